What follows belongs to an exercise in optimizing a design on an open flow for small area and a short achievable clock period; a production flow would make more cautious choices. Function was checked by simulation only, so behaviour that the tests miss may differ from the original. The runs stand in the order in which they began. Some may have run side by side, so a run need not build on the results above it, and the first need not be the original design. Some runs may be left out. An edit can pass the tests and still lose a function that they never use.

[flow/run.sh]
#!/bin/bash
# synth_recipe.tcl (not shown) runs the flow's synth.tcl, then flattens the netlist and writes it again
# the make line also repeats each setting of config.mk as NAME=value (left out here)
make -C /OpenROAD-flow-scripts/flow DESIGN_CONFIG=/design/flow/config.mk WORK_HOME=/design/flow/orfs CLKGATE_MAP_FILE= SYNTH_SCRIPT=/design/flow/synth_recipe.tcl finish
[flow/config.mk]
export PLATFORM = sky130hd
export DESIGN_NAME = tfa_core
export DESIGN_NICKNAME = tfa_core
export VERILOG_FILES = /design/flow/design.v
export SDC_FILE = /design/flow/constraint.sdc
export NUM_CORES = 4
export LEC_CHECK = 0
export CAP_MARGIN = 20
export CORE_MARGIN = 2
export CORE_UTILIZATION = 40
export PLACE_DENSITY = 0.6
export SLEW_MARGIN = 20
[flow/constraint.sdc]
create_clock -name core_clock -period 15.0 [get_ports {clk}]
set_input_delay 3.0000 -clock core_clock [delete_from_list [all_inputs] [get_ports {clk}]]
set_output_delay 3.0000 -clock core_clock [all_outputs]
set_load 0.01 [all_outputs]
[flow/design.v]
module tfa_core (
    input  wire         clk,
    input  wire         rst,
    input  wire         host_we,
    input  wire [6:0]   host_addr,      
    input  wire [31:0]  host_wdata,
    input  wire [31:0]  prog_len,
    output wire [31:0]  pc,             
    input  wire [105:0] prog_rec,
    input  wire         dev_ready,
    output wire         dev_clear,
    output wire         z,
    output wire         rf_we,
    output wire [2:0]   rf_waddr,
    output wire [31:0]  rf_wdata,
    output wire         mem_we,
    output wire [5:0]   mem_waddr,
    output wire [31:0]  mem_wdata,
    output wire         done,
    output wire         fault,
    output wire [2:0]   fault_code,
    output wire [31:0]  fault_idx,
    output wire [31:0]  fault_info,
    output wire [31:0]  fault_cycle,
    output wire [31:0]  cycles,
    output wire [31:0]  stalls,
    output wire [31:0]  cache_hits,
    output wire [31:0]  cache_misses,
    output wire [31:0]  interrupts
);
    localparam [3:0] OP_NOP = 4'd0, OP_ADD = 4'd1, OP_SUB = 4'd2, OP_MUL = 4'd3,
                     OP_AND = 4'd4, OP_SHL = 4'd5, OP_MOV = 4'd6, OP_LOAD = 4'd7,
                     OP_STORE = 4'd8, OP_CMP = 4'd9, OP_JMP = 4'd10, OP_JZ = 4'd11,
                     OP_JNZ = 4'd12, OP_JE = 4'd13;
    localparam [1:0] K_REG = 2'b01, K_IMM = 2'b10;
    localparam [2:0]  SENTINEL_REG   = 3'd7;
    localparam [31:0] SENTINEL_VALUE = 32'd999;
    localparam integer MEM_SIZE = 64;
    localparam [2:0] FC_ADDR = 3'd3, FC_SHIFT = 3'd6;
    reg [31:0] regs [0:7];
    reg [31:0] main_mem [0:MEM_SIZE-1];
    reg [31:0] pc_r;
    reg        z_r;
    reg        c_valid [0:3];
    reg [1:0]  c_tag   [0:3];
    reg [31:0] c_data  [0:15];      
    reg         if_valid;
    reg [31:0]  if_idx;
    reg [105:0] if_rec;
    reg         id_valid;
    reg [31:0]  id_idx;
    reg [3:0]   id_op;
    reg         id_dv;
    reg [2:0]   id_dest;
    reg [31:0]  id_va;
    reg [31:0]  id_vb;
    reg         ex_valid;
    reg [31:0]  ex_idx;
    reg [3:0]   ex_op;
    reg         ex_dv;
    reg [2:0]   ex_dest;
    reg [31:0]  ex_result;
    reg [31:0]  ex_sval;
    reg         mem_valid;
    reg         mem_dv;
    reg [2:0]   mem_dest;
    reg [31:0]  mem_result;
    reg         wb_valid;
    reg         done_r;
    reg         fault_r;
    reg [2:0]   fault_code_r;
    reg [31:0]  fault_idx_r;
    reg [31:0]  fault_info_r;
    reg [31:0]  fault_cycle_r;
    reg [31:0]  cycles_r, stalls_r, hits_r, misses_r, irqs_r;
    wire pc_in_bounds = !pc_r[31] && ($signed(pc_r) < $signed(prog_len));
    wire pipe_empty   = !if_valid && !id_valid && !ex_valid && !mem_valid && !wb_valid;
    wire natural_end  = pipe_empty && !dev_ready && !pc_in_bounds;
    wire running      = !rst && !done_r && !fault_r && !natural_end;
    wire irq_cycle    = running && dev_ready;
    wire normal_cycle = running && !dev_ready;
    wire        ex_is_load  = ex_valid && (ex_op == OP_LOAD);
    wire        ex_is_store = ex_valid && (ex_op == OP_STORE);
    wire        ex_is_mem   = ex_is_load || ex_is_store;
    wire        addr_bad    = ex_result[31] || (ex_result >= MEM_SIZE);
    wire        mem_fault   = ex_is_mem && addr_bad;
    wire [5:0]  maddr   = ex_result[5:0];
    wire [1:0]  m_line  = maddr[3:2];
    wire [1:0]  m_tag   = maddr[5:4];
    wire [1:0]  m_off   = maddr[1:0];
    wire        c_hit   = c_valid[m_line] && (c_tag[m_line] == m_tag);
    wire [31:0] load_data = c_hit ? c_data[{m_line, m_off}] : main_mem[maddr];
    wire [31:0] mem_next_result = ex_is_load ? load_data : ex_result;
    reg  [31:0] ex_next_result;
    reg  [31:0] ex_next_sval;
    reg         ex_writes_z;
    reg         ex_next_z;
    reg         shift_fault;
    always @(*) begin
        ex_next_result = 32'd0;
        ex_next_sval   = 32'd0;
        ex_writes_z    = 1'b0;
        ex_next_z      = z_r;
        shift_fault    = 1'b0;
        case (id_op)
            OP_ADD: ex_next_result = id_va + id_vb;
            OP_SUB: ex_next_result = id_va - id_vb;
            OP_MUL: ex_next_result = id_va * id_vb;
            OP_AND: ex_next_result = id_va & id_vb;
            OP_SHL: begin
                if (id_vb[31])
                    shift_fault = 1'b1;
                else if (id_vb >= 32'd32)
                    ex_next_result = 32'd0;
                else
                    ex_next_result = id_va << id_vb[4:0];
            end
            OP_MOV:   ex_next_result = id_va;
            OP_LOAD:  ex_next_result = id_va;
            OP_STORE: begin
                ex_next_result = id_vb;
                ex_next_sval   = id_va;
            end
            default: ;
        endcase
        if (id_valid) begin
            if (id_op >= OP_ADD && id_op <= OP_SHL) begin
                ex_writes_z = 1'b1;
                ex_next_z   = (ex_next_result == 32'd0);
            end else if (id_op == OP_CMP) begin
                ex_writes_z = 1'b1;
                ex_next_z   = (id_va == id_vb);
            end
        end
    end
    wire ex_fault = id_valid && shift_fault;
    wire z_now = ex_writes_z ? ex_next_z : z_r;
    wire [3:0]  d_op = if_rec[3:0];
    wire [1:0]  d_k0 = if_rec[5:4];
    wire [1:0]  d_k1 = if_rec[7:6];
    wire [1:0]  d_k2 = if_rec[9:8];
    wire [31:0] d_v0 = if_rec[41:10];
    wire [31:0] d_v1 = if_rec[73:42];
    wire [31:0] d_v2 = if_rec[105:74];
    wire d_is_branch = (d_op == OP_JMP) || (d_op == OP_JZ) || (d_op == OP_JNZ) || (d_op == OP_JE);
    wire d_taken = (d_op == OP_JMP) ||
                   (((d_op == OP_JZ) || (d_op == OP_JE)) && z_now) ||
                   ((d_op == OP_JNZ) && !z_now);
    wire d_has_dest = (d_op >= OP_ADD) && (d_op <= OP_LOAD);
    wire        d_src_lo = (d_op == OP_STORE) || (d_op == OP_CMP);
    wire [1:0]  s0_kind  = d_src_lo ? d_k0 : d_k1;
    wire [31:0] s0_val   = d_src_lo ? d_v0 : d_v1;
    wire [1:0]  s1_kind  = d_src_lo ? d_k1 : d_k2;
    wire [31:0] s1_val   = d_src_lo ? d_v1 : d_v2;
    wire [2:0] s0_reg = s0_val[2:0];
    wire [2:0] s1_reg = s1_val[2:0];
    wire s0_wb  = mem_valid && mem_dv && (mem_dest == s0_reg);
    wire s0_mem = ex_valid  && ex_dv  && (ex_dest  == s0_reg);
    wire s0_ex  = id_valid  && id_dv  && (id_dest  == s0_reg);
    wire s1_wb  = mem_valid && mem_dv && (mem_dest == s1_reg);
    wire s1_mem = ex_valid  && ex_dv  && (ex_dest  == s1_reg);
    wire s1_ex  = id_valid  && id_dv  && (id_dest  == s1_reg);
    wire id_is_load = (id_op == OP_LOAD);
    wire s0_hazard = (s0_kind == K_REG) && !s0_wb && !s0_mem && s0_ex && id_is_load;
    wire s1_hazard = (s1_kind == K_REG) && !s1_wb && !s1_mem && s1_ex && id_is_load;
    wire [31:0] s0_fwd = (s0_kind == K_IMM) ? s0_val :
                         s0_wb  ? mem_result :
                         s0_mem ? mem_next_result :
                         s0_ex  ? ex_next_result :
                                  regs[s0_reg];
    wire [31:0] s1_fwd = (s1_kind == K_IMM) ? s1_val :
                         s1_wb  ? mem_result :
                         s1_mem ? mem_next_result :
                         s1_ex  ? ex_next_result :
                                  regs[s1_reg];
    wire d_stall = if_valid && !d_is_branch && (s0_hazard || s1_hazard);
    wire branch_taken = if_valid && d_is_branch && d_taken;
    wire fetch_en     = !d_stall && !branch_taken;
    wire wb_write = normal_cycle && mem_valid && mem_dv;
    wire do_store = normal_cycle && ex_is_store && !addr_bad;
    assign pc           = pc_r;
    assign z            = z_r;
    assign dev_clear    = irq_cycle;
    assign rf_we        = wb_write || irq_cycle;
    assign rf_waddr     = irq_cycle ? SENTINEL_REG : mem_dest;
    assign rf_wdata     = irq_cycle ? SENTINEL_VALUE : mem_result;
    assign mem_we       = do_store;
    assign mem_waddr    = maddr;
    assign mem_wdata    = ex_sval;
    assign done         = done_r;
    assign fault        = fault_r;
    assign fault_code   = fault_code_r;
    assign fault_idx    = fault_idx_r;
    assign fault_info   = fault_info_r;
    assign fault_cycle  = fault_cycle_r;
    assign cycles       = cycles_r;
    assign stalls       = stalls_r;
    assign cache_hits   = hits_r;
    assign cache_misses = misses_r;
    assign interrupts   = irqs_r;
    always @(posedge clk) begin
        if (rst) begin
            if (host_we && host_addr[6])
                regs[host_addr[2:0]] <= host_wdata;
        end else if (rf_we) begin
            regs[rf_waddr] <= rf_wdata;
        end
    end
    always @(posedge clk) begin
        if (rst) begin
            if (host_we && !host_addr[6])
                main_mem[host_addr[5:0]] <= host_wdata;
        end else if (do_store) begin
            main_mem[maddr] <= ex_sval;
        end
    end
    integer j;
    always @(posedge clk) begin
        if (normal_cycle && ex_is_mem && !addr_bad) begin
            if (ex_is_load && !c_hit) begin
                c_tag[m_line] <= m_tag;
                for (j = 0; j < 4; j = j + 1)
                    c_data[{m_line, j[1:0]}] <= main_mem[{maddr[5:2], j[1:0]}];
            end else if (ex_is_store && c_hit) begin
                c_data[{m_line, m_off}] <= ex_sval;
            end
        end
    end
    integer i;
    always @(posedge clk) begin
        if (rst) begin
            for (i = 0; i < 4; i = i + 1)
                c_valid[i] <= 1'b0;
        end else if (normal_cycle && ex_is_load && !addr_bad && !c_hit) begin
            c_valid[m_line] <= 1'b1;
        end
    end
    always @(posedge clk) begin
        if (rst) begin
            pc_r          <= 32'd0;
            z_r           <= 1'b0;
            if_valid      <= 1'b0;
            id_valid      <= 1'b0;
            ex_valid      <= 1'b0;
            mem_valid     <= 1'b0;
            wb_valid      <= 1'b0;
            done_r        <= 1'b0;
            fault_r       <= 1'b0;
            fault_code_r  <= 3'd0;
            fault_idx_r   <= 32'd0;
            fault_info_r  <= 32'd0;
            fault_cycle_r <= 32'd0;
            cycles_r      <= 32'd0;
            stalls_r      <= 32'd0;
            hits_r        <= 32'd0;
            misses_r      <= 32'd0;
            irqs_r        <= 32'd0;
        end else if (!done_r && !fault_r) begin
            if (natural_end) begin
                done_r <= 1'b1;
            end else if (irq_cycle) begin
                irqs_r   <= irqs_r + 32'd1;
                cycles_r <= cycles_r + 32'd1;
            end else begin
                wb_valid  <= mem_valid;
                if (mem_fault) begin
                    fault_r       <= 1'b1;
                    fault_code_r  <= FC_ADDR;
                    fault_idx_r   <= ex_idx;
                    fault_info_r  <= ex_result;
                    fault_cycle_r <= cycles_r;
                end else begin
                    mem_valid  <= ex_valid;
                    mem_dv     <= ex_dv;
                    mem_dest   <= ex_dest;
                    mem_result <= mem_next_result;
                    if (ex_is_load) begin
                        if (c_hit) hits_r   <= hits_r + 32'd1;
                        else       misses_r <= misses_r + 32'd1;
                    end
                    if (ex_fault) begin
                        fault_r       <= 1'b1;
                        fault_code_r  <= FC_SHIFT;
                        fault_idx_r   <= id_idx;
                        fault_info_r  <= id_vb;
                        fault_cycle_r <= cycles_r;
                    end else begin
                        ex_valid  <= id_valid;
                        ex_idx    <= id_idx;
                        ex_op     <= id_op;
                        ex_dv     <= id_dv;
                        ex_dest   <= id_dest;
                        ex_result <= ex_next_result;
                        ex_sval   <= ex_next_sval;
                        z_r       <= z_now;
                        cycles_r  <= cycles_r + 32'd1;
                        if (!if_valid) begin
                            id_valid <= 1'b0;
                        end else if (d_is_branch) begin
                            if (d_taken) begin
                                pc_r     <= d_v0;
                                if_valid <= 1'b0;
                                id_valid <= 1'b0;
                            end else begin
                                id_valid <= 1'b1;
                                id_idx   <= if_idx;
                                id_op    <= d_op;
                                id_dv    <= 1'b0;
                            end
                        end else if (d_stall) begin
                            id_valid <= 1'b0;
                            stalls_r <= stalls_r + 32'd1;
                        end else begin
                            id_valid <= 1'b1;
                            id_idx   <= if_idx;
                            id_op    <= d_op;
                            id_dv    <= d_has_dest;
                            id_dest  <= d_v0[2:0];
                            id_va    <= s0_fwd;
                            id_vb    <= s1_fwd;
                        end
                        if (fetch_en) begin
                            if (pc_in_bounds) begin
                                if_valid <= 1'b1;
                                if_idx   <= pc_r;
                                if_rec   <= prog_rec;
                                pc_r     <= pc_r + 32'd1;
                            end else begin
                                if_valid <= 1'b0;
                            end
                        end
                    end
                end
            end
        end
    end
endmodule
==> flow_summary.html, run 1 <==
<table>
<tr><th>Metric</th><th>Value</th></tr>
<tr><th colspan="2">Route</th></tr>
<tr><td>Routed via count</td><td>127216</td></tr>
<tr><td>Count of antenna-violating nets left after detailed routing</td><td>0</td></tr>
<tr><td>First-pass DRT Iterations</td><td>9</td></tr>
<tr><td>Post-DR vias/cell</td><td>6.36</td></tr>
<tr><td>Overall routed net length</td><td>734000 um</td></tr>
<tr><td>Routed wirelength normalized by instance count</td><td>36.7 um</td></tr>
<tr><td>Drt initial violations</td><td>21058</td></tr>
<tr><td>DRC Markers</td><td>0</td></tr>
<tr><th colspan="2">Global route</th></tr>
<tr><td>Overflow left after global routing</td><td>0</td></tr>
<tr><td>Maximum number of pins on one net before global-route repair</td><td>132</td></tr>
<tr><td>Number of antenna violations at the first check in global routing</td><td>68</td></tr>
<tr><td>GRT Resource Usage Total</td><td>0.306</td></tr>
<tr><td>First-pass GRT wire length</td><td>1010000 um</td></tr>
<tr><td>Vias in the first global route</td><td>122331</td></tr>
<tr><th colspan="2">STA</th></tr>
<tr><td>Final Setup Violations</td><td>0</td></tr>
<tr><td>Crit path setup slack, layout</td><td>2.84 ns</td></tr>
<tr><td>Period Utilization, post-route</td><td>0.810</td></tr>
<tr><td>Slew Limit Headroom</td><td>0.0981</td></tr>
<tr><td>Transition at the pin with the smallest max-transition slack</td><td>1.32 ns</td></tr>
<tr><td>Final period demand of the worst path</td><td>12.16 ns</td></tr>
<tr><td>Final worst clock skew</td><td>0.158 ns</td></tr>
<tr><td>Highest clock rate</td><td>82.3 MHz</td></tr>
<tr><td>RSZ-0062 raised after global routing</td><td>false</td></tr>
<tr><td>Final Max Tran Viols</td><td>0</td></tr>
<tr><td>Setup TNS</td><td>0 ns</td></tr>
<tr><td>Final Hold Violating Endpoints</td><td>0</td></tr>
<tr><th colspan="2">Setup path</th></tr>
<tr><td>Top cell by count, worst path</td><td>sky130_fd_sc_hd__fa_1</td></tr>
<tr><td>Category of the worst setup path capture point</td><td>register</td></tr>
<tr><td>Cell family with the largest share of critical-path delay</td><td>adder cells</td></tr>
<tr><td>FF-to-FF setup slack</td><td>2.84 ns</td></tr>
<tr><td>Slowest library cell on the worst path</td><td>sky130_fd_sc_hd__edfxtp_1</td></tr>
<tr><td>Signal arrival time at the worst endpoint</td><td>12.77 ns</td></tr>
<tr><td>Largest fanout on the critical path</td><td>77</td></tr>
<tr><td>Sum of buffers and inverters on the critical path</td><td>10</td></tr>
<tr><td>Critical setup path kind</td><td>reg2reg</td></tr>
<tr><td>CP Launch Type</td><td>register</td></tr>
<tr><td>Delay of the slowest cell on the worst path</td><td>0.97 ns</td></tr>
<tr><td>Required @ worst endpoint</td><td>15.61 ns</td></tr>
<tr><th colspan="2">Finish</th></tr>
<tr><td>Layout-stage area growth over the synthesis result</td><td>14.2%</td></tr>
<tr><td>Proportion of layout cells with a drive suffix above 1</td><td>0.199</td></tr>
<tr><td>FILL cells</td><td>40292</td></tr>
<tr><td>Core Util, Final</td><td>0.459</td></tr>
<tr><td>Final net count</td><td>14311</td></tr>
<tr><td>Post-Layout Cell Count</td><td>20001</td></tr>
<tr><th colspan="2">Synth</th></tr>
<tr><td>Yosys reg bits</td><td>3514</td></tr>
<tr><td>Yosys cell types</td><td>114</td></tr>
<tr><td>Synthesized instance count</td><td>13197</td></tr>
<tr><td>Synth Warn #</td><td>1</td></tr>
<tr><td>Fraction of registers with async set or reset after synthesis</td><td>0</td></tr>
<tr><td>Number of flops mapped to enable cells by yosys</td><td>3210</td></tr>
<tr><td>Net count after synthesis</td><td>14012</td></tr>
<tr><td>Synth Cell Area</td><td>0.185 sq mm</td></tr>
<tr><td>Commonest register cell after synthesis</td><td>sky130_fd_sc_hd__edfxtp_1</td></tr>
<tr><td>Mean instance size in the synthesized netlist</td><td>14.0 sq um</td></tr>
<tr><td>Portion of the post-synthesis area used by sequential elements</td><td>0.553</td></tr>
<tr><th colspan="2">Run</th></tr>
<tr><td>Max-cap check violation count</td><td>0</td></tr>
<tr><th colspan="2">Clock tree</th></tr>
<tr><td>CTS Hold Bufs</td><td>0</td></tr>
<tr><td>Clock tree from TritonCTS</td><td>done</td></tr>
<tr><td>Clock insertion delay at the later pin of the skew report</td><td>1.07 ns</td></tr>
<tr><td>CTS H-tree lvls</td><td>5</td></tr>
<tr><td>Clock-pin slew on the worst setup and hold paths</td><td>0.06 ns</td></tr>
<tr><td>Total setup buffers inserted after CTS</td><td>0</td></tr>
<tr><td># clock sinks</td><td>3514</td></tr>
<tr><td>CTS buffer count</td><td>375</td></tr>
<tr><td>Clk buf depth</td><td>4</td></tr>
<tr><td>Library cell used as clock root buffer</td><td>sky130_fd_sc_hd__clkbuf_16</td></tr>
<tr><td>Post-CTS sizing</td><td>0</td></tr>
<tr><th colspan="2">Floorplan</th></tr>
<tr><td>Vertical die dimension</td><td>684 um</td></tr>
<tr><td>Die footprint</td><td>0.468 sq mm</td></tr>
<tr><td>Row count</td><td>249</td></tr>
<tr><td>I/O pin count</td><td>551</td></tr>
<tr><td>X dimension of the die</td><td>684 um</td></tr>
<tr><td>Initial standard-cell utilization of the core</td><td>0.402</td></tr>
<tr><td>Core Box Area</td><td>0.460 sq mm</td></tr>
<tr><th colspan="2">Placement</th></tr>
<tr><td>Input/output buffers</td><td>550</td></tr>
<tr><td>Dpl ws</td><td>3.04 ns</td></tr>
<tr><td>Cells after DPL</td><td>19258</td></tr>
<tr><td>Half-perimeter wire length after detailed placement</td><td>472000 um</td></tr>
<tr><td>Final RePlAce weighted congestion</td><td>1.00</td></tr>
<tr><th colspan="2">Min path</th></tr>
<tr><td>Worst Hold Class</td><td>reg2reg</td></tr>
<tr><th colspan="2">Run status</th></tr>
<tr><td>Result of the run</td><td>finished clean</td></tr>
</table>
## state kept, by name, summed over array words and instances, names as in the netlist, 106 cells and up, named ones only
signal	count
c_data	512
if_rec	106
regs	256
main_mem	2048
## placed cells by master (no fill, tap or decap), drive strengths merged, types with 127 or more instances in the layout
master | synthesis | layout
dfxtp | 304 | 304
and3 | 129 | 129
nand2 | 1802 | 1802
and2 | 375 | 375
clkdlybuf4s50 | 0 | 549
buf | 232 | 406
ha | 224 | 224
clkinv | 1 | 158
o21ai | 792 | 792
a21oi | 342 | 342
clkbuf | 801 | 447
nand3 | 231 | 231
mux4 | 1362 | 1362
nor2 | 580 | 580
inv | 528 | 548
mux2 | 195 | 195
xnor2 | 127 | 127
mux2i | 291 | 291
edfxtp | 3210 | 3210
fa | 410 | 410
## worst register-to-register path: cells and delay by family (launching register included)
| kind | cells | cell delay, ns |
|---|---|---|
| AO/OA/AOI/OAI | 3 | 0.60 |
| adder cells (fa/ha/maj) | 10 | 4.33 |
| buffers and inverters | 10 | 2.15 |
| flip-flops | 1 | 0.97 |
| AND/OR/NAND/NOR | 10 | 3.63 |
## logic make-up (layout without fill, tap and decap cells)
family	count (synthesis)	count (layout)	share of synthesized area
flip-flops	3514	3514	0.553
AO/OA/AOI/OAI	1805	1805	0.0615
buffers and inverters	1562	2172	0.0324
adder cells (fa/ha/maj)	634	634	0.0594
XOR/XNOR	253	253	0.0120
other	0	45	0
AND/OR/NAND/NOR	3581	3581	0.0881
multiplexers	1848	1848	0.193
## metrics by stage
stage | instance area, sq um | hold slack [ns]
after CTS | 211000 | 0.393
after floorplan | 185000 | 0.400
final | 211000 | 0.394
after global routing | 211000 | 0.411
after global placement | 199000 | 0.400
after detailed placement | 199000 | 0.405
## cell type report
class	instances	area (sq um)	area share
flip-flops and latches	3514	103000	0.485
inverters	529	1990	0.00941
clock inverters	241	2430	0.0115
diodes	45	113	0.000533
clock buffers	447	9870	0.0467
repair buffers	955	8970	0.0424
multi-input cells	8121	77900	0.368
well taps	6149	7690	0.0364
## routing by layer
metal	share of wire	up-vias	track usage
met1	0.35	65128	0.388
met3	0.13	1876	0.0895
met5	0.00039	-	0
met4	0.075	16	0.193
li1	-	51037	-
met2	0.45	9159	0.462
## path summary, 6_finish.rpt
path / cells past startpoint / from / endpoint
setup / recovery: 33 / id_vb[8] / if_rec[37]
hold / removal: 0 / if_idx[12] / id_idx[12]
setup reg to reg: 33 / id_vb[8] / if_rec[37]
hold reg to reg: 0 / if_idx[12] / id_idx[12]
## synthesized netlist by cell type, types with 14 or more instances
library cell               number  area, sq um
sky130_fd_sc_hd__mux2_2       182         2050
sky130_fd_sc_hd__a311oi_1     109          955
sky130_fd_sc_hd__nand3_1      231         1160
sky130_fd_sc_hd__nor2_1       580         2180
sky130_fd_sc_hd__a311o_1       22          220
sky130_fd_sc_hd__xnor2_1      127         1110
sky130_fd_sc_hd__nand4_1       71          444
sky130_fd_sc_hd__nand2_1     1802         6760
sky130_fd_sc_hd__edfxtp_1    3210        96400
sky130_fd_sc_hd__a31oi_1       29          181
sky130_fd_sc_hd__inv_1        524         1970
sky130_fd_sc_hd__a22oi_1       29          218
sky130_fd_sc_hd__xor2_1       125         1090
sky130_fd_sc_hd__mux2i_1      290         2900
sky130_fd_sc_hd__o221ai_1      15          131
sky130_fd_sc_hd__clkbuf_1     801         3010
sky130_fd_sc_hd__mux4_2      1362        30700
sky130_fd_sc_hd__dfxtp_1      304         6090
sky130_fd_sc_hd__o21a_1        16          120
sky130_fd_sc_hd__buf_4         16          120
sky130_fd_sc_hd__a211oi_1     118          886
sky130_fd_sc_hd__nand3b_1      14          105
sky130_fd_sc_hd__and2_1       374         2340
sky130_fd_sc_hd__o21ai_0      778         3890
sky130_fd_sc_hd__nor4_1        62          388
sky130_fd_sc_hd__o22ai_1       16          100
sky130_fd_sc_hd__a21o_1        46          345
sky130_fd_sc_hd__nand2b_1      54          338
sky130_fd_sc_hd__buf_2         32          160
sky130_fd_sc_hd__nor2b_1       40          250
sky130_fd_sc_hd__buf_1        179          672
sky130_fd_sc_hd__and4_1        15          131
sky130_fd_sc_hd__ha_1         224         2800
sky130_fd_sc_hd__and3_1       128          801
sky130_fd_sc_hd__or3_1         46          288
sky130_fd_sc_hd__a21oi_1      341         1710
sky130_fd_sc_hd__a221oi_1      15          131
sky130_fd_sc_hd__o31ai_1       26          195
sky130_fd_sc_hd__nor3_1        92          460
sky130_fd_sc_hd__a222oi_1      78          781
sky130_fd_sc_hd__o211ai_1      39          293
sky130_fd_sc_hd__fa_1         410         8210
Power of run 1 is not shown: the default activity estimate is doubtful for this run.
==> run 2: changes to the inputs <==
==> flow/design.v (replaced) <==
module tfa_core (
    input  wire         clk,
    input  wire         rst,
    input  wire         host_we,
    input  wire [6:0]   host_addr,
    input  wire [31:0]  host_wdata,
    input  wire [31:0]  prog_len,
    output wire [31:0]  pc,
    input  wire [105:0] prog_rec,
    input  wire         dev_ready,
    output wire         dev_clear,
    output wire         z,
    output wire         rf_we,
    output wire [2:0]   rf_waddr,
    output wire [31:0]  rf_wdata,
    output wire         mem_we,
    output wire [5:0]   mem_waddr,
    output wire [31:0]  mem_wdata,
    output wire         done,
    output wire         fault,
    output wire [2:0]   fault_code,
    output wire [31:0]  fault_idx,
    output wire [31:0]  fault_info,
    output wire [31:0]  fault_cycle,
    output wire [31:0]  cycles,
    output wire [31:0]  stalls,
    output wire [31:0]  cache_hits,
    output wire [31:0]  cache_misses,
    output wire [31:0]  interrupts
);
    localparam [3:0] OP_NOP = 4'd0, OP_ADD = 4'd1, OP_SUB = 4'd2, OP_MUL = 4'd3,
                     OP_AND = 4'd4, OP_SHL = 4'd5, OP_MOV = 4'd6, OP_LOAD = 4'd7,
                     OP_STORE = 4'd8, OP_CMP = 4'd9, OP_JMP = 4'd10, OP_JZ = 4'd11,
                     OP_JNZ = 4'd12, OP_JE = 4'd13;
    localparam [2:0]  SENTINEL_REG   = 3'd7;
    localparam [31:0] SENTINEL_VALUE = 32'd999;
    reg [31:0] regs [0:7];
    reg [31:0] main_mem [0:63];
    reg [31:0] pc_r;
    reg        z_r;
    reg [3:0]  c_valid;
    reg [1:0]  c_tag [0:3];
    reg         if_valid;
    reg [3:0]   if_op;
    reg [2:0]   if_dest;
    reg         if_r0, if_r1;       
    reg [31:0]  if_v0, if_v1;       
    reg         id_valid;
    reg         id_d;
    reg [3:0]   id_op;
    reg         id_dv;              
    reg [2:0]   id_dest;
    reg [31:0]  id_va, id_vb;
    reg         ex_valid;
    reg         ex_ld, ex_st;       
    reg         ex_dv;
    reg [2:0]   ex_dest;
    reg [31:0]  ex_idx;
    reg [31:0]  ex_result;
    reg [31:0]  ex_sval;
    reg         mem_valid;
    reg         mem_dv;
    reg [2:0]   mem_dest;
    reg [31:0]  mem_result;
    reg         wb_valid;
    reg         done_r, fault_r;
    reg [31:0]  cycles_r, stalls_r, hits_r, misses_r, irqs_r;
    wire pc_in_bounds = !pc_r[31] && ($signed(pc_r) < $signed(prog_len));
    wire pipe_empty   = !if_valid && !id_valid && !ex_valid && !mem_valid && !wb_valid;
    wire natural_end  = pipe_empty && !dev_ready && !pc_in_bounds;
    wire active       = !rst && !done_r && !fault_r;
    wire irq_cycle    = active && dev_ready;
    wire stage_cycle  = active && !dev_ready;
    wire normal_cycle = stage_cycle && !natural_end;
    wire        addr_bad  = ex_result[31] || (|ex_result[30:6]);
    wire        mem_fault = (ex_ld || ex_st) && addr_bad;
    wire [5:0]  maddr     = ex_result[5:0];
    wire [1:0]  m_line    = maddr[3:2];
    wire        c_hit     = c_valid[m_line] && (c_tag[m_line] == maddr[5:4]);
    wire [31:0] mem_rd    = main_mem[maddr];
    wire [31:0] mem_next_result = ex_ld ? mem_rd : ex_result;
    wire op_add = (id_op == OP_ADD);
    wire op_sub = (id_op == OP_SUB);
    wire op_mul = (id_op == OP_MUL);
    wire op_and = (id_op == OP_AND);
    wire op_shl = (id_op == OP_SHL);
    wire op_mov = (id_op == OP_MOV);
    wire op_ld  = (id_op == OP_LOAD);
    wire op_st  = (id_op == OP_STORE);
    wire op_cmp = (id_op == OP_CMP);
    wire shift_big   = |id_vb[30:5];
    wire shift_fault = id_valid && op_shl && id_vb[31];
    wire writes_z    = id_valid && (op_add || op_sub || op_mul || op_and || op_shl || op_cmp);
    wire        row_a_en = op_add || op_sub || op_cmp || op_mov || op_ld;
    wire        row_b_en = op_add || op_sub || op_cmp || op_st;
    wire        row_b_inv = op_sub || op_cmp;
    wire [31:0] row_a   = id_va & {32{row_a_en}};
    wire [31:0] row_b   = (id_vb ^ {32{row_b_inv}}) & {32{row_b_en}};
    wire [31:0] row_and = id_va & id_vb & {32{op_and}};
    wire [31:0] row_shl = (id_va << id_vb[4:0]) & {32{op_shl && !shift_big}};
    wire [32:0] bx = {id_vb, 1'b0};
    wire [15:0] bt_one, bt_two, bt_neg;
    wire [31:0] pp [0:15];
    genvar gi;
    generate
        for (gi = 0; gi < 16; gi = gi + 1) begin : g_booth
            wire b0 = bx[2*gi];
            wire b1 = bx[2*gi+1];
            wire b2 = bx[2*gi+2];
            assign bt_one[gi] = op_mul && (b1 ^ b0);
            assign bt_two[gi] = op_mul && ((b2 && !b1 && !b0) || (!b2 && b1 && b0));
            assign bt_neg[gi] = op_mul && b2;
            wire [31:0] mag = ({32{bt_one[gi]}} & id_va) | ({32{bt_two[gi]}} & {id_va[30:0], 1'b0});
            wire [31:0] sel = mag ^ {32{bt_neg[gi]}};
            if (gi == 0) begin : g_first
                assign pp[gi] = sel;
            end else if (gi == 1) begin : g_second
                assign pp[gi] = {sel[29:0], 1'b0, bt_neg[0]};
            end else begin : g_rest
                assign pp[gi] = {sel[31-2*gi:0], 1'b0, bt_neg[gi-1], {(2*gi-2){1'b0}}};
            end
        end
    endgenerate
    wire [31:0] r0  = pp[0] | row_a;
    wire [31:0] r1  = pp[1] | row_b;
    wire [31:0] r2  = pp[2] | row_and;
    wire [31:0] r3  = pp[3] | {31'd0, row_b_inv};
    wire [31:0] r4  = pp[4];
    wire [31:0] r5  = pp[5];
    wire [31:0] r6  = pp[6];
    wire [31:0] r7  = pp[7];
    wire [31:0] r8  = pp[8];
    wire [31:0] r9  = pp[9];
    wire [31:0] r10 = pp[10];
    wire [31:0] r11 = pp[11];
    wire [31:0] r12 = pp[12];
    wire [31:0] r13 = pp[13];
    wire [31:0] r14 = pp[14];
    wire [31:0] r15 = pp[15];
    wire [31:0] r16 = row_shl | {1'b0, bt_neg[15], 30'd0};
    wire [31:0] t0s = r0 ^ r1 ^ r2;
    wire [31:0] t0c = {((r0[30:0] & r1[30:0]) | (r0[30:0] & r2[30:0]) | (r1[30:0] & r2[30:0])), 1'b0};
    wire [31:0] t1s = r3 ^ r4 ^ r5;
    wire [31:0] t1c = {((r3[30:0] & r4[30:0]) | (r3[30:0] & r5[30:0]) | (r4[30:0] & r5[30:0])), 1'b0};
    wire [31:0] t2s = r6 ^ r7 ^ r8;
    wire [31:0] t2c = {((r6[30:0] & r7[30:0]) | (r6[30:0] & r8[30:0]) | (r7[30:0] & r8[30:0])), 1'b0};
    wire [31:0] t3s = r9 ^ r10 ^ r11;
    wire [31:0] t3c = {((r9[30:0] & r10[30:0]) | (r9[30:0] & r11[30:0]) | (r10[30:0] & r11[30:0])), 1'b0};
    wire [31:0] t4s = r12 ^ r13 ^ r14;
    wire [31:0] t4c = {((r12[30:0] & r13[30:0]) | (r12[30:0] & r14[30:0]) | (r13[30:0] & r14[30:0])), 1'b0};
    wire [31:0] t5s = t0s ^ t0c ^ t1s;
    wire [31:0] t5c = {((t0s[30:0] & t0c[30:0]) | (t0s[30:0] & t1s[30:0]) | (t0c[30:0] & t1s[30:0])), 1'b0};
    wire [31:0] t6s = t1c ^ t2s ^ t2c;
    wire [31:0] t6c = {((t1c[30:0] & t2s[30:0]) | (t1c[30:0] & t2c[30:0]) | (t2s[30:0] & t2c[30:0])), 1'b0};
    wire [31:0] t7s = t3s ^ t3c ^ t4s;
    wire [31:0] t7c = {((t3s[30:0] & t3c[30:0]) | (t3s[30:0] & t4s[30:0]) | (t3c[30:0] & t4s[30:0])), 1'b0};
    wire [31:0] t8s = t5s ^ t5c ^ t6s;
    wire [31:0] t8c = {((t5s[30:0] & t5c[30:0]) | (t5s[30:0] & t6s[30:0]) | (t5c[30:0] & t6s[30:0])), 1'b0};
    wire [31:0] t9s = t6c ^ t7s ^ t7c;
    wire [31:0] t9c = {((t6c[30:0] & t7s[30:0]) | (t6c[30:0] & t7c[30:0]) | (t7s[30:0] & t7c[30:0])), 1'b0};
    wire [31:0] t10s = t4c ^ r15 ^ r16;
    wire [31:0] t10c = {((t4c[30:0] & r15[30:0]) | (t4c[30:0] & r16[30:0]) | (r15[30:0] & r16[30:0])), 1'b0};
    wire [31:0] t11s = t8s ^ t8c ^ t9s;
    wire [31:0] t11c = {((t8s[30:0] & t8c[30:0]) | (t8s[30:0] & t9s[30:0]) | (t8c[30:0] & t9s[30:0])), 1'b0};
    wire [31:0] t12s = t9c ^ t10s ^ t10c;
    wire [31:0] t12c = {((t9c[30:0] & t10s[30:0]) | (t9c[30:0] & t10c[30:0]) | (t10s[30:0] & t10c[30:0])), 1'b0};
    wire [31:0] t13s = t11s ^ t11c ^ t12s;
    wire [31:0] t13c = {((t11s[30:0] & t11c[30:0]) | (t11s[30:0] & t12s[30:0]) | (t11c[30:0] & t12s[30:0])), 1'b0};
    wire [31:0] t14s = t13s ^ t13c ^ t12c;
    wire [31:0] t14c = {((t13s[30:0] & t13c[30:0]) | (t13s[30:0] & t12c[30:0]) | (t13c[30:0] & t12c[30:0])), 1'b0};
    wire [31:0] tree_s = t14s;
    wire [31:0] tree_c = t14c;
    wire [31:0] ex_next_result = tree_s + tree_c;
    wire        sum_zero  = ((tree_s ^ tree_c) == {(tree_s[30:0] | tree_c[30:0]), 1'b0});
    wire        ex_fault  = shift_fault;
    wire        z_now     = writes_z ? sum_zero : z_r;
    wire d_is_branch = (if_op == OP_JMP) || (if_op == OP_JZ) || (if_op == OP_JNZ) || (if_op == OP_JE);
    wire d_taken = (if_op == OP_JMP) ||
                   (((if_op == OP_JZ) || (if_op == OP_JE)) && z_now) ||
                   ((if_op == OP_JNZ) && !z_now);
    wire d_has_dest = (if_op >= OP_ADD) && (if_op <= OP_LOAD);
    wire [2:0] s0_reg = if_v0[2:0];
    wire [2:0] s1_reg = if_v1[2:0];
    wire s0_wb  = mem_dv && (mem_dest == s0_reg);
    wire s0_mem = ex_dv  && (ex_dest  == s0_reg);
    wire s0_ex  = id_dv  && (id_dest  == s0_reg);
    wire s1_wb  = mem_dv && (mem_dest == s1_reg);
    wire s1_mem = ex_dv  && (ex_dest  == s1_reg);
    wire s1_ex  = id_dv  && (id_dest  == s1_reg);
    wire id_is_load = id_valid && op_ld;
    wire s0_hazard = if_r0 && !s0_wb && !s0_mem && s0_ex && id_is_load;
    wire s1_hazard = if_r1 && !s1_wb && !s1_mem && s1_ex && id_is_load;
    wire [31:0] s0_fwd = !if_r0  ? if_v0 :
                         s0_wb   ? mem_result :
                         s0_mem  ? mem_next_result :
                         s0_ex   ? ex_next_result :
                                   regs[s0_reg];
    wire [31:0] s1_fwd = !if_r1  ? if_v1 :
                         s1_wb   ? mem_result :
                         s1_mem  ? mem_next_result :
                         s1_ex   ? ex_next_result :
                                   regs[s1_reg];
    wire d_stall      = if_valid && !d_is_branch && (s0_hazard || s1_hazard);
    wire branch_taken = if_valid && d_is_branch && d_taken;
    wire [3:0]  f_op     = prog_rec[3:0];
    wire        f_src_lo = (f_op == OP_STORE) || (f_op == OP_CMP) || (f_op >= OP_JMP);
    wire [1:0]  f_k0 = prog_rec[5:4];
    wire [1:0]  f_k1 = prog_rec[7:6];
    wire [1:0]  f_k2 = prog_rec[9:8];
    wire [31:0] f_v0 = prog_rec[41:10];
    wire [31:0] f_v1 = prog_rec[73:42];
    wire [31:0] f_v2 = prog_rec[105:74];
    wire [31:0] id_idx = pc_r + {31'h7fffffff, !id_d};
    wire wb_write = stage_cycle && mem_dv;
    wire do_store = stage_cycle && ex_st && !addr_bad;
    assign pc           = pc_r;
    assign z            = z_r;
    assign dev_clear    = irq_cycle;
    assign rf_we        = wb_write || irq_cycle;
    assign rf_waddr     = dev_ready ? SENTINEL_REG : mem_dest;
    assign rf_wdata     = dev_ready ? SENTINEL_VALUE : mem_result;
    assign mem_we       = do_store;
    assign mem_waddr    = maddr;
    assign mem_wdata    = ex_sval;
    assign done         = done_r;
    assign fault        = fault_r;
    assign fault_code   = mem_fault ? 3'd3 : 3'd6;
    assign fault_idx    = mem_fault ? ex_idx : id_idx;
    assign fault_info   = mem_fault ? ex_result : id_vb;
    assign fault_cycle  = cycles_r;
    assign cycles       = cycles_r;
    assign stalls       = stalls_r;
    assign cache_hits   = hits_r;
    assign cache_misses = misses_r;
    assign interrupts   = irqs_r;
    always @(posedge clk) begin
        if (rst) begin
            if (host_we && host_addr[6])
                regs[host_addr[2:0]] <= host_wdata;
        end else if (rf_we) begin
            regs[rf_waddr] <= rf_wdata;
        end
    end
    always @(posedge clk) begin
        if (rst) begin
            if (host_we && !host_addr[6])
                main_mem[host_addr[5:0]] <= host_wdata;
        end else if (do_store) begin
            main_mem[maddr] <= ex_sval;
        end
    end
    always @(posedge clk) begin
        if (normal_cycle && ex_ld && !addr_bad && !c_hit)
            c_tag[m_line] <= maddr[5:4];
    end
    always @(posedge clk) begin
        if (rst)
            c_valid <= 4'd0;
        else if (normal_cycle && ex_ld && !addr_bad && !c_hit)
            c_valid[m_line] <= 1'b1;
    end
    wire advance = normal_cycle && !mem_fault && !ex_fault;
    always @(posedge clk) begin
        if (rst) begin
            pc_r      <= 32'd0;
            z_r       <= 1'b0;
            if_valid  <= 1'b0;
            id_valid  <= 1'b0;
            id_dv     <= 1'b0;
            ex_valid  <= 1'b0;
            ex_ld     <= 1'b0;
            ex_st     <= 1'b0;
            ex_dv     <= 1'b0;
            mem_valid <= 1'b0;
            mem_dv    <= 1'b0;
            wb_valid  <= 1'b0;
            done_r    <= 1'b0;
            fault_r   <= 1'b0;
            cycles_r  <= 32'd0;
            stalls_r  <= 32'd0;
            hits_r    <= 32'd0;
            misses_r  <= 32'd0;
            irqs_r    <= 32'd0;
        end else if (!done_r && !fault_r) begin
            if (natural_end) begin
                done_r <= 1'b1;
            end else if (dev_ready) begin
                irqs_r   <= irqs_r + 32'd1;
                cycles_r <= cycles_r + 32'd1;
            end else begin
                wb_valid <= mem_valid;
                if (mem_fault) begin
                    fault_r <= 1'b1;
                end else begin
                    mem_valid <= ex_valid;
                    mem_dv    <= ex_dv;
                    if (ex_ld) begin
                        if (c_hit) hits_r   <= hits_r + 32'd1;
                        else       misses_r <= misses_r + 32'd1;
                    end
                    if (ex_fault) begin
                        fault_r <= 1'b1;
                    end else begin
                        ex_valid <= id_valid;
                        ex_ld    <= id_valid && op_ld;
                        ex_st    <= id_valid && op_st;
                        ex_dv    <= id_dv;
                        z_r      <= z_now;
                        cycles_r <= cycles_r + 32'd1;
                        id_valid <= if_valid && !d_stall && !branch_taken;
                        id_dv    <= if_valid && !d_is_branch && !d_stall && d_has_dest;
                        if (d_stall)
                            stalls_r <= stalls_r + 32'd1;
                        if (branch_taken) begin
                            pc_r     <= if_v0;
                            if_valid <= 1'b0;
                        end else if (!d_stall) begin
                            if_valid <= pc_in_bounds;
                            if (pc_in_bounds)
                                pc_r <= pc_r + 32'd1;
                        end
                    end
                end
            end
        end
    end
    always @(posedge clk) begin
        if (!rst && !done_r && !fault_r && !natural_end && !dev_ready && !mem_fault) begin
            mem_dest   <= ex_dest;
            mem_result <= mem_next_result;
        end
    end
    always @(posedge clk) begin
        if (advance) begin
            ex_dest   <= id_dest;
            ex_idx    <= id_idx;
            ex_result <= ex_next_result;
            ex_sval   <= id_va;
            id_d    <= pc_in_bounds;
            id_op   <= if_op;
            id_dest <= if_dest;
            id_va   <= s0_fwd;
            id_vb   <= s1_fwd;
            if (!d_stall) begin
                if_op   <= f_op;
                if_dest <= f_v0[2:0];
                if_r0   <= f_src_lo ? (f_k0 == 2'b01) : (f_k1 == 2'b01);
                if_v0   <= f_src_lo ? f_v0 : f_v1;
                if_r1   <= f_src_lo ? (f_k1 == 2'b01) : (f_k2 == 2'b01);
                if_v1   <= f_src_lo ? f_v1 : f_v2;
            end
        end
    end
endmodule
==> run 2 against run 1 <==
  * Design area is 27% lower
  * Maximum frequency is 11% higher
  * Synthesized cell count fell by 35%
  * Clock skew shrank 0.068 ns
  * Synthesized area shrank 27%
  * Critical endpoint is now pc_r[7]
==> flow_summary.html, run 2 <==
<table>
<tr><th>Metric</th><th>Value</th></tr>
<tr><th colspan="2">Synth</th></tr>
<tr><td>Fraction of registers with async set or reset after synthesis</td><td>0</td></tr>
<tr><td>Synth Warn #</td><td>1</td></tr>
<tr><td>Portion of the post-synthesis area used by sequential elements</td><td>0.611</td></tr>
<tr><td>Mean instance size in the synthesized netlist</td><td>15.7 sq um</td></tr>
<tr><td>Synth top cells by count</td><td>sky130_fd_sc_hd__edfxtp_1 (2591), sky130_fd_sc_hd__mux4_2 (834), sky130_fd_sc_hd__nor2_1 (552)</td></tr>
<tr><td>Cell taking the most area after synthesis</td><td>sky130_fd_sc_hd__edfxtp_1</td></tr>
<tr><td>Share of Yosys cell area claimed by the top area cell type</td><td>0.579</td></tr>
<tr><td>Yosys reg bits</td><td>2812</td></tr>
<tr><td>Number of flops mapped to enable cells by yosys</td><td>2591</td></tr>
<tr><td>Yosys cell types</td><td>90</td></tr>
<tr><td>Cell with the most instances after synthesis</td><td>sky130_fd_sc_hd__edfxtp_1</td></tr>
<tr><td>Net count after synthesis</td><td>9180</td></tr>
<tr><td>Commonest register cell after synthesis</td><td>sky130_fd_sc_hd__edfxtp_1</td></tr>
<tr><td>Synthesized instance count</td><td>8591</td></tr>
<tr><td>Synth Cell Area</td><td>0.134 sq mm</td></tr>
<tr><td>Largest cells by area after synthesis</td><td>sky130_fd_sc_hd__edfxtp_1 (58%), sky130_fd_sc_hd__mux4_2 (14%), sky130_fd_sc_hd__fa_1 (3.4%)</td></tr>
<tr><th colspan="2">Clock tree</th></tr>
<tr><td>Library cell used as clock root buffer</td><td>sky130_fd_sc_hd__clkbuf_16</td></tr>
<tr><td>CTS H-tree lvls</td><td>5</td></tr>
<tr><td>Clock-pin slew on the worst setup and hold paths</td><td>0.06 ns</td></tr>
<tr><td>Total setup buffers inserted after CTS</td><td>0</td></tr>
<tr><td>Clock insertion delay at the later pin of the skew report</td><td>0.96 ns</td></tr>
<tr><td>Clk buf depth</td><td>4</td></tr>
<tr><td>CTS Hold Bufs</td><td>0</td></tr>
<tr><td># clock sinks</td><td>2812</td></tr>
<tr><td>CTS buffer count</td><td>308</td></tr>
<tr><td>Post-CTS sizing</td><td>0</td></tr>
<tr><td>Clock tree from TritonCTS</td><td>done</td></tr>
<tr><th colspan="2">Finish</th></tr>
<tr><td>Area of the multi-input gates</td><td>0.0487 sq mm</td></tr>
<tr><td>Proportion of layout cells with a drive suffix above 1</td><td>0.200</td></tr>
<tr><td>Register with the most flip-flops</td><td>main_mem</td></tr>
<tr><td>Post-Layout Cell Count</td><td>13691</td></tr>
<tr><td>Most frequent cells in the layout</td><td>sky130_fd_sc_hd__edfxtp_1 (2591), sky130_fd_sc_hd__mux4_2 (834), sky130_fd_sc_hd__clkdlybuf4s50_1 (546), sky130_fd_sc_hd__nor2_1 (484), sky130_fd_sc_hd__inv_1 (388)</td></tr>
<tr><td>Final net count</td><td>9627</td></tr>
<tr><td>Layout-stage area growth over the synthesis result</td><td>15.5%</td></tr>
<tr><td>Flip-flop count of the largest register, all copies and words added</td><td>2048</td></tr>
<tr><td>Largest registers</td><td>main_mem x2048, regs x256</td></tr>
<tr><td>FILL cells</td><td>28587</td></tr>
<tr><td>Most common library cell in the layout ignoring fill and taps</td><td>sky130_fd_sc_hd__edfxtp_1</td></tr>
<tr><td>Area occupied by registers</td><td>0.0823 sq mm</td></tr>
<tr><td>Design area</td><td>0.155 sq mm</td></tr>
<tr><th colspan="2">STA</th></tr>
<tr><td>RSZ-0062 raised after global routing</td><td>false</td></tr>
<tr><td>Final period demand of the worst path</td><td>10.99 ns</td></tr>
<tr><td>Period Utilization, post-route</td><td>0.733</td></tr>
<tr><td>Final Max Tran Viols</td><td>0</td></tr>
<tr><td>Highest clock rate</td><td>91.0 MHz</td></tr>
<tr><td>Slew Limit Headroom</td><td>0.175</td></tr>
<tr><td>Final Hold Violating Endpoints</td><td>0</td></tr>
<tr><td>Final worst clock skew</td><td>0.0899 ns</td></tr>
<tr><td>Setup TNS</td><td>0 ns</td></tr>
<tr><td>Final Setup Violations</td><td>0</td></tr>
<tr><td>Transition at the pin with the smallest max-transition slack</td><td>1.23 ns</td></tr>
<tr><th colspan="2">Global route</th></tr>
<tr><td>Vias in the first global route</td><td>82123</td></tr>
<tr><td>GRT Resource Usage Total</td><td>0.276</td></tr>
<tr><td>Maximum number of pins on one net before global-route repair</td><td>133</td></tr>
<tr><td>Number of antenna violations at the first check in global routing</td><td>34</td></tr>
<tr><td>First-pass GRT wire length</td><td>658000 um</td></tr>
<tr><td>Overflow left after global routing</td><td>0</td></tr>
<tr><th colspan="2">Floorplan</th></tr>
<tr><td>Die footprint</td><td>0.341 sq mm</td></tr>
<tr><td>I/O pin count</td><td>551</td></tr>
<tr><td>Vertical die dimension</td><td>584 um</td></tr>
<tr><td>Initial standard-cell utilization of the core</td><td>0.403</td></tr>
<tr><td>Row count</td><td>212</td></tr>
<tr><td>X dimension of the die</td><td>584 um</td></tr>
<tr><td>Core Box Area</td><td>0.334 sq mm</td></tr>
<tr><th colspan="2">Setup path</th></tr>
<tr><td>Top cell by count, worst path</td><td>sky130_fd_sc_hd__fa_1</td></tr>
<tr><td>Signal arrival time at the worst endpoint</td><td>11.76 ns</td></tr>
<tr><td>R2R depth</td><td>30</td></tr>
<tr><td>Startpoint of the worst-slack reg-to-reg timing path</td><td>id_op[2]</td></tr>
<tr><td>Slowest library cell on the worst path</td><td>sky130_fd_sc_hd__nor2_4</td></tr>
<tr><td>End of the worst register-to-register path</td><td>pc_r[7]</td></tr>
<tr><td>Critical setup path kind</td><td>reg2reg</td></tr>
<tr><td>Category of the worst setup path capture point</td><td>register</td></tr>
<tr><td>Largest fanout on the critical path</td><td>38</td></tr>
<tr><td>Required @ worst endpoint</td><td>15.77 ns</td></tr>
<tr><td>FF-to-FF setup slack</td><td>4.01 ns</td></tr>
<tr><td>CP Launch Type</td><td>register</td></tr>
<tr><td>Delay of the slowest cell on the worst path</td><td>0.73 ns</td></tr>
<tr><th colspan="2">Min path</th></tr>
<tr><td>Worst Hold Class</td><td>reg2reg</td></tr>
<tr><td>Hold_sp</td><td>c_valid[0]</td></tr>
<tr><td>Worst hold stages</td><td>1</td></tr>
<tr><td>WHS Endpoint</td><td>c_valid[0]</td></tr>
<tr><th colspan="2">Placement</th></tr>
<tr><td>Cells after DPL</td><td>13111</td></tr>
<tr><td>Final RePlAce weighted congestion</td><td>0.952</td></tr>
<tr><td>Half-perimeter wire length after detailed placement</td><td>316000 um</td></tr>
<tr><td>Input/output buffers</td><td>549</td></tr>
<tr><td>Placed instance area</td><td>0.145 sq mm</td></tr>
<tr><th colspan="2">Route</th></tr>
<tr><td>Routed via count</td><td>83542</td></tr>
<tr><td>First-pass DRT Iterations</td><td>7</td></tr>
<tr><td>Post-DR vias/cell</td><td>6.10</td></tr>
<tr><td>Overall routed net length</td><td>477000 um</td></tr>
<tr><td>Drt initial violations</td><td>10573</td></tr>
<tr><td>Routed wirelength normalized by instance count</td><td>34.9 um</td></tr>
<tr><td>Count of antenna-violating nets left after detailed routing</td><td>0</td></tr>
<tr><td>DRC Markers</td><td>0</td></tr>
<tr><th colspan="2">Run</th></tr>
<tr><td>Max-cap check violation count</td><td>0</td></tr>
<tr><th colspan="2">Run status</th></tr>
<tr><td>Result of the run</td><td>finished clean</td></tr>
</table>
[run 2: cell types whose count changed in the layout (fill, tap and decap cells not counted), sizes merged, moves of 130 or more]
| cell | delta |
|---|---|
| nand2 | -1424 |
| edfxtp | -619 |
| o21ai | -579 |
| mux4 | -528 |
| and2 | -347 |
| fa | -181 |
| mux2i | -153 |
| buf | -152 |
| xnor2 | +149 |
| inv | -137 |
| a22oi | +130 |
[run 2: cells by family (layout without fill, tap and decap cells)]
logic type	after synthesis	count (layout)	synth area share
AOI/OAI and AO/OA	1134	1134	0.0556
xor gates and xnor gates	434	434	0.0290
adders and majority gates	430	430	0.0524
buffers and inverters	1061	1757	0.0312
DFF	2812	2812	0.611
muxes	1177	1177	0.167
other	1	18	0.0000279
and+or+nand+nor	1542	1542	0.0533
[run 2: per-stage QoR]
step / hold WS, ns / setup WS (ns) / utilization
2_1_floorplan: 0.400 / 1.05 / -
3_3_place_gp: 0.430 / 4.20 / 0.435
3_5_place_dp: 0.441 / 4.17 / 0.435
4_1_cts: 0.454 / 4.13 / 0.465
5_1_grt: 0.467 / 3.52 / 0.465
6_report: 0.458 / 4.01 / 0.465
[run 2: worst max-delay path by stage]
stage / from / to / slack, ns / depth (start not counted)
floorplan: prog_len[1] / register / 1.05 / 14
global placement: id_op[2] / pc_r[7] / 4.20 / 30
detailed placement: id_op[2] / pc_r[7] / 4.17 / 30
CTS: id_op[2] / pc_r[7] / 4.13 / 30
global route: id_op[2] / pc_r[7] / 3.52 / 30
finish: id_op[2] / pc_r[7] / 4.01 / 30
[run 2: worst max-delay path: cells and delay by family, from the launching register on]
kind | cells | cell delay, ns
and+or+nand+nor | 11 | 3.65
adders and majority gates | 7 | 3.42
buffers and inverters | 7 | 1.80
AOI/OAI and AO/OA | 3 | 0.80
xor gates and xnor gates | 2 | 0.52
DFF | 1 | 0.51
[run 2: area by class of cell]
| class | instances | share of cell area |
|---|---|---|
| Clock buffer | 405 | 0.0531 |
| Multi-Input combinational cell | 4718 | 0.314 |
| Timing Repair Buffer | 801 | 0.0483 |
| Sequential cell | 2812 | 0.529 |
| Antenna cell | 17 | 0.000274 |
| Tap cell | 4387 | 0.0353 |
| Clock inverter | 154 | 0.0105 |
| Inverter | 397 | 0.00959 |
[run 2: per-layer routing]
metal,global-route usage,wire length (um),vias up
li1,-,-,34201
met1,0.358,182000,44148
met2,0.442,226000,4352
met3,0.0456,38900,827
met4,0.153,30400,14
met5,0,92,-
Power of run 2 is not shown: the default activity estimate is doubtful for this run.
==> run 3: changes to the inputs <==
--- a/flow/design.v
+++ b/flow/design.v
@@ -42,18 +42,22 @@
     reg [1:0]  c_tag [0:3];
     reg         if_valid;
     reg [3:0]   if_op;
+    reg         if_br, if_jmp, if_jz, if_jnz;    
     reg [2:0]   if_dest;
     reg         if_r0, if_r1;       
     reg [31:0]  if_v0, if_v1;       
     reg         id_valid;
-    reg         id_d;
-    reg [3:0]   id_op;
     reg         id_dv;              
+    reg         id_wz;              
+    reg         id_ld, id_st, id_shl;
+    reg         id_a_en, id_b_en, id_b_inv, id_and;    
+    reg         id_zadd, id_zeq, id_zand, id_zmul, id_zshl;   
     reg [2:0]   id_dest;
     reg [31:0]  id_va, id_vb;
+    reg [15:0]  id_bone, id_btwo, id_bneg;   
+    reg [31:0]  id_idx;
     reg         ex_valid;
-    reg         ex_ld, ex_st;       
-    reg         ex_dv;
+    reg         ex_ld, ex_st, ex_dv;
     reg [2:0]   ex_dest;
     reg [31:0]  ex_idx;
     reg [31:0]  ex_result;
@@ -71,7 +75,6 @@
     wire active       = !rst && !done_r && !fault_r;
     wire irq_cycle    = active && dev_ready;
     wire stage_cycle  = active && !dev_ready;
-    wire normal_cycle = stage_cycle && !natural_end;
     wire        addr_bad  = ex_result[31] || (|ex_result[30:6]);
     wire        mem_fault = (ex_ld || ex_st) && addr_bad;
     wire [5:0]  maddr     = ex_result[5:0];
@@ -79,39 +82,19 @@
     wire        c_hit     = c_valid[m_line] && (c_tag[m_line] == maddr[5:4]);
     wire [31:0] mem_rd    = main_mem[maddr];
     wire [31:0] mem_next_result = ex_ld ? mem_rd : ex_result;
-    wire op_add = (id_op == OP_ADD);
-    wire op_sub = (id_op == OP_SUB);
-    wire op_mul = (id_op == OP_MUL);
-    wire op_and = (id_op == OP_AND);
-    wire op_shl = (id_op == OP_SHL);
-    wire op_mov = (id_op == OP_MOV);
-    wire op_ld  = (id_op == OP_LOAD);
-    wire op_st  = (id_op == OP_STORE);
-    wire op_cmp = (id_op == OP_CMP);
-    wire shift_big   = |id_vb[30:5];
-    wire shift_fault = id_valid && op_shl && id_vb[31];
-    wire writes_z    = id_valid && (op_add || op_sub || op_mul || op_and || op_shl || op_cmp);
-    wire        row_a_en = op_add || op_sub || op_cmp || op_mov || op_ld;
-    wire        row_b_en = op_add || op_sub || op_cmp || op_st;
-    wire        row_b_inv = op_sub || op_cmp;
-    wire [31:0] row_a   = id_va & {32{row_a_en}};
-    wire [31:0] row_b   = (id_vb ^ {32{row_b_inv}}) & {32{row_b_en}};
-    wire [31:0] row_and = id_va & id_vb & {32{op_and}};
-    wire [31:0] row_shl = (id_va << id_vb[4:0]) & {32{op_shl && !shift_big}};
-    wire [32:0] bx = {id_vb, 1'b0};
-    wire [15:0] bt_one, bt_two, bt_neg;
+    wire shift_big = |id_vb[30:5];
+    wire ex_fault  = id_shl && id_vb[31];
+    wire [31:0] row_a   = id_va & {32{id_a_en}};
+    wire [31:0] row_b   = (id_vb ^ {32{id_b_inv}}) & {32{id_b_en}};
+    wire [31:0] row_and = id_va & id_vb & {32{id_and}};
+    wire [31:0] row_shl = (id_va << id_vb[4:0]) & {32{id_shl && !shift_big}};
+    wire [15:0] bt_neg = id_bneg;
     wire [31:0] pp [0:15];
     genvar gi;
     generate
         for (gi = 0; gi < 16; gi = gi + 1) begin : g_booth
-            wire b0 = bx[2*gi];
-            wire b1 = bx[2*gi+1];
-            wire b2 = bx[2*gi+2];
-            assign bt_one[gi] = op_mul && (b1 ^ b0);
-            assign bt_two[gi] = op_mul && ((b2 && !b1 && !b0) || (!b2 && b1 && b0));
-            assign bt_neg[gi] = op_mul && b2;
-            wire [31:0] mag = ({32{bt_one[gi]}} & id_va) | ({32{bt_two[gi]}} & {id_va[30:0], 1'b0});
-            wire [31:0] sel = mag ^ {32{bt_neg[gi]}};
+            wire [31:0] mag = ({32{id_bone[gi]}} & id_va) | ({32{id_btwo[gi]}} & {id_va[30:0], 1'b0});
+            wire [31:0] sel = mag ^ {32{id_bneg[gi]}};
             if (gi == 0) begin : g_first
                 assign pp[gi] = sel;
             end else if (gi == 1) begin : g_second
@@ -124,7 +107,7 @@
     wire [31:0] r0  = pp[0] | row_a;
     wire [31:0] r1  = pp[1] | row_b;
     wire [31:0] r2  = pp[2] | row_and;
-    wire [31:0] r3  = pp[3] | {31'd0, row_b_inv};
+    wire [31:0] r3  = pp[3] | {31'd0, id_b_inv};
     wire [31:0] r4  = pp[4];
     wire [31:0] r5  = pp[5];
     wire [31:0] r6  = pp[6];
@@ -171,14 +154,33 @@
     wire [31:0] tree_s = t14s;
     wire [31:0] tree_c = t14c;
     wire [31:0] ex_next_result = tree_s + tree_c;
-    wire        sum_zero  = ((tree_s ^ tree_c) == {(tree_s[30:0] | tree_c[30:0]), 1'b0});
-    wire        ex_fault  = shift_fault;
-    wire        z_now     = writes_z ? sum_zero : z_r;
-    wire d_is_branch = (if_op == OP_JMP) || (if_op == OP_JZ) || (if_op == OP_JNZ) || (if_op == OP_JE);
-    wire d_taken = (if_op == OP_JMP) ||
-                   (((if_op == OP_JZ) || (if_op == OP_JE)) && z_now) ||
-                   ((if_op == OP_JNZ) && !z_now);
-    wire d_has_dest = (if_op >= OP_ADD) && (if_op <= OP_LOAD);
+    wire [31:0] a_low_zero, b_low_zero;    
+    genvar gk;
+    generate
+        for (gk = 0; gk < 32; gk = gk + 1) begin : g_lowz
+            assign a_low_zero[gk] = ~|id_va[gk:0];
+            assign b_low_zero[gk] = ~|id_vb[gk:0];
+        end
+    endgenerate
+    wire [31:0] b_low_zero_rev;
+    generate
+        for (gk = 0; gk < 32; gk = gk + 1) begin : g_rev
+            assign b_low_zero_rev[gk] = b_low_zero[31-gk];
+        end
+    endgenerate
+    wire z_add = ((id_va ^ id_vb) == {(id_va[30:0] | id_vb[30:0]), 1'b0});
+    wire z_eq  = (id_va == id_vb);
+    wire z_and = ~|(id_va & id_vb);
+    wire z_mul = &(~id_va | b_low_zero_rev);
+    wire z_shl = shift_big || a_low_zero[~id_vb[4:0]];
+    wire sum_zero = (id_zadd && z_add) || (id_zeq && z_eq) || (id_zand && z_and) ||
+                    (id_zmul && z_mul) || (id_zshl && z_shl);
+    wire t_z1 = if_valid && (if_jmp || if_jz);
+    wire t_z0 = if_valid && (if_jmp || if_jnz);
+    wire t_zr = z_r ? t_z1 : t_z0;
+    wire t_ex = sum_zero ? t_z1 : t_z0;
+    wire branch_taken = id_wz ? t_ex : t_zr;
+    wire z_now        = id_wz ? sum_zero : z_r;
     wire [2:0] s0_reg = if_v0[2:0];
     wire [2:0] s1_reg = if_v1[2:0];
     wire s0_wb  = mem_dv && (mem_dest == s0_reg);
@@ -187,21 +189,22 @@
     wire s1_wb  = mem_dv && (mem_dest == s1_reg);
     wire s1_mem = ex_dv  && (ex_dest  == s1_reg);
     wire s1_ex  = id_dv  && (id_dest  == s1_reg);
-    wire id_is_load = id_valid && op_ld;
-    wire s0_hazard = if_r0 && !s0_wb && !s0_mem && s0_ex && id_is_load;
-    wire s1_hazard = if_r1 && !s1_wb && !s1_mem && s1_ex && id_is_load;
-    wire [31:0] s0_fwd = !if_r0  ? if_v0 :
-                         s0_wb   ? mem_result :
-                         s0_mem  ? mem_next_result :
-                         s0_ex   ? ex_next_result :
-                                   regs[s0_reg];
-    wire [31:0] s1_fwd = !if_r1  ? if_v1 :
-                         s1_wb   ? mem_result :
-                         s1_mem  ? mem_next_result :
-                         s1_ex   ? ex_next_result :
-                                   regs[s1_reg];
-    wire d_stall      = if_valid && !d_is_branch && (s0_hazard || s1_hazard);
-    wire branch_taken = if_valid && d_is_branch && d_taken;
+    wire s0_use_ex = if_r0 && !s0_wb && !s0_mem && s0_ex;
+    wire s1_use_ex = if_r1 && !s1_wb && !s1_mem && s1_ex;
+    wire d_stall   = if_valid && !if_br && id_ld && (s0_use_ex || s1_use_ex);
+    wire [31:0] s0_early = !if_r0 ? if_v0 :
+                           s0_wb  ? mem_result :
+                           s0_mem ? mem_next_result :
+                                    regs[s0_reg];
+    wire [31:0] s1_early = !if_r1 ? if_v1 :
+                           s1_wb  ? mem_result :
+                           s1_mem ? mem_next_result :
+                                    regs[s1_reg];
+    wire [31:0] s0_fwd = s0_use_ex ? ex_next_result : s0_early;
+    wire [31:0] s1_fwd = s1_use_ex ? ex_next_result : s1_early;
+    wire d_ok = if_valid && !if_br && !d_stall;
+    wire d_op_z = (if_op == OP_ADD) || (if_op == OP_SUB) || (if_op == OP_MUL) ||
+                  (if_op == OP_AND) || (if_op == OP_SHL) || (if_op == OP_CMP);
     wire [3:0]  f_op     = prog_rec[3:0];
     wire        f_src_lo = (f_op == OP_STORE) || (f_op == OP_CMP) || (f_op >= OP_JMP);
     wire [1:0]  f_k0 = prog_rec[5:4];
@@ -210,7 +213,19 @@
     wire [31:0] f_v0 = prog_rec[41:10];
     wire [31:0] f_v1 = prog_rec[73:42];
     wire [31:0] f_v2 = prog_rec[105:74];
-    wire [31:0] id_idx = pc_r + {31'h7fffffff, !id_d};
+    wire [32:0] d_bx = {s1_fwd & {32{if_op == OP_MUL}}, 1'b0};
+    wire [15:0] d_bone, d_btwo, d_bneg;
+    generate
+        for (gi = 0; gi < 16; gi = gi + 1) begin : g_benc
+            wire b0 = d_bx[2*gi];
+            wire b1 = d_bx[2*gi+1];
+            wire b2 = d_bx[2*gi+2];
+            assign d_bone[gi] = b1 ^ b0;
+            assign d_btwo[gi] = (b2 && !b1 && !b0) || (!b2 && b1 && b0);
+            assign d_bneg[gi] = b2;
+        end
+    endgenerate
+    wire [31:0] pc_seq = (!d_stall && pc_in_bounds) ? pc_r + 32'd1 : pc_r;
     wire wb_write = stage_cycle && mem_dv;
     wire do_store = stage_cycle && ex_st && !addr_bad;
     assign pc           = pc_r;
@@ -241,25 +256,30 @@
             regs[rf_waddr] <= rf_wdata;
         end
     end
-    always @(posedge clk) begin
-        if (rst) begin
-            if (host_we && !host_addr[6])
-                main_mem[host_addr[5:0]] <= host_wdata;
-        end else if (do_store) begin
-            main_mem[maddr] <= ex_sval;
+    wire        mw_en   = rst ? (host_we && !host_addr[6]) : do_store;
+    wire [5:0]  mw_addr = rst ? host_addr[5:0] : maddr;
+    wire [31:0] mw_data = rst ? host_wdata : ex_sval;
+    genvar gw;
+    generate
+        for (gw = 0; gw < 64; gw = gw + 1) begin : g_mem
+            wire we = mw_en && (mw_addr == gw);
+            always @(posedge clk)
+                if (we) main_mem[gw] <= mw_data;
         end
-    end
+    endgenerate
+    wire c_fill = stage_cycle && ex_ld && !addr_bad && !c_hit;
     always @(posedge clk) begin
-        if (normal_cycle && ex_ld && !addr_bad && !c_hit)
+        if (c_fill)
             c_tag[m_line] <= maddr[5:4];
     end
     always @(posedge clk) begin
         if (rst)
             c_valid <= 4'd0;
-        else if (normal_cycle && ex_ld && !addr_bad && !c_hit)
+        else if (c_fill)
             c_valid[m_line] <= 1'b1;
     end
-    wire advance = normal_cycle && !mem_fault && !ex_fault;
+    wire mem_go  = stage_cycle && !mem_fault;      
+    wire advance = mem_go && !ex_fault;            
     always @(posedge clk) begin
         if (rst) begin
             pc_r      <= 32'd0;
@@ -267,6 +287,10 @@
             if_valid  <= 1'b0;
             id_valid  <= 1'b0;
             id_dv     <= 1'b0;
+            id_wz     <= 1'b0;
+            id_ld     <= 1'b0;
+            id_st     <= 1'b0;
+            id_shl    <= 1'b0;
             ex_valid  <= 1'b0;
             ex_ld     <= 1'b0;
             ex_st     <= 1'b0;
@@ -281,51 +305,46 @@
             hits_r    <= 32'd0;
             misses_r  <= 32'd0;
             irqs_r    <= 32'd0;
-        end else if (!done_r && !fault_r) begin
-            if (natural_end) begin
-                done_r <= 1'b1;
-            end else if (dev_ready) begin
-                irqs_r   <= irqs_r + 32'd1;
+        end else begin
+            if (irq_cycle)
+                irqs_r <= irqs_r + 32'd1;
+            if (irq_cycle || (advance && !natural_end))
                 cycles_r <= cycles_r + 32'd1;
-            end else begin
+            if (stage_cycle && natural_end)
+                done_r <= 1'b1;
+            if (stage_cycle && (mem_fault || ex_fault))
+                fault_r <= 1'b1;
+            if (stage_cycle)
                 wb_valid <= mem_valid;
-                if (mem_fault) begin
-                    fault_r <= 1'b1;
-                end else begin
-                    mem_valid <= ex_valid;
-                    mem_dv    <= ex_dv;
-                    if (ex_ld) begin
-                        if (c_hit) hits_r   <= hits_r + 32'd1;
-                        else       misses_r <= misses_r + 32'd1;
-                    end
-                    if (ex_fault) begin
-                        fault_r <= 1'b1;
-                    end else begin
-                        ex_valid <= id_valid;
-                        ex_ld    <= id_valid && op_ld;
-                        ex_st    <= id_valid && op_st;
-                        ex_dv    <= id_dv;
-                        z_r      <= z_now;
-                        cycles_r <= cycles_r + 32'd1;
-                        id_valid <= if_valid && !d_stall && !branch_taken;
-                        id_dv    <= if_valid && !d_is_branch && !d_stall && d_has_dest;
-                        if (d_stall)
-                            stalls_r <= stalls_r + 32'd1;
-                        if (branch_taken) begin
-                            pc_r     <= if_v0;
-                            if_valid <= 1'b0;
-                        end else if (!d_stall) begin
-                            if_valid <= pc_in_bounds;
-                            if (pc_in_bounds)
-                                pc_r <= pc_r + 32'd1;
-                        end
-                    end
-                end
+            if (mem_go) begin
+                mem_valid <= ex_valid;
+                mem_dv    <= ex_dv;
+                if (ex_ld && c_hit)
+                    hits_r <= hits_r + 32'd1;
+                if (ex_ld && !c_hit)
+                    misses_r <= misses_r + 32'd1;
+            end
+            if (advance) begin
+                ex_valid <= id_valid;
+                ex_ld    <= id_ld;
+                ex_st    <= id_st;
+                ex_dv    <= id_dv;
+                z_r      <= z_now;
+                id_valid <= if_valid && !d_stall && !branch_taken;
+                id_dv    <= d_ok && (if_op >= OP_ADD) && (if_op <= OP_LOAD);
+                id_wz    <= d_ok && d_op_z;
+                id_ld    <= d_ok && (if_op == OP_LOAD);
+                id_st    <= d_ok && (if_op == OP_STORE);
+                id_shl   <= d_ok && (if_op == OP_SHL);
+                if (d_stall)
+                    stalls_r <= stalls_r + 32'd1;
+                if_valid <= !branch_taken && (d_stall || pc_in_bounds);
+                pc_r     <= branch_taken ? if_v0 : pc_seq;
             end
         end
     end
     always @(posedge clk) begin
-        if (!rst && !done_r && !fault_r && !natural_end && !dev_ready && !mem_fault) begin
+        if (mem_go) begin
             mem_dest   <= ex_dest;
             mem_result <= mem_next_result;
         end
@@ -336,13 +355,30 @@
             ex_idx    <= id_idx;
             ex_result <= ex_next_result;
             ex_sval   <= id_va;
-            id_d    <= pc_in_bounds;
-            id_op   <= if_op;
-            id_dest <= if_dest;
-            id_va   <= s0_fwd;
-            id_vb   <= s1_fwd;
+            id_idx   <= pc_r - 32'd1;
+            id_dest  <= if_dest;
+            id_va    <= s0_fwd;
+            id_vb    <= s1_fwd;
+            id_bone  <= d_bone;
+            id_btwo  <= d_btwo;
+            id_bneg  <= d_bneg;
+            id_a_en  <= (if_op == OP_ADD) || (if_op == OP_SUB) || (if_op == OP_CMP) ||
+                        (if_op == OP_MOV) || (if_op == OP_LOAD);
+            id_b_en  <= (if_op == OP_ADD) || (if_op == OP_SUB) || (if_op == OP_CMP) ||
+                        (if_op == OP_STORE);
+            id_b_inv <= (if_op == OP_SUB) || (if_op == OP_CMP);
+            id_and   <= (if_op == OP_AND);
+            id_zadd  <= (if_op == OP_ADD);
+            id_zeq   <= (if_op == OP_SUB) || (if_op == OP_CMP);
+            id_zand  <= (if_op == OP_AND);
+            id_zmul  <= (if_op == OP_MUL);
+            id_zshl  <= (if_op == OP_SHL);
             if (!d_stall) begin
                 if_op   <= f_op;
+                if_br   <= (f_op >= OP_JMP) && (f_op <= OP_JE);
+                if_jmp  <= (f_op == OP_JMP);
+                if_jz   <= (f_op == OP_JZ) || (f_op == OP_JE);
+                if_jnz  <= (f_op == OP_JNZ);
                 if_dest <= f_v0[2:0];
                 if_r0   <= f_src_lo ? (f_k0 == 2'b01) : (f_k1 == 2'b01);
                 if_v0   <= f_src_lo ? f_v0 : f_v1;
==> flow/flow/run.sh (new file) <==
#!/bin/bash
# The standard layout (standard.sh, unchanged synthesis and SDC),
# with two changes to how it is made:
#  - port buffers are buf_2 cells instead of the default delay buffers;
#  - the timing repair passes aim for 8 ns of setup slack at the design's
#    15 ns clock, so they also shorten paths that already meet it.
# make's output goes to make_finish.log here; each ORFS step keeps its own
# log under orfs/logs/.
set -o pipefail
bash standard.sh "BUFFER_PORTS_ARGS=-buffer_cell sky130_fd_sc_hd__buf_2" \
    SETUP_SLACK_MARGIN=8 finish 2>&1 | tee make_finish.log
==> flow/standard.sh (new file) <==
#!/bin/bash
# synth_recipe.tcl (not shown) runs the flow's synth.tcl, then flattens the netlist and writes it again
# the make line also repeats each setting of config.mk as NAME=value (left out here)
make -C /OpenROAD-flow-scripts/flow DESIGN_CONFIG=/design/flow/config.mk WORK_HOME=/design/flow/orfs CLKGATE_MAP_FILE= SYNTH_SCRIPT=/design/flow/synth_recipe.tcl "${@:-finish}"
--- a/flow/config.mk
+++ b/flow/config.mk
@@ -7,6 +7,9 @@
 export LEC_CHECK = 0
 export CAP_MARGIN = 20
 export CORE_MARGIN = 2
-export CORE_UTILIZATION = 40
-export PLACE_DENSITY = 0.6
+export CORE_UTILIZATION = 55
+export CTS_BUF_LIST = sky130_fd_sc_hd__clkbuf_8
+export CTS_CLUSTER_DIAMETER = 60
+export CTS_CLUSTER_SIZE = 16
+export PLACE_DENSITY = 0.7
 export SLEW_MARGIN = 20
removed: flow/run.sh
==> run 3 against run 2 <==
  * Highest routed layer unchanged
  * Setup slack better by 3.6 ns
  * Critical path type unchanged
  * Largest cell class unchanged
  * Hold slack got worse by 0.051 ns
  * Synthesized area down 0.58%
  * Non-clock buffer count grew 206
  * Global-route usage rose by 17 points
  * Clock-buffer cell count decreased by 178
  * Sequential cell count grew 86
  * Die area decreased by 28%
  * Sequential share of layout area is 4.3 points higher
==> flow_summary.html, run 3 <==
<table>
<tr><th>Metric</th><th>Value</th></tr>
<tr><th colspan="2">Synth</th></tr>
<tr><td>Commonest register cell after synthesis</td><td>sky130_fd_sc_hd__edfxtp_1</td></tr>
<tr><td>Largest cells by area after synthesis</td><td>sky130_fd_sc_hd__edfxtp_1 (60%), sky130_fd_sc_hd__a22oi_1 (5.1%), sky130_fd_sc_hd__fa_1 (3.4%)</td></tr>
<tr><td>Net count after synthesis</td><td>10598</td></tr>
<tr><td>Portion of the post-synthesis area used by sequential elements</td><td>0.634</td></tr>
<tr><td>Yosys cell types</td><td>87</td></tr>
<tr><td>Synth top cells by count</td><td>sky130_fd_sc_hd__edfxtp_1 (2677), sky130_fd_sc_hd__a22oi_1 (914), sky130_fd_sc_hd__nand3_1 (744)</td></tr>
<tr><td>Synth Cell Area</td><td>0.134 sq mm</td></tr>
<tr><td>Fraction of registers with async set or reset after synthesis</td><td>0</td></tr>
<tr><td>Mean instance size in the synthesized netlist</td><td>13.4 sq um</td></tr>
<tr><td>Cell taking the most area after synthesis</td><td>sky130_fd_sc_hd__edfxtp_1</td></tr>
<tr><td>Synthesized instance count</td><td>9984</td></tr>
<tr><td>Synth Warn #</td><td>2</td></tr>
<tr><td>Cell with the most instances after synthesis</td><td>sky130_fd_sc_hd__edfxtp_1</td></tr>
<tr><td>Share of Yosys cell area claimed by the top area cell type</td><td>0.601</td></tr>
<tr><td>Number of flops mapped to enable cells by yosys</td><td>2677</td></tr>
<tr><td>Yosys reg bits</td><td>2898</td></tr>
<tr><th colspan="2">Placement</th></tr>
<tr><td>Placed instance area</td><td>0.141 sq mm</td></tr>
<tr><td>Half-perimeter wire length after detailed placement</td><td>343000 um</td></tr>
<tr><td>Final RePlAce weighted congestion</td><td>1.06</td></tr>
<tr><td>Input/output buffers</td><td>549</td></tr>
<tr><th colspan="2">Setup path</th></tr>
<tr><td>R2R depth</td><td>25</td></tr>
<tr><td>Category of the worst setup path capture point</td><td>register</td></tr>
<tr><td>CP Launch Type</td><td>register</td></tr>
<tr><td>Largest fanout on the critical path</td><td>15</td></tr>
<tr><td>Required @ worst endpoint</td><td>15.92 ns</td></tr>
<tr><td>Critical setup path kind</td><td>reg2reg</td></tr>
<tr><td>Signal arrival time at the worst endpoint</td><td>8.28 ns</td></tr>
<tr><th colspan="2">Finish</th></tr>
<tr><td>Largest registers</td><td>main_mem x2048, regs x256</td></tr>
<tr><td>Final net count</td><td>11067</td></tr>
<tr><td>Most frequent cells in the layout</td><td>sky130_fd_sc_hd__edfxtp_1 (2677), sky130_fd_sc_hd__a22oi_1 (878), sky130_fd_sc_hd__nand3_1 (743), sky130_fd_sc_hd__nand2_1 (556), sky130_fd_sc_hd__buf_2 (547)</td></tr>
<tr><td>Area of the multi-input gates</td><td>0.0464 sq mm</td></tr>
<tr><td>Register with the most flip-flops</td><td>main_mem</td></tr>
<tr><td>Proportion of layout cells with a drive suffix above 1</td><td>0.182</td></tr>
<tr><td>Flip-flop count of the largest register, all copies and words added</td><td>2048</td></tr>
<tr><td>Design area</td><td>0.148 sq mm</td></tr>
<tr><td>FILL cells</td><td>18552</td></tr>
<tr><td>Layout-stage area growth over the synthesis result</td><td>10.7%</td></tr>
<tr><td>Most common library cell in the layout ignoring fill and taps</td><td>sky130_fd_sc_hd__edfxtp_1</td></tr>
<tr><td>Area occupied by registers</td><td>0.0848 sq mm</td></tr>
<tr><th colspan="2">Route</th></tr>
<tr><td>Routed met2 length</td><td>227000 um</td></tr>
<tr><td>First-pass DRT Iterations</td><td>9</td></tr>
<tr><td>Routed metal-1 wirelength</td><td>190000 um</td></tr>
<tr><td>DRC Markers</td><td>0</td></tr>
<tr><td>Overall routed net length</td><td>567000 um</td></tr>
<tr><td>Routed wirelength normalized by instance count</td><td>41.1 um</td></tr>
<tr><td>Routed via count</td><td>101940</td></tr>
<tr><td>Drt initial violations</td><td>20882</td></tr>
<tr><td>Total length of routed met3 wires</td><td>106000 um</td></tr>
<tr><td>Top Metal Used</td><td>met5</td></tr>
<tr><td>Count of antenna-violating nets left after detailed routing</td><td>0</td></tr>
<tr><td>Post-DR vias/cell</td><td>7.39</td></tr>
<tr><th colspan="2">STA</th></tr>
<tr><td>Final Setup Violations</td><td>0</td></tr>
<tr><td>Final period demand of the worst path</td><td>7.36 ns</td></tr>
<tr><td>Final Hold Violating Endpoints</td><td>0</td></tr>
<tr><td>Period Utilization, post-route</td><td>0.491</td></tr>
<tr><td>Final worst clock skew</td><td>0.176 ns</td></tr>
<tr><td>Setup TNS</td><td>0 ns</td></tr>
<tr><td>Transition at the pin with the smallest max-transition slack</td><td>1.44 ns</td></tr>
<tr><td>Highest clock rate</td><td>136 MHz</td></tr>
<tr><td>RSZ-0062 raised after global routing</td><td>true</td></tr>
<tr><td>Final Max Tran Viols</td><td>0</td></tr>
<tr><td>Slew Limit Headroom</td><td>0.0328</td></tr>
<tr><th colspan="2">Global route</th></tr>
<tr><td>First-pass GRT wire length</td><td>760000 um</td></tr>
<tr><td>Vias in the first global route</td><td>92544</td></tr>
<tr><td>Overflow left after global routing</td><td>0</td></tr>
<tr><td>GRT Resource Usage Total</td><td>0.446</td></tr>
<tr><td>Maximum number of pins on one net before global-route repair</td><td>179</td></tr>
<tr><td>Number of antenna violations at the first check in global routing</td><td>64</td></tr>
<tr><th colspan="2">Floorplan</th></tr>
<tr><td>Initial standard-cell utilization of the core</td><td>0.551</td></tr>
<tr><td>Core Box Area</td><td>0.243 sq mm</td></tr>
<tr><td>X dimension of the die</td><td>497 um</td></tr>
<tr><td>Row count</td><td>181</td></tr>
<tr><td>I/O pin count</td><td>551</td></tr>
<tr><td>Vertical die dimension</td><td>497 um</td></tr>
<tr><td>Die footprint</td><td>0.247 sq mm</td></tr>
<tr><th colspan="2">Run status</th></tr>
<tr><td>Result of the run</td><td>finished clean</td></tr>
<tr><th colspan="2">Clock tree</th></tr>
<tr><td>Clock-pin slew on the worst setup and hold paths</td><td>0.11 ns</td></tr>
<tr><td>Clock insertion delay at the later pin of the skew report</td><td>1.16 ns</td></tr>
<tr><td>CTS buffer count</td><td>219</td></tr>
<tr><td>CTS H-tree lvls</td><td>4</td></tr>
<tr><td>CTS Hold Bufs</td><td>0</td></tr>
<tr><td>Library cell used as clock root buffer</td><td>sky130_fd_sc_hd__clkbuf_8</td></tr>
<tr><td>Clock tree from TritonCTS</td><td>done</td></tr>
<tr><td># clock sinks</td><td>2898</td></tr>
<tr><td>Clk buf depth</td><td>3</td></tr>
<tr><th colspan="2">Run</th></tr>
<tr><td>Max-cap check violation count</td><td>0</td></tr>
<tr><th colspan="2">Min path</th></tr>
<tr><td>Worst hold stages</td><td>0</td></tr>
<tr><td>Worst Hold Class</td><td>reg2reg</td></tr>
</table>
run 3: final cells by class:
cell class	count	area share
clock inverter	83	0.00589
antenna	46	0.000777
tap	3202	0.0271
timing repair buffer	1007	0.0488
inverter	399	0.0102
sequential	2898	0.573
multi-input combinational	5928	0.313
clock buffer	227	0.0211
run 3: per-stage QoR:
stage          hold slack (ns)  utilization  setup WS (ns)  std cells
2_1_floorplan            0.400            -           8.00       9984
3_3_place_gp             0.408        0.580           6.94      13278
3_5_place_dp             0.406        0.580           6.74      13284
4_1_cts                  0.406        0.605           7.87      13692
5_1_grt                  0.409        0.610           7.57      13752
6_report                 0.407        0.610           7.64      13790
run 3: final timing paths:
path,startpoint,to,slack (ns)
setup / recovery,id_va[12],id_btwo[15],7.64
hold / removal,if_dest[1],id_dest[1],0.41
setup reg to reg,id_va[12],id_btwo[15],7.64
hold reg to reg,if_dest[1],id_dest[1],0.41
run 3: cell families (layout without fill, tap and decap cells):
kind of cell,count (synthesis),in the layout,share of synthesized area
fa+ha+maj,433,433,0.0534
buf+inv,1160,1716,0.0342
mux,362,362,0.0431
simple gates,2748,2748,0.105
xor+xnor,513,513,0.0336
flops,2898,2898,0.634
other cells,1,47,0.0000280
compound gates,1869,1871,0.0963
run 3: what timing repair did:
action | CTS | global route
resized for setup | 183 | 127
setup buffers | 85 | 43
cloned | 13 | 4
pin swaps | 26 | 58
endpoints found under the setup margin | 139 | 72
run 3: layer usage:
layer	up-vias	track usage
met5	-	0
met3	2300	0.191
met4	48	0.270
met2	10337	0.604
met1	50307	0.594
li1	38948	-
run 3: worst max-delay path, stage by stage (launching register included):
cell and delay [ns]:
sky130_fd_sc_hd__edfxtp_1 0.39, sky130_fd_sc_hd__buf_12 0.15, sky130_fd_sc_hd__buf_12 0.19, sky130_fd_sc_hd__ha_1 0.43
sky130_fd_sc_hd__a21oi_1 0.17, sky130_fd_sc_hd__fa_1 0.50, sky130_fd_sc_hd__fa_1 0.52, sky130_fd_sc_hd__fa_1 0.51
sky130_fd_sc_hd__inv_1 0.05, sky130_fd_sc_hd__fa_1 0.51, sky130_fd_sc_hd__inv_1 0.07, sky130_fd_sc_hd__fa_1 0.48
sky130_fd_sc_hd__inv_1 0.04, sky130_fd_sc_hd__ha_1 0.31, sky130_fd_sc_hd__ha_4 0.30, sky130_fd_sc_hd__o21a_1 0.19
sky130_fd_sc_hd__o21ai_0 0.18, sky130_fd_sc_hd__nand2b_1 0.13, sky130_fd_sc_hd__a21oi_4 0.21, sky130_fd_sc_hd__a211o_1 0.21
sky130_fd_sc_hd__a31oi_4 0.14, sky130_fd_sc_hd__o41ai_2 0.35, sky130_fd_sc_hd__xnor2_1 0.19, sky130_fd_sc_hd__a221o_1 0.43
sky130_fd_sc_hd__or3_1 0.32, sky130_fd_sc_hd__a21oi_1 0.12
Power of run 3 is not shown: the default activity estimate is doubtful for this run.

[static timing again, ports no longer ideal]
No port has a modelled driver above. Below, the same layouts with a new extraction and two added sets of constraints.
Step 1: set_driving_cell puts a clkbuf_16 on clk and a buf_2 on each other input, an assumption about the parent block.
Step 2 moves the port delays by t, midway between the first and last clock arrival at a register: inputs arrive t later, outputs are due t later. That takes back most of the time a late clock gives input paths.
Three values: ideal, step 1, step 2; two values: the first two.
| run | t (ns) | setup WS [ns] | clock arrival spread, ns | worst slew at a driven data input, ns |
|---|---|---|---|---|
| run 1 | 1.103 | 2.845 / 2.845 / 2.845 | 0.164 / 0.164 | 0.21 |
| run 2 | 1.017 | 4.012 / 4.012 / 4.012 | 0.090 / 0.090 | 0.10 |
| run 3 | 1.172 | 7.640 / 7.591 / 7.054 | 0.177 / 0.177 | 0.54 |
After both steps setup and hold are still met in every run listed. The setup slack of run 3, which loses most, moves by -0.049 ns with the drivers and by -0.586 ns with both steps.
